Source: an optimization exercise on an open RTL-to-GDS flow (aim: small area). Production flows keep margins and buffers that such runs may drop.
Only simulation tests tie the RTL to the original design; equivalence was not proved.
The runs stand in the order in which they began. Some may have run side by side, so a run need not build on the results above it, and the first need not be the original design.
Some runs may be left out. An edit can pass the tests and still lose a function that they never use.
Power figures rest on the tool's default switching activity, not on a simulated workload.

### flow/design.v
module fsk_frame (
    input  wire        clk,
    input  wire        rst_n,
    input  wire        en,           
    input  wire        edge_stb,
    input  wire [15:0] edge_count,
    input  wire        tick_stb,
    output wire        bitclk_run,
    output reg         put_stb,      
    output reg  [7:0]  put_data,
    output reg         parity_fail   
);
    localparam [15:0] MAX_COUNT       = 16'd50000;
    localparam [15:0] F0_THRESHOLD    = 16'd14000;
    localparam [15:0] START_THRESHOLD = 16'd17000;
    localparam [1:0]  INIT_EDGES      = 2'd2;
    localparam [1:0] ST_START = 2'd0;
    localparam [1:0] ST_INIT  = 2'd1;
    localparam [1:0] ST_READ  = 2'd2;
    localparam [1:0] ST_RESET = 2'd3;
    reg [1:0]  fs;
    reg [15:0] last;
    reg [15:0] time_diff;
    reg [1:0]  init_cnt;
    reg [7:0]  acc_out;
    reg [3:0]  bit_cnt;
    reg        parity_bit;
    reg        run;
    assign bitclk_run = run;
    reg [1:0]  e_fs;
    reg [15:0] e_last;
    reg [15:0] e_time_diff;
    reg [1:0]  e_init_cnt;
    reg [7:0]  e_acc_out;
    reg [3:0]  e_bit_cnt;
    reg        e_parity_bit;
    reg        e_run;
    reg [15:0] dur;
    reg [2:0]  n_init;
    always @* begin
        e_fs         = fs;
        e_last       = last;
        e_time_diff  = time_diff;
        e_init_cnt   = init_cnt;
        e_acc_out    = acc_out;
        e_bit_cnt    = bit_cnt;
        e_parity_bit = parity_bit;
        e_run        = run;
        if (edge_count >= last)
            dur = edge_count - last;
        else
            dur = edge_count + MAX_COUNT - last;
        n_init = {1'b0, init_cnt} + 3'd1;
        if (edge_stb && en) begin
            e_time_diff = dur;
            e_last      = edge_count;
            case (fs)
                ST_START: begin
                    if (dur < START_THRESHOLD)
                        e_fs = ST_INIT;
                end
                ST_INIT: begin
                    if (n_init >= {1'b0, INIT_EDGES}) begin
                        e_fs         = ST_READ;
                        e_run        = 1'b1;
                        e_init_cnt   = 2'd0;
                        e_acc_out    = 8'd0;
                        e_bit_cnt    = 4'd0;
                        e_parity_bit = 1'b0;
                    end else begin
                        e_init_cnt = n_init[1:0];
                    end
                end
                default: ;
            endcase
        end
    end
    reg [1:0]  t_fs;
    reg [7:0]  t_acc_out;
    reg [3:0]  t_bit_cnt;
    reg        t_parity_bit;
    reg        t_run;
    reg        t_put;
    reg        t_fail;
    reg        bit_val;
    always @* begin
        t_fs         = e_fs;
        t_acc_out    = e_acc_out;
        t_bit_cnt    = e_bit_cnt;
        t_parity_bit = e_parity_bit;
        t_run        = e_run;
        t_put        = 1'b0;
        t_fail       = 1'b0;
        bit_val      = (e_time_diff > F0_THRESHOLD);
        if (tick_stb && e_run) begin
            case (e_fs)
                ST_READ: begin
                    if (e_bit_cnt[3]) begin
                        t_parity_bit = bit_val;
                        t_bit_cnt    = 4'd0;
                        t_fs         = ST_RESET;
                    end else begin
                        t_acc_out[3'd7 - e_bit_cnt[2:0]] = bit_val;
                        t_bit_cnt = e_bit_cnt + 4'd1;
                    end
                end
                ST_RESET: begin
                    t_run = 1'b0;
                    if ((^e_acc_out) == e_parity_bit)
                        t_put = 1'b1;
                    else
                        t_fail = 1'b1;
                    t_acc_out    = 8'd0;
                    t_parity_bit = 1'b0;
                    t_fs         = ST_START;
                end
                default: begin
                    t_run        = 1'b0;
                    t_acc_out    = 8'd0;
                    t_parity_bit = 1'b0;
                    t_fs         = ST_START;
                end
            endcase
        end
    end
    always @* begin
        put_stb     = t_put;
        put_data    = e_acc_out;
        parity_fail = t_fail;
    end
    always @(posedge clk or negedge rst_n) begin
        if (!rst_n) begin
            fs         <= ST_START;
            last       <= 16'd0;
            time_diff  <= 16'd0;
            init_cnt   <= 2'd0;
            acc_out    <= 8'd0;
            bit_cnt    <= 4'd0;
            parity_bit <= 1'b0;
            run        <= 1'b0;
        end else begin
            fs         <= t_fs;
            last       <= e_last;
            time_diff  <= e_time_diff;
            init_cnt   <= e_init_cnt;
            acc_out    <= t_acc_out;
            bit_cnt    <= t_bit_cnt;
            parity_bit <= t_parity_bit;
            run        <= t_run;
        end
    end
endmodule
module fsk_fifo #(
    parameter integer N = 128
) (
    input  wire        clk,
    input  wire        rst_n,
    input  wire        put_stb,
    input  wire [7:0]  put_data,
    output wire        put_drop,     
    input  wire        get_stb,      
    output wire [7:0]  get_data,     
    input  wire [9:0]  peek_idx,
    output wire [7:0]  peek_data,    
    output wire [9:0]  fill,
    output wire        empty,
    output wire        full
);
    localparam integer SLOTS = N + 1;
    localparam integer PW    = $clog2(SLOTS);
    reg [7:0]    mem [0:SLOTS-1];
    reg [PW-1:0] wptr;
    reg [PW-1:0] rptr;
    wire [9:0] wptr_w = {{(10-PW){1'b0}}, wptr};
    wire [9:0] rptr_w = {{(10-PW){1'b0}}, rptr};
    assign fill  = (wptr_w >= rptr_w) ? (wptr_w - rptr_w)
                                      : (wptr_w + SLOTS[9:0] - rptr_w);
    assign empty = (fill == 10'd0);
    assign full  = (fill == N[9:0]);
    assign put_drop = put_stb && full;
    wire do_put = put_stb && !full;
    wire do_get = get_stb && !empty;
    wire [PW-1:0] wptr_next = (wptr == SLOTS[PW-1:0] - 1'b1) ? {PW{1'b0}} : wptr + 1'b1;
    wire [PW-1:0] rptr_next = (rptr == SLOTS[PW-1:0] - 1'b1) ? {PW{1'b0}} : rptr + 1'b1;
    assign get_data = empty ? 8'd0 : mem[rptr];
    wire [10:0] peek_sum  = {1'b0, rptr_w} + {1'b0, peek_idx};
    wire [10:0] peek_wrap = (peek_sum >= SLOTS[10:0]) ? peek_sum - SLOTS[10:0] : peek_sum;
    wire [PW-1:0] peek_addr = peek_wrap[PW-1:0];
    assign peek_data = (peek_idx >= fill) ? 8'd0 : mem[peek_addr];
    always @(posedge clk) begin
        if (do_put)
            mem[wptr] <= put_data;
    end
    always @(posedge clk or negedge rst_n) begin
        if (!rst_n) begin
            wptr <= {PW{1'b0}};
            rptr <= {PW{1'b0}};
        end else begin
            if (do_put)
                wptr <= wptr_next;
            if (do_get)
                rptr <= rptr_next;
        end
    end
endmodule
module fsk_host (
    input  wire        clk,
    input  wire        rst_n,
    input  wire        bus_req,
    input  wire        bus_wr,
    input  wire [7:0]  bus_addr,
    input  wire [1:0]  bus_size,
    input  wire [31:0] bus_wdata,
    output reg         bus_ack,
    output reg  [31:0] bus_rdata,
    output reg         bus_err,
    output wire        en,
    output wire [9:0]  peek_idx,
    output wire        get_stb,
    input  wire [7:0]  get_data,
    input  wire [7:0]  peek_data,
    input  wire [9:0]  fill,
    input  wire        empty,
    input  wire        full,
    input  wire        parity_err,
    input  wire        overflow
);
    localparam [7:0] A_CONTROL    = 8'h00;
    localparam [7:0] A_STATUS     = 8'h04;
    localparam [7:0] A_DATA       = 8'h08;
    localparam [7:0] A_PEEK_INDEX = 8'h0C;
    localparam [7:0] A_PEEK_DATA  = 8'h10;
    reg       en_r;
    reg [9:0] peek_idx_r;
    assign en       = en_r;
    assign peek_idx = peek_idx_r;
    wire mapped = (bus_addr == A_CONTROL) || (bus_addr == A_STATUS) ||
                  (bus_addr == A_DATA) || (bus_addr == A_PEEK_INDEX) ||
                  (bus_addr == A_PEEK_DATA);
    wire legal  = (bus_size == 2'b10) && mapped;
    wire rd_ok  = bus_req && !bus_wr && legal;
    wire wr_ok  = bus_req && bus_wr && legal;
    assign get_stb = rd_ok && (bus_addr == A_DATA);
    wire [31:0] status = {6'd0, fill, 11'd0, overflow, parity_err, full, empty, !empty};
    reg [31:0] rd_word;
    always @* begin
        case (bus_addr)
            A_CONTROL:    rd_word = {31'd0, en_r};
            A_STATUS:     rd_word = status;
            A_DATA:       rd_word = {24'd0, get_data};
            A_PEEK_INDEX: rd_word = {22'd0, peek_idx_r};
            A_PEEK_DATA:  rd_word = {24'd0, peek_data};
            default:      rd_word = 32'd0;
        endcase
    end
    always @(posedge clk or negedge rst_n) begin
        if (!rst_n) begin
            en_r       <= 1'b0;
            peek_idx_r <= 10'd0;
            bus_ack    <= 1'b0;
            bus_rdata  <= 32'd0;
            bus_err    <= 1'b0;
        end else begin
            if (wr_ok && bus_addr == A_CONTROL && bus_wdata[0])
                en_r <= 1'b1;
            if (wr_ok && bus_addr == A_PEEK_INDEX)
                peek_idx_r <= bus_wdata[9:0];
            bus_ack   <= bus_req;
            bus_err   <= bus_req && !legal;
            bus_rdata <= rd_ok ? rd_word : 32'd0;
        end
    end
endmodule
module fsk_rx (
    input  wire        clk,
    input  wire        rst_n,
    input  wire        edge_stb,
    input  wire [15:0] edge_count,
    input  wire        tick_stb,
    output wire        bitclk_run,
    input  wire        bus_req,
    input  wire        bus_wr,
    input  wire [7:0]  bus_addr,
    input  wire [1:0]  bus_size,
    input  wire [31:0] bus_wdata,
    output wire        bus_ack,
    output wire [31:0] bus_rdata,
    output wire        bus_err
);
    wire       en;
    wire       put_stb;
    wire [7:0] put_data;
    wire       parity_fail;
    wire       put_drop;
    wire       get_stb;
    wire [7:0] get_data;
    wire [9:0] peek_idx;
    wire [7:0] peek_data;
    wire [9:0] fill;
    wire       empty;
    wire       full;
    reg err_s;
    reg ovf_s;
    always @(posedge clk or negedge rst_n) begin
        if (!rst_n) begin
            err_s <= 1'b0;
            ovf_s <= 1'b0;
        end else begin
            if (parity_fail)
                err_s <= 1'b1;
            if (put_drop)
                ovf_s <= 1'b1;
        end
    end
    fsk_frame u_frame (
        .clk(clk), .rst_n(rst_n), .en(en),
        .edge_stb(edge_stb), .edge_count(edge_count), .tick_stb(tick_stb),
        .bitclk_run(bitclk_run),
        .put_stb(put_stb), .put_data(put_data), .parity_fail(parity_fail)
    );
    fsk_fifo #(.N(128)) u_fifo (
        .clk(clk), .rst_n(rst_n),
        .put_stb(put_stb), .put_data(put_data), .put_drop(put_drop),
        .get_stb(get_stb), .get_data(get_data),
        .peek_idx(peek_idx), .peek_data(peek_data),
        .fill(fill), .empty(empty), .full(full)
    );
    fsk_host u_host (
        .clk(clk), .rst_n(rst_n),
        .bus_req(bus_req), .bus_wr(bus_wr), .bus_addr(bus_addr),
        .bus_size(bus_size), .bus_wdata(bus_wdata),
        .bus_ack(bus_ack), .bus_rdata(bus_rdata), .bus_err(bus_err),
        .en(en), .peek_idx(peek_idx), .get_stb(get_stb),
        .get_data(get_data), .peek_data(peek_data),
        .fill(fill), .empty(empty), .full(full),
        .parity_err(err_s), .overflow(ovf_s)
    );
endmodule
### flow/run.sh
#!/bin/bash
# synth_recipe.tcl (not shown) runs the flow's synth.tcl, then flattens the netlist and writes it again
# the make line also repeats each setting of config.mk as NAME=value (left out here)
make -C /OpenROAD-flow-scripts/flow DESIGN_CONFIG=/design/flow/config.mk WORK_HOME=/design/flow/orfs CLKGATE_MAP_FILE= SYNTH_SCRIPT=/design/flow/synth_recipe.tcl finish
### flow/config.mk
export PLATFORM = sky130hd
export DESIGN_NAME = fsk_rx
export DESIGN_NICKNAME = fsk_rx
export VERILOG_FILES = /design/flow/design.v
export SDC_FILE = /design/flow/constraint.sdc
export NUM_CORES = 4
export LEC_CHECK = 0
export CAP_MARGIN = 20
export CORE_MARGIN = 2
export CORE_UTILIZATION = 40
export SLEW_MARGIN = 20
### flow/constraint.sdc
create_clock -name core_clock -period 10.0 [get_ports {clk}]
set_input_delay 2.0000 -clock core_clock [delete_from_list [all_inputs] [get_ports {clk}]]
set_output_delay 2.0000 -clock core_clock [all_outputs]
set_load 0.01 [all_outputs]
==> reports/summary.txt, run 1 <==
Status = timing/DRC/antenna clean
RR Endpoint = u_host.bus_rdata[3]$_DFF_PN0_
Worst slew pin tran = 1.33 ns
Fraction of registers with async set/reset = 8.91%
HPWL Detailed = 151000 um
Pin count of the biggest net entering global routing = 115
YS warnings = 4
Worst Hold End = u_frame.time_diff[8]$_DFF_PN0_
Row cnt = 144
Post-DRT Antenna Nets = 0
Fin Setup TNS = 0 ns
Mapped cell area = 62100 um^2
Post-synth EDFFs = 1032
Worst hold path cell count = 2
CTS tree = done
Final period util = 83.9%
First-pass GRT wire length = 332000 um
Worst-path clk slew = 0.07 ns
Max-slew violations = 0
Worst setup EP type = flip-flop
Max-cap violations = 0
Distinct cells, synth = 89
Tot GR Track Use = 29.0%
DR pass1 iterations = 10
Commonest non-fill, non-tap cell in the layout = edfxtp_1
H-tree Lvls = 3
I/O Pins = 99
Fin. Hold Viols = 0
DRT Wirelength = 235000 um
Number of global-route vias before repair = 45.6k
WP data required = 10.66 ns
CTS Buffer Depth = 3
Initial antenna violation count = 11
Remaining global-route overflow = 0
Die Height = 398 um
Hold Path Class = reg2reg
Area grow syn2layout = 11.6%
IO Port Bufs = 64
CTS buffer count = 121
Total clock sinks = 1133
Largest area contributor in the netlist = edfxtp_1
FF+latch count, synth = 1133
Cells after Synth = 4781
GP Congestion = 1.01
DRT iter0 DRCs = 8807
R2R cell count = 15
Worst Path Arrival = 9.05 ns
Dominant cells by area after synthesis = edfxtp_1 50%, mux4_2 12%, a221oi_1 4.7%
Reg2reg setup slack = 1.61 ns
Clk Latency, worst-skew pair = 0.80 ns
Post-CTS resize count = 0
Setup Buffers After CTS = 0
RSZ-0062 raised after global routing = no
Via count = 48.7k
Die W = 398 um
Final setup violation count = 0
Drt drc = 0
Sequential cell area fraction in the yosys report = 54.0%
Synth top area share = 49.9%
Slew margin rel. = 9.90%
Final Critical Period = 8.39 ns
Via/cell ratio = 7.08
Core area = 154000 um^2
Nets = 4883
Routed len/inst = 34.2 um
Max Clk Rate = 0.119 GHz
Initial Utilization = 40.3%
Crit start category = flip-flop
Reg2Reg Launch Point = u_fifo.rptr[1]$_DFFE_PN0P_
Hold_sp = u_frame.time_diff[8]$_DFF_PN0_
Clock Skews = 0.0504 ns
Primary FF master, synth = edfxtp_1
Post-cts hold buffer count = 0
Syn avg cell area = 13.0 um^2
Crit-path max FO = 53
Root buffer cell = clkbuf_16
Ratio of cells with drive above 1 in the final layout = 16.9%
WS Path Type = reg2reg
Die ar. = 158000 um^2
Most frequent cells in the layout = 1032 x edfxtp_1, 334 x mux4_2, 332 x a221oi_1, 329 x nand2_1, 294 x nor2_1
## worst max path at each step
| stage | start | end | slack, ns | cells past startpoint |
|---|---|---|---|---|
| 5_1_grt | u_fifo.rptr[1]$_DFFE_PN0P_ | u_host.bus_rdata[3]$_DFF_PN0_ | 1.67 | 15 |
| 6_report | u_fifo.rptr[1]$_DFFE_PN0P_ | u_host.bus_rdata[3]$_DFF_PN0_ | 1.61 | 15 |
| 3_3_place_gp | u_fifo.rptr[1]$_DFFE_PN0P_ | u_host.bus_rdata[6]$_DFF_PN0_ | 2.17 | 15 |
| 2_1_floorplan | u_fifo.rptr[2]$_DFFE_PN0P_ | u_host.bus_rdata[1]$_DFF_PN0_ | 3.99 | 24 |
| 4_1_cts | u_fifo.rptr[1]$_DFFE_PN0P_ | u_host.bus_rdata[6]$_DFF_PN0_ | 2.10 | 15 |
| 3_5_place_dp | u_fifo.rptr[1]$_DFFE_PN0P_ | u_host.bus_rdata[6]$_DFF_PN0_ | 2.13 | 15 |
## cells by family after synthesis
family | after synthesis | share of synthesized area [%]
AO/OA/AOI/OAI | 1357 | 16.2
adder cells (fa/ha/maj) | 96 | 2.10
buffers and inverters | 497 | 3.28
multiplexers | 538 | 15.5
AND/OR/NAND/NOR | 1087 | 7.98
flip-flops | 1133 | 54.0
other | 1 | 0.00604
XOR/XNOR | 72 | 1.04
## flip-flops by register name (all words and copies together) (netlist names), 2 cells and up
signal / count
u_frame.acc_out: 8
u_fifo.rptr: 8
u_frame.last: 16
u_frame.time_diff: 16
u_fifo.wptr: 8
u_host.bus_rdata: 20
u_frame.bit_cnt: 4
u_fifo.mem: 1032
u_frame.init_cnt: 2
u_frame.fs: 2
u_host.peek_idx_r: 10
## worst max-delay path: stages (launching register included)
cell and delay (ns):
dfrtp_4 1.04, inv_1 0.44, fa_4 1.20, nor2b_1 0.31, nand2_1 0.36, a21oi_1 0.46
nand2_1 0.22, o32ai_4 0.63, buf_4 0.36, nor2_1 0.14, a31oi_1 0.66, nor3_1 0.39
o311a_1 0.28, nor4_1 0.66, o2111ai_1 0.67, a32o_1 0.42
## Yosys cell counts (35+ instances only)
library cell and n:
and3_1 39, ha_1 82, clkbuf_1 255, buf_2 91, edfxtp_1 1032, o22ai_1 69, a31oi_1 41, a211oi_1 79
nand4_1 35, a22oi_1 108, a21oi_1 163, buf_1 52, o21ai_0 185, nand2_1 329, nor3_1 61, mux4_2 334
nor2_1 335, inv_1 81, a222oi_1 36, a221oi_1 332, xnor2_1 46, mux2i_1 173, nand3_1 140, dfrtp_1 101
## layout make-up
cell class | instances | area (um^2)
flip-flops and latches | 1133 | 33500
diodes | 1 | 2.50
multi-input cells | 3162 | 26900
inverters | 84 | 323
well taps | 2044 | 2560
clock inverters | 83 | 857
fillers | 13590 | 84700
clock buffers | 144 | 3170
repair buffers | 221 | 1980
## through the flow
stage          setup WS [ns]  instances  hold slack (ns)  util, %  cell area [um^2]
2_1_floorplan           3.99       4792            0.429        -             62200
5_1_grt                 1.67       6871            0.500     45.0             69300
4_1_cts                 2.10       6870            0.467     45.0             69300
3_3_place_gp            2.17       6641            0.451     42.3             65200
6_report                1.61       6872            0.459     45.0             69300
3_5_place_dp            2.13       6643            0.453     42.3             65200
## per-layer routing
layer	routed length, um	vias up	track usage (%)
met3	35000	768	10.0
li1	-	19527	-
met2	101000	3969	42.5
met4	14500	10	15.5
met1	84800	24389	37.8
met5	68	-	0
Power of run 1 is not shown: the default activity estimate is doubtful for this run.
==> inputs of run 2 (changes only) <==
==> flow/design.v (replaced) <==
module fsk_frame (
    input  wire        clk,
    input  wire        rst_n,
    input  wire        en,           
    input  wire        edge_stb,
    input  wire [15:0] edge_count,
    input  wire        tick_stb,
    output wire        bitclk_run,
    output wire        put_stb,      
    output wire [7:0]  put_data,
    output wire        parity_fail   
);
    reg [15:0] last;
    reg        gt;
    reg        run;
    reg        a;
    reg        b;
    reg [8:0]  sr;
    reg        par;
    assign bitclk_run = run;
    wire [16:0] diff   = {1'b0, edge_count} - {1'b0, last};
    wire        borrow = diff[16];
    wire [15:0] df     = diff[15:0];
    wire        d_gt   = borrow ? !(df >= 16'd15536 && df <= 16'd29536) : (df > 16'd14000);
    wire        d_lt   = borrow ?  (df >= 16'd15536 && df <= 16'd32535) : (df < 16'd17000);
    wire acc = edge_stb && en;
    wire       e_gt  = acc ? d_gt : gt;
    wire       go    = acc && !run && a && b;        
    wire       e_run = run || go;
    wire       e_a   = go ? 1'b0 : (acc && !run && !a && d_lt) ? 1'b1 : a;
    wire       e_b   = go ? 1'b0 : (acc && !run && a) ? 1'b1 : b;
    wire [8:0] e_sr  = go ? 9'd1 : sr;
    wire       e_par = go ? 1'b0 : par;
    wire tk     = tick_stb && e_run;
    wire t_read = tk && !e_a;
    wire t_pub  = tk && e_a;
    assign put_stb     = t_pub && !e_par;
    assign parity_fail = t_pub && e_par;
    assign put_data    = e_sr[7:0];
    always @(posedge clk or negedge rst_n) begin
        if (!rst_n) begin
            last <= 16'd0;
            gt   <= 1'b0;
            run  <= 1'b0;
            a    <= 1'b0;
            b    <= 1'b0;
            sr   <= 9'd0;
            par  <= 1'b0;
        end else begin
            if (acc)
                last <= edge_count;
            gt <= e_gt;
            if (t_pub) begin
                run <= 1'b0;
                a   <= 1'b0;
                b   <= 1'b0;
            end else begin
                run <= e_run;
                a   <= t_read ? e_sr[8] : e_a;
                b   <= e_b;
            end
            sr  <= (t_read && !e_sr[8]) ? {e_sr[7:0], e_gt} : e_sr;
            par <= t_read ? (e_par ^ e_gt) : e_par;
        end
    end
endmodule
module fsk_fifo (
    input  wire        clk,
    input  wire        rst_n,
    input  wire        put_stb,
    input  wire [7:0]  put_data,
    output wire        put_drop,     
    input  wire        get_stb,      
    input  wire [9:0]  rd_idx,       
    output wire [7:0]  rd_data,      
    output wire [7:0]  fill,
    output wire        empty,
    output wire        full
);
    reg [1023:0] ring;
    reg [7:0] pend;
    reg       pv;
    reg [6:0] hp;
    reg [6:0] wq;
    reg [7:0] cnt;
    assign fill  = cnt;
    assign full  = cnt[7];
    assign empty = (cnt == 8'd0);
    assign put_drop = put_stb && full;
    wire do_put = put_stb && !full;
    wire do_get = get_stb && !empty;
    wire flush  = pv && (wq[2:0] == 3'd7);
    wire [6:0] wq1 = wq + 7'd1;
    wire [1023:0] ring_nx;
    genvar g;
    generate
        for (g = 0; g < 128; g = g + 1) begin : g_byte
            if (g % 8 == 0) begin : g_wp
                assign ring_nx[g*8 +: 8] = (flush && wq1[6:3] == g / 8) ? pend
                                                                    : ring[((g + 127) % 128)*8 +: 8];
            end else begin : g_sh
                assign ring_nx[g*8 +: 8] = ring[(g - 1)*8 +: 8];
            end
        end
    endgenerate
    always @(posedge clk) begin
        ring <= ring_nx;
        if (do_put)
            pend <= put_data;
    end
    always @(posedge clk or negedge rst_n) begin
        if (!rst_n) begin
            pv  <= 1'b0;
            hp  <= 7'd0;
            wq  <= 7'd0;
            cnt <= 8'd0;
        end else begin
            pv  <= do_put || (pv && !flush);
            hp  <= hp + 7'd1 + {6'd0, do_get};
            wq  <= wq1 + {6'd0, flush};
            cnt <= cnt + {7'd0, do_put} - {7'd0, do_get};
        end
    end
    wire       in_range = (rd_idx < {2'b00, cnt});
    wire       is_pend  = pv && (rd_idx[7:0] + 8'd1 == cnt);
    wire [6:0] raddr    = hp + rd_idx[6:0];
    assign rd_data = !in_range ? 8'd0 : is_pend ? pend : ring[raddr*8 +: 8];
endmodule
module fsk_host (
    input  wire        clk,
    input  wire        rst_n,
    input  wire        bus_req,
    input  wire        bus_wr,
    input  wire [7:0]  bus_addr,
    input  wire [1:0]  bus_size,
    input  wire [31:0] bus_wdata,
    output reg         bus_ack,
    output reg  [31:0] bus_rdata,
    output reg         bus_err,
    output wire        en,
    output wire        get_stb,
    output wire [9:0]  rd_idx,
    input  wire [7:0]  rd_data,
    input  wire [7:0]  fill,
    input  wire        empty,
    input  wire        full,
    input  wire        parity_err,
    input  wire        overflow
);
    localparam [7:0] A_CONTROL    = 8'h00;
    localparam [7:0] A_STATUS     = 8'h04;
    localparam [7:0] A_DATA       = 8'h08;
    localparam [7:0] A_PEEK_INDEX = 8'h0C;
    localparam [7:0] A_PEEK_DATA  = 8'h10;
    reg       en_r;
    reg [9:0] peek_idx_r;
    assign en = en_r;
    wire mapped = (bus_addr == A_CONTROL) || (bus_addr == A_STATUS) ||
                  (bus_addr == A_DATA) || (bus_addr == A_PEEK_INDEX) ||
                  (bus_addr == A_PEEK_DATA);
    wire legal  = (bus_size == 2'b10) && mapped;
    wire rd_ok  = bus_req && !bus_wr && legal;
    wire wr_ok  = bus_req && bus_wr && legal;
    assign get_stb = rd_ok && (bus_addr == A_DATA);
    assign rd_idx  = (bus_addr == A_PEEK_DATA) ? peek_idx_r : 10'd0;
    wire [31:0] status = {8'd0, fill, 11'd0, overflow, parity_err, full, empty, !empty};
    reg [31:0] rd_word;
    always @* begin
        case (bus_addr)
            A_CONTROL:    rd_word = {31'd0, en_r};
            A_STATUS:     rd_word = status;
            A_DATA:       rd_word = {24'd0, rd_data};
            A_PEEK_INDEX: rd_word = {22'd0, peek_idx_r};
            A_PEEK_DATA:  rd_word = {24'd0, rd_data};
            default:      rd_word = 32'd0;
        endcase
    end
    always @(posedge clk or negedge rst_n) begin
        if (!rst_n) begin
            en_r       <= 1'b0;
            peek_idx_r <= 10'd0;
            bus_ack    <= 1'b0;
            bus_rdata  <= 32'd0;
            bus_err    <= 1'b0;
        end else begin
            if (wr_ok && bus_addr == A_CONTROL && bus_wdata[0])
                en_r <= 1'b1;
            if (wr_ok && bus_addr == A_PEEK_INDEX)
                peek_idx_r <= bus_wdata[9:0];
            bus_ack   <= bus_req;
            bus_err   <= bus_req && !legal;
            bus_rdata <= rd_ok ? rd_word : 32'd0;
        end
    end
endmodule
module fsk_rx (
    input  wire        clk,
    input  wire        rst_n,
    input  wire        edge_stb,
    input  wire [15:0] edge_count,
    input  wire        tick_stb,
    output wire        bitclk_run,
    input  wire        bus_req,
    input  wire        bus_wr,
    input  wire [7:0]  bus_addr,
    input  wire [1:0]  bus_size,
    input  wire [31:0] bus_wdata,
    output wire        bus_ack,
    output wire [31:0] bus_rdata,
    output wire        bus_err
);
    wire       en;
    wire       put_stb;
    wire [7:0] put_data;
    wire       parity_fail;
    wire       put_drop;
    wire       get_stb;
    wire [9:0] rd_idx;
    wire [7:0] rd_data;
    wire [7:0] fill;
    wire       empty;
    wire       full;
    reg err_s;
    reg ovf_s;
    always @(posedge clk or negedge rst_n) begin
        if (!rst_n) begin
            err_s <= 1'b0;
            ovf_s <= 1'b0;
        end else begin
            if (parity_fail)
                err_s <= 1'b1;
            if (put_drop)
                ovf_s <= 1'b1;
        end
    end
    fsk_frame u_frame (
        .clk(clk), .rst_n(rst_n), .en(en),
        .edge_stb(edge_stb), .edge_count(edge_count), .tick_stb(tick_stb),
        .bitclk_run(bitclk_run),
        .put_stb(put_stb), .put_data(put_data), .parity_fail(parity_fail)
    );
    fsk_fifo u_fifo (
        .clk(clk), .rst_n(rst_n),
        .put_stb(put_stb), .put_data(put_data), .put_drop(put_drop),
        .get_stb(get_stb), .rd_idx(rd_idx), .rd_data(rd_data),
        .fill(fill), .empty(empty), .full(full)
    );
    fsk_host u_host (
        .clk(clk), .rst_n(rst_n),
        .bus_req(bus_req), .bus_wr(bus_wr), .bus_addr(bus_addr),
        .bus_size(bus_size), .bus_wdata(bus_wdata),
        .bus_ack(bus_ack), .bus_rdata(bus_rdata), .bus_err(bus_err),
        .en(en), .get_stb(get_stb), .rd_idx(rd_idx), .rd_data(rd_data),
        .fill(fill), .empty(empty), .full(full),
        .parity_err(err_s), .overflow(ovf_s)
    );
endmodule
==> reports/summary.txt, run 2 <==
CP max stage cell = fa_4 (unchanged)
Fillers = 7532 (was 13.6k)
Pwr Total = 8880 uW
Count leader, synth = dfxtp_1 (was edfxtp_1)
Remaining global-route overflow = 0 (unchanged)
Worst-path clk slew = 0.06 ns (was 0.07 ns)
Worst Path Arrival = 7.85 ns (was 9.05 ns)
Drt drc = 0 (unchanged)
CTS tree = done (unchanged)
DRT iter0 DRCs = 950 (was 8807)
Crit start category = input port (was flip-flop)
Final Critical Period = 7.33 ns (was 8.39 ns)
Distinct cells, synth = 65 (was 89)
Final period util = 73.3% (was 83.9%)
Die ar. = 92300 um^2 (was 158000 um^2)
PwrDens = 213 nW/um^2
H-tree Lvls = 3 (unchanged)
Fraction of registers with async set/reset = 7.69% (was 8.91%)
Worst setup EP type = flip-flop (unchanged)
Status = timing/DRC/antenna clean (unchanged)
Most frequent cells in the layout = 1024 x dfxtp_1, 336 x mux4_2, 167 x mux2_2, 106 x clkbuf_16, 86 x dfrtp_1 (was 1032 x edfxtp_1, 334 x mux4_2, 332 x a221oi_1, 329 x nand2_1, 294 x nor2_1)
Clock Skews = 0.0139 ns (was 0.0504 ns)
YS warnings = 4 (unchanged)
Largest register FFs = 1024 (was 1032)
List of most frequent post-synthesis cells = 1024 x dfxtp_1, 336 x mux4_2, 167 x mux2_2 (was 1032 x edfxtp_1, 335 x nor2_1, 334 x mux4_2)
Cells after Synth = 2199 (was 4781)
Multi-input gate area = 12600 um^2 (was 26900 um^2)
CTS buffer count = 105 (was 121)
Die W = 304 um (was 398 um)
Max-slew violations = 0 (unchanged)
Root buffer cell = clkbuf_16 (unchanged)
Pin count of the biggest net entering global routing = 74 (was 115)
Most common cell on crit path = mux4_2 (was nand2_1)
Number of global-route vias before repair = 19.9k (was 45.6k)
Via count = 18.1k (was 48.7k)
Die Height = 304 um (was 398 um)
Slew margin rel. = 26.9% (was 9.90%)
Leakage power = 0.0166 uW
Post-CTS resize count = 0 (unchanged)
Final setup violation count = 0 (unchanged)
HPWL Detailed = 44500 um (was 151000 um)
Final Hold Slack = 0.341 ns (was 0.459 ns)
Worst VDD drop = 0.000141 V
Max-cap violations = 0 (unchanged)
GP Congestion = 0.812 (was 1.01)
Most flops, register = u_fifo.ring (was u_fifo.mem)
Ratio of cells with drive above 1 in the final layout = 30.7% (was 16.9%)
Crit-path max FO = 46 (was 53)
IO Port Bufs = 62 (was 64)
Post-cts hold buffer count = 0 (unchanged)
Routed len/inst = 20.1 um (was 34.2 um)
Core area = 88800 um^2 (was 154000 um^2)
Mapped cell area = 36000 um^2 (was 62100 um^2)
WP data required = 10.52 ns (was 10.66 ns)
Total clock sinks = 1118 (was 1133)
Worst slew pin tran = 1.09 ns (was 1.33 ns)
WS Path Type = in2reg (was reg2reg)
Hold Path Class = reg2reg (unchanged)
FF+latch area = 22900 um^2 (was 33500 um^2)
Clk Latency, worst-skew pair = 0.67 ns (was 0.80 ns)
Critical path cell sequence = clkdlybuf4s50_1, nor2_1, nor4b_4, nand2_1, inv_1, ha_4, fa_4, buf_4, mux4_2, mux4_2, mux4_2, mux2_2, mux2i_1, o21ai_1 (was inv_1, fa_4, nor2b_1, nand2_1, a21oi_1, nand2_1, o32ai_4, buf_4, nor2_1, a31oi_1, nor3_1, o311a_1, nor4_1, o2111ai_1, a32o_1)
Tot GR Track Use = 15.7% (was 29.0%)
CTS Buffer Depth = 3 (unchanged)
Setup Buffers After CTS = 0 (unchanged)
Sequential cell area fraction in the yosys report = 63.6% (was 54.0%)
Largest area contributor in the netlist = dfxtp_1 (was edfxtp_1)
Via/cell ratio = 5.10 (was 7.08)
Syn avg cell area = 16.4 um^2 (was 13.0 um^2)
Area grow syn2layout = 15.8% (was 11.6%)
Max Clk Rate = 0.136 GHz (was 0.119 GHz)
Row cnt = 109 (was 144)
Commonest non-fill, non-tap cell in the layout = dfxtp_1 (was edfxtp_1)
Initial Utilization = 40.5% (was 40.3%)
FF+latch count, synth = 1118 (was 1133)
Initial antenna violation count = 0 (was 11)
Fin. Hold Viols = 0 (unchanged)
Primary FF master, synth = dfxtp_1 (was edfxtp_1)
Post-DRT Antenna Nets = 0 (unchanged)
First-pass GRT wire length = 115000 um (was 332000 um)
Post-synth EDFFs = 8 (was 1032)
Dominant cells by area after synthesis = dfxtp_1 57%, mux4_2 21%, dfrtp_1 6.0% (was edfxtp_1 50%, mux4_2 12%, a221oi_1 4.7%)
DR pass1 iterations = 5 (was 10)
Fin Setup TNS = 0 ns (unchanged)
DRT Wirelength = 71500 um (was 235000 um)
RSZ-0062 raised after global routing = no (unchanged)
I/O Pins = 99 (unchanged)
Biggest regs = u_fifo.ring x1024, u_host.bus_rdata x18, u_frame.last x16 (was u_fifo.mem x1032, u_host.bus_rdata x20)
Slowest cell delay on critical path = 0.94 ns (was 1.20 ns)
Synth top area share = 57.0% (was 49.9%)
Nets = 2419 (was 4883)
-- run 2: changes by cell type after synthesis, sizes merged, moves of 108 or more --
cell | before | now
a22oi | 108 | 0
a221oi | 332 | 1
mux2 | 31 | 167
clkbuf | 255 | 68
o21ai | 201 | 25
dfxtp | 0 | 1024
mux2i | 173 | 14
edfxtp | 1032 | 8
buf | 158 | 39
nand3 | 140 | 20
a21oi | 163 | 30
nand2 | 329 | 54
nor2 | 338 | 30
-- run 2: final timing paths --
| check | startpoint | endpoint | slack [ns] | cells past startpoint |
|---|---|---|---|---|
| min in group asynchronous | rst_n | u_frame.last[2]$_DFFE_PN0P_ | 1.18 | 1 |
| max in group asynchronous | rst_n | u_host.peek_idx_r[1]$_DFFE_PN0P_ | 7.63 | 2 |
| min | u_fifo.ring[980]$_DFF_P_ | u_fifo.ring[988]$_DFF_P_ | 0.34 | 0 |
| max reg2reg | u_host.peek_idx_r[0]$_DFFE_PN0P_ | u_host.bus_rdata[5]$_DFF_PN0_ | 4.95 | 11 |
| max | bus_addr[3] | u_host.bus_rdata[5]$_DFF_PN0_ | 2.67 | 14 |
| min reg2reg | u_fifo.ring[980]$_DFF_P_ | u_fifo.ring[988]$_DFF_P_ | 0.34 | 0 |
-- run 2: per-stage QoR --
step | area [um^2] | utilization, % | instances | setup WS, ns
2_1_floorplan | 36000 | - | 2212 | 3.81
3_3_place_gp | 38100 | 42.9 | 3361 | 2.02
3_5_place_dp | 38100 | 42.9 | 3361 | 1.98
4_1_cts | 41700 | 46.9 | 3555 | 2.70
5_1_grt | 41700 | 46.9 | 3555 | 2.42
6_report | 41700 | 46.9 | 3556 | 2.67
-- run 2: kinds of logic (layout without fill, tap and decap cells) --
family | after synthesis | in the layout | synth area share (%)
flops | 1118 | 1118 | 63.6
mux | 517 | 517 | 26.7
simple gates | 187 | 187 | 2.71
buf+inv | 158 | 336 | 1.81
compound gates | 117 | 117 | 2.12
fa+ha+maj | 52 | 52 | 1.87
xor+xnor | 49 | 49 | 1.19
other cells | 1 | 15 | 0.0104
-- run 2: worst max-delay path: cells and delay by family --
family | cells | cell delay (ns)
buffers and inverters | 3 | 1.39
AO/OA/AOI/OAI | 1 | 0.10
multiplexers | 5 | 2.02
adder cells (fa/ha/maj) | 2 | 1.10
AND/OR/NAND/NOR | 3 | 1.14
-- run 2: cell type report --
class / instances / area share [%]
Inverter: 51 / 0.459
Antenna cell: 1 / 0.00601
Clock inverter: 44 / 1.31
Sequential cell: 1118 / 54.9
Clock buffer: 150 / 7.36
Multi-Input combinational cell: 936 / 30.2
Tap cell: 1165 / 3.50
Timing Repair Buffer: 91 / 2.25
-- run 2: layer usage --
metal	vias up	track usage [%]	routed length (um)
li1	8362	-	-
met1	9360	21.5	33400
met2	293	25.6	34100
met3	113	2.76	2530
met4	0	4.41	1560
met5	-	0	0
-- run 2: where the power goes --
group          internal [uW]  leakage (uW)  total [uW]  switching (uW)
logic                    124       0.00542         321             197
clock network           2400       0.00178        4080            1680
registers               4470       0.00943        4480            6.87
==> inputs of run 3 (changes only) <==
--- a/flow/design.v
+++ b/flow/design.v
@@ -40,16 +40,12 @@
     always @(posedge clk or negedge rst_n) begin
         if (!rst_n) begin
             last <= 16'd0;
-            gt   <= 1'b0;
             run  <= 1'b0;
             a    <= 1'b0;
             b    <= 1'b0;
-            sr   <= 9'd0;
-            par  <= 1'b0;
         end else begin
             if (acc)
                 last <= edge_count;
-            gt <= e_gt;
             if (t_pub) begin
                 run <= 1'b0;
                 a   <= 1'b0;
@@ -59,9 +55,12 @@
                 a   <= t_read ? e_sr[8] : e_a;
                 b   <= e_b;
             end
-            sr  <= (t_read && !e_sr[8]) ? {e_sr[7:0], e_gt} : e_sr;
-            par <= t_read ? (e_par ^ e_gt) : e_par;
-        end
+        end
+    end
+    always @(posedge clk) begin
+        gt  <= e_gt;
+        sr  <= (t_read && !e_sr[8]) ? {e_sr[7:0], e_gt} : e_sr;
+        par <= t_read ? (e_par ^ e_gt) : e_par;
     end
 endmodule
 module fsk_fifo (
@@ -77,32 +76,35 @@
     output wire        empty,
     output wire        full
 );
+    localparam integer WSTEP = 12;
     reg [1023:0] ring;
-    reg [7:0] pend;
-    reg       pv;
-    reg [6:0] hp;
-    reg [6:0] wq;
-    reg [7:0] cnt;
+    reg [7:0]    pend;
+    reg          pv;
+    reg [6:0]    hp;
+    reg [6:0]    wq;
+    reg [7:0]    cnt;
     assign fill  = cnt;
     assign full  = cnt[7];
     assign empty = (cnt == 8'd0);
     assign put_drop = put_stb && full;
     wire do_put = put_stb && !full;
     wire do_get = get_stb && !empty;
-    wire flush  = pv && (wq[2:0] == 3'd7);
     wire [6:0] wq1 = wq + 7'd1;
     wire [1023:0] ring_nx;
+    wire [10:0]   wp_hit;
     genvar g;
     generate
         for (g = 0; g < 128; g = g + 1) begin : g_byte
-            if (g % 8 == 0) begin : g_wp
-                assign ring_nx[g*8 +: 8] = (flush && wq1[6:3] == g / 8) ? pend
-                                                                    : ring[((g + 127) % 128)*8 +: 8];
+            if (g % WSTEP == 0) begin : g_wp
+                assign wp_hit[g / WSTEP] = pv && (wq1 == g);
+                assign ring_nx[g*8 +: 8] = wp_hit[g / WSTEP] ? pend
+                                                             : ring[((g + 127) % 128)*8 +: 8];
             end else begin : g_sh
-                assign ring_nx[g*8 +: 8] = ring[(g - 1)*8 +: 8];
+                assign ring_nx[g*8 +: 8] = ring[((g + 127) % 128)*8 +: 8];
             end
         end
     endgenerate
+    wire flush = |wp_hit;
     always @(posedge clk) begin
         ring <= ring_nx;
         if (do_put)
@@ -122,9 +124,81 @@
         end
     end
     wire       in_range = (rd_idx < {2'b00, cnt});
-    wire       is_pend  = pv && (rd_idx[7:0] + 8'd1 == cnt);
     wire [6:0] raddr    = hp + rd_idx[6:0];
-    assign rd_data = !in_range ? 8'd0 : is_pend ? pend : ring[raddr*8 +: 8];
+    wire       is_pend  = pv && (raddr == wq);
+    fsk_rdmux u_rdmux (
+        .en(in_range && !is_pend), .addr(raddr), .ring(ring),
+        .pend(pend), .pend_sel(in_range && is_pend), .q(rd_data)
+    );
+endmodule
+module fsk_rdmux (
+    input  wire          en,
+    input  wire [6:0]    addr,
+    input  wire [1023:0] ring,
+    input  wire [7:0]    pend,
+    input  wire          pend_sel,
+    output wire [7:0]    q
+);
+    wire [127:0] sel;
+    fsk_dec u_dec (.en(en), .addr(addr), .sel(sel));
+    genvar b, j;
+    generate
+        for (b = 0; b < 8; b = b + 1) begin : g_bit
+            wire [42:0] t_n;
+            for (j = 0; j < 43; j = j + 1) begin : g_ao
+                if (j < 42) begin : g3
+                    fsk_aoi222 u_ao (
+                        .a0(ring[(3*j)*8 + b]),   .s0(sel[3*j]),
+                        .a1(ring[(3*j+1)*8 + b]), .s1(sel[3*j+1]),
+                        .a2(ring[(3*j+2)*8 + b]), .s2(sel[3*j+2]),
+                        .y(t_n[j]));
+                end else begin : g2
+                    fsk_aoi222 u_ao (
+                        .a0(ring[126*8 + b]), .s0(sel[126]),
+                        .a1(ring[127*8 + b]), .s1(sel[127]),
+                        .a2(pend[b]),         .s2(pend_sel),
+                        .y(t_n[j]));
+                end
+            end
+            assign q[b] = ~&t_n;
+        end
+    endgenerate
+endmodule
+module fsk_dec (
+    input  wire         en,
+    input  wire [6:0]   addr,
+    output wire [127:0] sel
+);
+    wire [7:0]  lo_n;
+    wire [15:0] hi_n;
+    fsk_predec u_pre (.en(en), .addr(addr), .lo_n(lo_n), .hi_n(hi_n));
+    genvar k;
+    generate
+        for (k = 0; k < 128; k = k + 1) begin : g_sel
+            fsk_nor2 u_nor (.a(lo_n[k % 8]), .b(hi_n[k / 8]), .y(sel[k]));
+        end
+    endgenerate
+endmodule
+module fsk_predec (
+    input  wire        en,
+    input  wire [6:0]  addr,
+    output wire [7:0]  lo_n,
+    output wire [15:0] hi_n
+);
+    assign lo_n = ~(8'd1 << addr[2:0]);
+    assign hi_n = ~({15'd0, en} << addr[6:3]);
+endmodule
+module fsk_nor2 (
+    input  wire a, b,
+    output wire y
+);
+    assign y = ~(a | b);
+endmodule
+module fsk_aoi222 (
+    input  wire a0, s0, a1, s1, a2, s2,
+    output wire y
+);
+    assign y = ~((a0 & s0) | (a1 & s1) | (a2 & s2));
 endmodule
 module fsk_host (
     input  wire        clk,
--- a/flow/config.mk
+++ b/flow/config.mk
@@ -7,5 +7,8 @@
 export LEC_CHECK = 0
 export CAP_MARGIN = 20
 export CORE_MARGIN = 2
-export CORE_UTILIZATION = 40
+export CORE_UTILIZATION = 60
+export CTS_CLUSTER_DIAMETER = 80
+export CTS_CLUSTER_SIZE = 30
 export SLEW_MARGIN = 20
+export SYNTH_HIERARCHICAL = 1
==> reports/summary.txt, run 3 <==
WS Path Type = in2reg (unchanged)
Mapped cell area = 33200 um^2 (was 36000 um^2)
Switching power = 1830 uW (was 1880 uW)
DRT Wirelength = 86300 um (was 71500 um)
Largest area contributor in the netlist = dfxtp_1 (unchanged)
List of most frequent post-synthesis cells = 1035 x dfxtp_1, 344 x a222oi_1, 175 x nor2_1 (was 1024 x dfxtp_1, 336 x mux4_2, 167 x mux2_2)
YS warnings = 10 (was 4)
Area grow syn2layout = 8.58% (was 15.8%)
Status = timing/DRC/antenna clean (unchanged)
Worst Path Arrival = 9.20 ns (was 7.85 ns)
Worst slew pin tran = 1.07 ns (was 1.09 ns)
Most flops, register = u_fifo.ring (unchanged)
Max-slew violations = 0 (unchanged)
Most frequent cells in the layout = 1035 x dfxtp_1, 344 x a222oi_1, 175 x nor2_1, 104 x mux2_2, 99 x nand4_1 (was 1024 x dfxtp_1, 336 x mux4_2, 167 x mux2_2, 106 x clkbuf_16, 86 x dfrtp_1)
Post-DRT Antenna Nets = 0 (unchanged)
Ratio of cells with drive above 1 in the final layout = 8.85% (was 30.7%)
Distinct cells, synth = 95 (was 65)
Biggest regs = u_fifo.ring x1024, u_host.bus_rdata x18, u_frame.last x16 (unchanged)
Total clock sinks = 1118 (unchanged)
CTS buffer count = 46 (was 105)
Slew margin rel. = 28.4% (was 26.9%)
Tot GR Track Use = 29.9% (was 15.7%)
Sequential cell area fraction in the yosys report = 68.9% (was 63.6%)
Syn avg cell area = 13.2 um^2 (was 16.4 um^2)
Combinational share of power = 9.0% (was 3.6%)
PwrDens = 207 nW/um^2 (was 213 nW/um^2)
Die ar. = 57200 um^2 (was 92300 um^2)
Nets = 2725 (was 2419)
Largest register FFs = 1024 (unchanged)
FF+latch count, synth = 1118 (unchanged)
Post-CTS resize count = 0 (unchanged)
Fin Setup TNS = 0 ns (unchanged)
Fin. Hold Viols = 0 (unchanged)
DR pass1 iterations = 10 (was 5)
Final setup violation count = 0 (unchanged)
RSZ-0062 raised after global routing = no (unchanged)
Pin count of the biggest net entering global routing = 63 (was 74)
Routed len/inst = 25.9 um (was 20.1 um)
Dominant cells by area after synthesis = dfxtp_1 62%, a222oi_1 10%, dfrtp_1 5.7% (was dfxtp_1 57%, mux4_2 21%, dfrtp_1 6.0%)
Setup Buffers After CTS = 0 (unchanged)
Commonest non-fill, non-tap cell in the layout = dfxtp_1 (unchanged)
Max-cap violations = 0 (unchanged)
Pwr Total = 7440 uW (was 8880 uW)
Die W = 239 um (was 304 um)
Via count = 21.9k (was 18.1k)
Cells after Synth = 2516 (was 2199)
Final period util = 87.2% (was 73.3%)
Number of global-route vias before repair = 20.9k (was 19.9k)
Flop pwr share = 60.8% (was 50.4%)
Synth top area share = 62.5% (was 57.0%)
Leakage power = 0.0137 uW (was 0.0166 uW)
Sw Ratio = 24.6% (was 21.2%)
Clock Skews = 0.0291 ns (was 0.0139 ns)
R2R cell count = 20 (was 11)
Initial antenna violation count = 1 (was 0)
Core area = 54900 um^2 (was 88800 um^2)
HPWL Detailed = 60900 um (was 44500 um)
Worst-path clk slew = 0.11 ns (was 0.06 ns)
Root buffer cell = clkbuf_16 (unchanged)
Crit start category = input port (unchanged)
Worst setup EP type = flip-flop (unchanged)
Initial Utilization = 60.4% (was 40.5%)
Dpl cells = 3267 (was 3361)
Row cnt = 86 (was 109)
Hold Path Class = reg2reg (unchanged)
Drt drc = 0 (unchanged)
Clk Latency, worst-skew pair = 0.63 ns (was 0.67 ns)
H-tree Lvls = 2 (was 3)
Fraction of registers with async set/reset = 6.71% (was 7.69%)
Primary FF master, synth = dfxtp_1 (unchanged)
CTS tree = done (unchanged)
IO Port Bufs = 62 (unchanged)
Final Hold Slack = 0.340 ns (was 0.341 ns)
Worst hold path cell count = 0 (unchanged)
Worst VDD drop = 0.000144 V (was 0.000141 V)
Final Critical Period = 8.72 ns (was 7.33 ns)
I/O Pins = 99 (unchanged)
Clk pwr share = 30.2% (was 45.9%)
First-pass GRT wire length = 129000 um (was 115000 um)
Remaining global-route overflow = 0 (unchanged)
Crit-path max FO = 10 (was 46)
Reg2reg setup slack = 3.56 ns (was 4.95 ns)
Via/cell ratio = 6.58 (was 5.10)
Count leader, synth = dfxtp_1 (unchanged)
CTS Buffer Depth = 3 (unchanged)
WP data required = 10.48 ns (was 10.52 ns)
Non-Filler Instances = 3327 (was 3556)
Die Height = 239 um (was 304 um)
DRT iter0 DRCs = 3223 (was 950)
Post-synth EDFFs = 8 (unchanged)
Post-cts hold buffer count = 0 (unchanged)
Cell Int Power = 5610 uW (was 7000 uW)
GP Congestion = 0.920 (was 0.812)
Fillers = 4126 (was 7532)
Max Clk Rate = 0.115 GHz (was 0.136 GHz)
run 3: cell types whose count changed after synthesis, moves of 41 or more:
cell,delta
mux2_2,-63
mux4_2,-336
nor2_1,+145
nand4_1,+95
a222oi_1,+344
clkbuf_1,-41
run 3: final cells by class:
cell class | count | area [um^2] | area share (%)
well taps | 704 | 881 | 2.45
clock buffers | 50 | 1210 | 3.35
diodes | 1 | 2.50 | 0.00695
flip-flops and latches | 1118 | 22800 | 63.4
clock inverters | 9 | 151 | 0.420
repair buffers | 95 | 866 | 2.40
multi-input cells | 1292 | 9850 | 27.3
inverters | 58 | 218 | 0.605
run 3: power by group through the flow:
| stage | clock [uW] | sequential [uW] | combinational (uW) |
|---|---|---|---|
| finish | 2250 | 4530 | 667 |
| floorplan | 0 | 4620 | 443 |
| global placement | 0 | 4630 | 639 |
| CTS | 2280 | 4530 | 657 |
| global route | 2450 | 4530 | 726 |
| detailed placement | 0 | 4630 | 654 |
run 3: modules after synthesis, one instance, submodules excluded, excerpt:
module / cells inside / area [um^2] / flops+latches
fsk_fifo: 1423 / 24200 / 1055
fsk_rx: 4 / 62.6 / 2
fsk_rdmux: 120 / 721 / 0
fsk_predec: 32 / 179 / 0
fsk_nor2: 1 / 3.75 / 0
fsk_host: 137 / 1570 / 31
fsk_frame: 328 / 2480 / 30
fsk_aoi222: 1 / 10.0 / 0
run 3: per-layer routing:
layer,up-vias,part of all wire [%],GRT usage [%]
met3,141,6.9,3.64
met4,0,3.0,8.92
met5,-,0,0
met2,939,46,47.3
li1,9901,-,-
met1,10925,44,43.2
run 3: metrics by stage:
| stage | util, % | instance area (um^2) | setup WS (ns) |
|---|---|---|---|
| after global routing | 65.6 | 36000 | 0.763 |
| after detailed placement | 63.1 | 34600 | 0.769 |
| after floorplan | - | 33200 | 3.31 |
| final | 65.6 | 36000 | 1.28 |
| after CTS | 65.6 | 36000 | 1.41 |
| after global placement | 63.1 | 34600 | 0.959 |
run 3: worst max-delay path, cell delays in order:
cell	delay, ns
clkdlybuf4s50_1	0.49
nor3_2	0.33
and4_1	0.41
and2_1	0.20
ha_1	0.19
inv_1	0.06
fa_1	0.40
xnor2_1	0.55
xor2_1	0.15
or4b_2	0.69
mux2i_1	0.17
and4bb_2	0.26
nor2_1	0.07
nor3b_2	0.24
nand2_1	0.31
nor2_1	0.22
a222oi_1	0.86
nand4_1	0.28
nor4_1	0.68
buf_4	0.26
nand3_1	0.10
nand3b_1	0.16
a31oi_1	0.09
run 3: logic make-up after synthesis:
family          after synthesis  synth area share, %
flops                      1118                 68.9
simple gates                559                 8.88
compound gates              519                 13.8
buf+inv                     119                 1.61
mux                         107                 3.62
fa+ha+maj                    50                 1.95
xor+xnor                     43                 1.22
other cells                   1               0.0113
run 3: final timing paths:
check                                                 start                             to
max reg2reg                u_host.peek_idx_r[0]$_DFFE_PN0P_  u_host.bus_rdata[0]$_DFF_PN0_
min reg2reg                        u_fifo.ring[852]$_DFF_P_       u_fifo.ring[860]$_DFF_P_
max                                             bus_addr[1]  u_host.bus_rdata[0]$_DFF_PN0_
min in group asynchronous                             rst_n  u_host.bus_rdata[0]$_DFF_PN0_
min                                u_fifo.ring[852]$_DFF_P_       u_fifo.ring[860]$_DFF_P_
max in group asynchronous                             rst_n    u_frame.last[4]$_DFFE_PN0P_
==> inputs of run 4 (changes only) <==
--- a/flow/design.v
+++ b/flow/design.v
@@ -18,11 +18,34 @@
     reg [8:0]  sr;
     reg        par;
     assign bitclk_run = run;
-    wire [16:0] diff   = {1'b0, edge_count} - {1'b0, last};
-    wire        borrow = diff[16];
-    wire [15:0] df     = diff[15:0];
-    wire        d_gt   = borrow ? !(df >= 16'd15536 && df <= 16'd29536) : (df > 16'd14000);
-    wire        d_lt   = borrow ?  (df >= 16'd15536 && df <= 16'd32535) : (df < 16'd17000);
+    localparam integer LO = 11;
+    wire [15:0]   df;
+    wire [LO:0]   cl;
+    wire [16-LO:0] c0, c1;
+    wire [15-LO:0] h0, h1;
+    assign cl[0] = 1'b1;
+    assign c0[0] = 1'b0;
+    assign c1[0] = 1'b1;
+    genvar i;
+    generate
+        for (i = 0; i < LO; i = i + 1) begin : g_lo
+            assign {cl[i+1], df[i]} = {1'b0, edge_count[i]} + {1'b0, ~last[i]} + {1'b0, cl[i]};
+        end
+        for (i = 0; i < 16 - LO; i = i + 1) begin : g_hi
+            assign {c0[i+1], h0[i]} = {1'b0, edge_count[i+LO]} + {1'b0, ~last[i+LO]} + {1'b0, c0[i]};
+            assign {c1[i+1], h1[i]} = {1'b0, edge_count[i+LO]} + {1'b0, ~last[i+LO]} + {1'b0, c1[i]};
+        end
+    endgenerate
+    assign df[15:LO] = cl[LO] ? h1 : h0;
+    wire borrow = !(cl[LO] ? c1[16-LO] : c0[16-LO]);
+    wire gt14000, gt16999, gt15535, gt29536, gt32535;
+    fsk_gtc #(.K(16'd14000)) u_c0 (.x(df), .gt(gt14000));
+    fsk_gtc #(.K(16'd16999)) u_c1 (.x(df), .gt(gt16999));
+    fsk_gtc #(.K(16'd15535)) u_c2 (.x(df), .gt(gt15535));
+    fsk_gtc #(.K(16'd29536)) u_c3 (.x(df), .gt(gt29536));
+    fsk_gtc #(.K(16'd32535)) u_c4 (.x(df), .gt(gt32535));
+    wire d_gt = borrow ? (!gt15535 || gt29536) : gt14000;
+    wire d_lt = borrow ? (gt15535 && !gt32535) : !gt16999;
     wire acc = edge_stb && en;
     wire       e_gt  = acc ? d_gt : gt;
     wire       go    = acc && !run && a && b;        
@@ -63,6 +86,26 @@
         par <= t_read ? (e_par ^ e_gt) : e_par;
     end
 endmodule
+module fsk_gtc #(
+    parameter [15:0] K = 16'd0
+) (
+    input  wire [15:0] x,
+    output wire        gt
+);
+    wire [16:0] g;
+    assign g[0] = 1'b0;
+    genvar i;
+    generate
+        for (i = 0; i < 16; i = i + 1) begin : g_bit
+            if (K[i]) begin : g1
+                assign g[i+1] = x[i] & g[i];
+            end else begin : g0
+                assign g[i+1] = x[i] | g[i];
+            end
+        end
+    endgenerate
+    assign gt = g[16];
+endmodule
 module fsk_fifo (
     input  wire        clk,
     input  wire        rst_n,
@@ -89,14 +132,13 @@
     assign put_drop = put_stb && full;
     wire do_put = put_stb && !full;
     wire do_get = get_stb && !empty;
-    wire [6:0] wq1 = wq + 7'd1;
     wire [1023:0] ring_nx;
     wire [10:0]   wp_hit;
     genvar g;
     generate
         for (g = 0; g < 128; g = g + 1) begin : g_byte
             if (g % WSTEP == 0) begin : g_wp
-                assign wp_hit[g / WSTEP] = pv && (wq1 == g);
+                assign wp_hit[g / WSTEP] = pv && (wq == (g + 127) % 128);
                 assign ring_nx[g*8 +: 8] = wp_hit[g / WSTEP] ? pend
                                                              : ring[((g + 127) % 128)*8 +: 8];
             end else begin : g_sh
@@ -110,6 +152,32 @@
         if (do_put)
             pend <= put_data;
     end
+    wire [6:0] hp_nx, wq_nx, raddr;
+    wire [7:0] cnt_nx;
+    wire       up = do_put && !do_get;
+    wire       dn = do_get && !do_put;
+    wire [7:0] hp_c, wq_c;
+    wire [8:0] cnt_c;
+    wire [7:0] cnt_b = {{7{dn}}, up || dn};
+    assign hp_c[0]  = 1'b1;
+    assign wq_c[0]  = 1'b1;
+    assign cnt_c[0] = 1'b0;
+    genvar i;
+    generate
+        for (i = 0; i < 7; i = i + 1) begin : g_ptr
+            if (i == 0) begin : g0
+                assign {hp_c[1], hp_nx[0]} = {1'b0, hp[0]} + {1'b0, do_get} + 2'd1;
+                assign {wq_c[1], wq_nx[0]} = {1'b0, wq[0]} + {1'b0, flush} + 2'd1;
+            end else begin : gi
+                assign {hp_c[i+1], hp_nx[i]} = {1'b0, hp[i]} + {1'b0, hp_c[i]};
+                assign {wq_c[i+1], wq_nx[i]} = {1'b0, wq[i]} + {1'b0, wq_c[i]};
+            end
+        end
+        for (i = 0; i < 8; i = i + 1) begin : g_cnt
+            assign {cnt_c[i+1], cnt_nx[i]} = {1'b0, cnt[i]} + {1'b0, cnt_b[i]} + {1'b0, cnt_c[i]};
+        end
+    endgenerate
+    fsk_add #(.W(7)) u_ra  (.a(hp),  .b(rd_idx[6:0]), .ci(1'b0), .s(raddr), .co());
     always @(posedge clk or negedge rst_n) begin
         if (!rst_n) begin
             pv  <= 1'b0;
@@ -118,13 +186,14 @@
             cnt <= 8'd0;
         end else begin
             pv  <= do_put || (pv && !flush);
-            hp  <= hp + 7'd1 + {6'd0, do_get};
-            wq  <= wq1 + {6'd0, flush};
-            cnt <= cnt + {7'd0, do_put} - {7'd0, do_get};
+            hp  <= hp_nx;
+            wq  <= wq_nx;
+            cnt <= cnt_nx;
         end
     end
-    wire       in_range = (rd_idx < {2'b00, cnt});
-    wire [6:0] raddr    = hp + rd_idx[6:0];
+    wire idx_ge;
+    fsk_add #(.W(8)) u_cmp (.a(rd_idx[7:0]), .b(~cnt), .ci(1'b1), .s(), .co(idx_ge));
+    wire       in_range = !idx_ge && !rd_idx[9] && !rd_idx[8];
     wire       is_pend  = pv && (raddr == wq);
     fsk_rdmux u_rdmux (
         .en(in_range && !is_pend), .addr(raddr), .ring(ring),
@@ -200,6 +269,25 @@
 );
     assign y = ~((a0 & s0) | (a1 & s1) | (a2 & s2));
 endmodule
+module fsk_add #(
+    parameter integer W = 8
+) (
+    input  wire [W-1:0] a,
+    input  wire [W-1:0] b,
+    input  wire         ci,
+    output wire [W-1:0] s,
+    output wire         co
+);
+    wire [W:0] c;
+    assign c[0] = ci;
+    genvar i;
+    generate
+        for (i = 0; i < W; i = i + 1) begin : g_bit
+            assign {c[i+1], s[i]} = {1'b0, a[i]} + {1'b0, b[i]} + {1'b0, c[i]};
+        end
+    endgenerate
+    assign co = c[W];
+endmodule
 module fsk_host (
     input  wire        clk,
     input  wire        rst_n,
==> reports/summary.txt, run 4 <==
Status = timing/DRC/antenna clean (unchanged)
Mapped cell area = 32200 um^2 (was 33200 um^2)
First-pass GRT wire length = 121000 um (was 129000 um)
Routed len/inst = 25.5 um (was 25.9 um)
Remaining global-route overflow = 0 (unchanged)
Worst VDD drop = 0.000123 V (was 0.000144 V)
Crit start category = input port (unchanged)
GP Congestion = 0.902 (was 0.920)
Fillers = 3906 (was 4126)
Max-cap violations = 0 (unchanged)
Final critical-path setup slack = 1.12 ns (was 1.28 ns)
Biggest regs = u_fifo.ring x1024, u_host.bus_rdata x18, u_frame.last x16 (unchanged)
Crit-path max FO = 10 (unchanged)
CP max stage cell = clkdlybuf4s50_1 (was a222oi_1)
Flop pwr share = 62.3% (was 60.8%)
Dpl ws = 0.685 ns (was 0.769 ns)
HPWL Detailed = 56600 um (was 60900 um)
WS Path Type = in2reg (unchanged)
YS warnings = 10 (unchanged)
Clk pwr share = 30.0% (was 30.2%)
Slew margin rel. = 30.8% (was 28.4%)
Die ar. = 55500 um^2 (was 57200 um^2)
Max Clk Rate = 0.113 GHz (was 0.115 GHz)
Clk Latency, worst-skew pair = 0.62 ns (was 0.63 ns)
Pin count of the biggest net entering global routing = 76 (was 63)
Most frequent cells in the layout = 1035 x dfxtp_1, 344 x a222oi_1, 149 x nor2_1, 104 x mux2_2, 98 x nand4_1 (was 1035 x dfxtp_1, 344 x a222oi_1, 175 x nor2_1, 104 x mux2_2, 99 x nand4_1)
Max-slew violations = 0 (unchanged)
Worst-path clk slew = 0.11 ns (about the same)
Die Height = 236 um (was 239 um)
Cell Int Power = 5480 uW (was 5610 uW)
PwrDens = 205 nW/um^2 (was 207 nW/um^2)
Post-DRT Antenna Nets = 0 (unchanged)
Leakage power = 0.0136 uW (was 0.0137 uW)
Final Hold Slack = 0.348 ns (was 0.340 ns)
Pwr Total = 7220 uW (was 7440 uW)
Die W = 236 um (was 239 um)
Sw Ratio = 24.0% (was 24.6%)
RSZ-0062 raised after global routing = no (unchanged)
FF+latch area = 22800 um^2 (unchanged)
Multi-input gate area = 8860 um^2 (was 9850 um^2)
Area grow syn2layout = 9.57% (was 8.58%)
Most flops, register = u_fifo.ring (unchanged)
Slowest cell delay on critical path = 0.63 ns (was 0.86 ns)
Clock Skews = 0.0314 ns (was 0.0291 ns)
CTS Buffer Depth = 3 (unchanged)
Setup Buffers After CTS = 0 (unchanged)
DR pass1 iterations = 13 (was 10)
I/O Pins = 99 (unchanged)
Drt drc = 0 (unchanged)
H-tree Lvls = 2 (unchanged)
Largest register FFs = 1024 (unchanged)
Hold Path Class = reg2reg (unchanged)
Total clock sinks = 1118 (unchanged)
Core area = 52800 um^2 (was 54900 um^2)
Syn avg cell area = 14.0 um^2 (was 13.2 um^2)
Initial Utilization = 61.0% (was 60.4%)
CTS tree = done (unchanged)
Final setup violation count = 0 (unchanged)
Initial antenna violation count = 1 (unchanged)
Worst Path Arrival = 9.41 ns (was 9.20 ns)
Commonest non-fill, non-tap cell in the layout = dfxtp_1 (unchanged)
Via count = 20.3k (was 21.9k)
Most common cell on crit path = fa_1 (was nor2_1)
Final period util = 88.8% (was 87.2%)
Row cnt = 84 (was 86)
Ratio of cells with drive above 1 in the final layout = 10.7% (was 8.85%)
Worst slew pin tran = 1.03 ns (was 1.07 ns)
Fin. Hold Viols = 0 (unchanged)
DRT Wirelength = 80200 um (was 86300 um)
Worst setup EP type = flip-flop (unchanged)
Via/cell ratio = 6.44 (was 6.58)
IO Port Bufs = 62 (unchanged)
Tot GR Track Use = 28.5% (was 29.9%)
WP data required = 10.53 ns (was 10.48 ns)
Post-cts hold buffer count = 0 (unchanged)
DRT iter0 DRCs = 3316 (was 3223)
Final Critical Period = 8.88 ns (was 8.72 ns)
Number of global-route vias before repair = 20.0k (was 20.9k)
Post-CTS resize count = 0 (unchanged)
CTS buffer count = 44 (was 46)
Root buffer cell = clkbuf_16 (unchanged)
Fin Setup TNS = 0 ns (unchanged)
Antenna Diode Count = 0 (was 1)
Combinational share of power = 7.7% (was 9.0%)
Cells after Synth = 2294 (was 2516)
Nets = 2568 (was 2725)
Switching power = 1730 uW (was 1830 uW)
==> run 4: cell count changes in the layout (fill, tap and decap cells not counted), moves of 26 or more <==
cell     before  now
buf_4        34   77
fa_1          3   39
nand2_1      87   55
ha_1         47   17
o21ai_0      50   22
a21oi_1      45   19
nor2_1      175  149
==> run 4: stage by stage <==
stage / cells / cell area [um^2] / utilization [%]
2_1_floorplan: 2307 / 32200 / -
3_3_place_gp: 3090 / 34000 / 64.5
3_5_place_dp: 3090 / 34000 / 64.5
4_1_cts: 3146 / 35300 / 66.8
5_1_grt: 3146 / 35300 / 66.8
6_report: 3146 / 35300 / 66.8
==> run 4: worst paths after layout <==
check                                            startpoint                       endpoint  slack [ns]  cells past startpoint
max                                             bus_addr[2]  u_host.bus_rdata[0]$_DFF_PN0_        1.12                     29
min                                u_fifo.ring[944]$_DFF_P_       u_fifo.ring[952]$_DFF_P_        0.35                      0
max reg2reg                u_host.peek_idx_r[0]$_DFFE_PN0P_  u_host.bus_rdata[0]$_DFF_PN0_        3.21                     26
min reg2reg                        u_fifo.ring[944]$_DFF_P_       u_fifo.ring[952]$_DFF_P_        0.35                      0
max in group asynchronous                             rst_n    u_frame.last[2]$_DFFE_PN0P_        7.85                      1
min in group asynchronous                             rst_n  u_host.bus_rdata[8]$_DFF_PN0_        1.53                      1
==> run 4: routing by layer <==
layer	global-route usage, %	vias up	share of wire [%]
li1	-	9124	-
met1	41.2	10154	44
met2	44.7	870	46
met3	4.34	119	8.0
met4	8.07	0	2.7
met5	0	-	0
==> run 4: cell type report <==
class	instances	area share (%)
tap	688	2.44
sequential	1118	64.8
multi-input combinational	1068	25.1
clock inverter	6	0.234
timing repair buffer	138	3.37
clock buffer	50	3.25
inverter	78	0.830
==> run 4: critical path, delay by kind of cell <==
kind / cells / cell delay [ns]
AO/OA/AOI/OAI: 2 / 0.45
adder cells (fa/ha/maj): 7 / 2.49
buffers and inverters: 6 / 1.08
XOR/XNOR: 1 / 0.07
AND/OR/NAND/NOR: 13 / 3.30
==> run 4: power by group through the flow <==
stage	clock, uW	combinational [uW]	sequential (uW)
final	2160	559	4490
after global routing	2350	595	4500
after global placement	0	531	4590
after CTS	2200	543	4490
after detailed placement	0	542	4590
after floorplan	0	301	4590
==> inputs of run 5 (changes only) <==
==> flow/flow/run.sh (new file) <==
#!/bin/bash
# The standard layout (standard.sh: standard synthesis, floorplan, place,
# CTS, route, finish) with two settings changed:
#  - each port gets a buf_1 as its port buffer instead of the default cell;
#  - clock tree synthesis clusters the flip-flops under clkbuf_8 leaf buffers
#    and inserts no dummy loads.
# make's full output goes to standard.log; each ORFS step also writes its own
# log under orfs/logs/.
set -euo pipefail
export BUFFER_PORTS_ARGS="-buffer_cell sky130_fd_sc_hd__buf_1"
export CTS_ARGS="-sink_clustering_enable -repair_clock_nets -sink_clustering_size 20 -sink_clustering_max_diameter 60 -dont_use_dummy_load -buf_list sky130_fd_sc_hd__clkbuf_8"
bash standard.sh > standard.log 2>&1
==> flow/standard.sh (new file) <==
#!/bin/bash
# synth_recipe.tcl (not shown) runs the flow's synth.tcl, then flattens the netlist and writes it again
# the make line also repeats each setting of config.mk as NAME=value (left out here)
make -C /OpenROAD-flow-scripts/flow DESIGN_CONFIG=/design/flow/config.mk WORK_HOME=/design/flow/orfs CLKGATE_MAP_FILE= SYNTH_SCRIPT=/design/flow/synth_recipe.tcl "${@:-finish}"
removed: flow/run.sh
==> reports/summary.txt, run 5 <==
Status = timing/DRC/antenna clean (unchanged)
Total clock sinks = 1118 (unchanged)
Commonest non-fill, non-tap cell in the layout = dfxtp_1 (unchanged)
Largest register FFs = 1024 (unchanged)
First-pass GRT wire length = 121000 um (about the same)
Clock Skews = 0.0832 ns (was 0.0314 ns)
DR pass1 iterations = 13 (unchanged)
Post-cts hold buffer count = 0 (unchanged)
Initial antenna violation count = 1 (unchanged)
Most flops, register = u_fifo.ring (unchanged)
Ratio of cells with drive above 1 in the final layout = 9.84% (was 10.7%)
Post-DRT Antenna Nets = 0 (unchanged)
CTS buffer count = 68 (was 44)
FF+latch area = 22800 um^2 (unchanged)
Routed len/inst = 25.7 um (was 25.5 um)
Fin. Hold Viols = 0 (unchanged)
Worst-path clk slew = 0.11 ns (about the same)
Initial Utilization = 61.0% (unchanged)
Final Critical Period = 8.74 ns (was 8.88 ns)
Core area = 52800 um^2 (unchanged)
Multi-input gate area = 8860 um^2 (unchanged)
DRT iter0 DRCs = 3247 (was 3316)
WP data required = 10.53 ns (about the same)
Number of global-route vias before repair = 20.0k (about the same)
Pin count of the biggest net entering global routing = 76 (unchanged)
Worst Path Buf+Inv = 6 (unchanged)
Final setup violation count = 0 (unchanged)
Drt drc = 0 (unchanged)
Max-cap violations = 0 (unchanged)
Cells after Synth = 2294 (unchanged)
Reg2Reg Launch Point = u_host.peek_idx_r[0]$_DFFE_PN0P_ (unchanged)
Max-slew violations = 0 (unchanged)
Mapped cell area = 32200 um^2 (unchanged)
Reg2reg setup slack = 2.92 ns (was 3.21 ns)
CP max stage cell = nor2_1 (was clkdlybuf4s50_1)
Die W = 236 um (unchanged)
Root buffer cell = clkbuf_8 (was clkbuf_16)
Biggest regs = u_fifo.ring x1024, u_host.bus_rdata x18, u_frame.last x16 (unchanged)
H-tree Lvls = 3 (was 2)
PwrDens = 202 nW/um^2 (was 205 nW/um^2)
RSZ-0062 raised after global routing = no (unchanged)
WS Path Type = in2reg (unchanged)
RR Endpoint = u_host.bus_rdata[5]$_DFF_PN0_ (was u_host.bus_rdata[0]$_DFF_PN0_)
Worst setup EP type = flip-flop (unchanged)
I/O Pins = 99 (unchanged)
Die ar. = 55500 um^2 (unchanged)
DRT Wirelength = 80100 um (was 80200 um)
Die Height = 236 um (unchanged)
Slew margin rel. = 15.7% (was 30.8%)
Area grow syn2layout = 6.55% (was 9.57%)
Worst VDD drop = 0.000140 V (was 0.000123 V)
Most common cell on crit path = fa_1 (unchanged)
Worst hold path cell count = 0 (unchanged)
CTS tree = done (unchanged)
Final Hold Slack = 0.293 ns (was 0.348 ns)
Fillers = 3923 (was 3906)
Setup Buffers After CTS = 0 (unchanged)
Pwr Total = 6910 uW (was 7220 uW)
Post-CTS resize count = 0 (unchanged)
Via count = 20.2k (was 20.3k)
Nets = 2552 (was 2568)
Remaining global-route overflow = 0 (unchanged)
Via/cell ratio = 6.48 (was 6.44)
Clk Latency, worst-skew pair = 0.69 ns (was 0.62 ns)
Crit start category = input port (unchanged)
IO Port Bufs = 62 (unchanged)
HPWL Detailed = 56300 um (was 56600 um)
Slowest cell delay on critical path = 0.69 ns (was 0.63 ns)
Cell family with most CP delay = simple AND/OR/NAND/NOR gates (unchanged)
Worst Hold End = u_fifo.ring[784]$_DFF_P_ (was u_fifo.ring[952]$_DFF_P_)
YS warnings = 10 (unchanged)
Dpl cells = 3050 (was 3090)
Row cnt = 84 (unchanged)
Max Clk Rate = 0.114 GHz (was 0.113 GHz)
Final period util = 87.4% (was 88.8%)
CTS Buffer Depth = 3 (unchanged)
Tot GR Track Use = 28.6% (was 28.5%)
Hold_sp = u_fifo.ring[776]$_DFF_P_ (was u_fifo.ring[944]$_DFF_P_)
Worst Path Arrival = 9.26 ns (was 9.41 ns)
Worst slew pin tran = 1.26 ns (was 1.03 ns)
Most frequent cells in the layout = 1035 x dfxtp_1, 344 x a222oi_1, 149 x nor2_1, 104 x mux2_2, 98 x nand4_1 (unchanged)
Fin Setup TNS = 0 ns (unchanged)
R2R cell count = 26 (unchanged)
Non-Filler Instances = 3119 (was 3146)
Hold Path Class = reg2reg (unchanged)
Crit-path max FO = 10 (unchanged)
Leakage power = 0.0131 uW (was 0.0136 uW)
Syn avg cell area = 14.0 um^2 (unchanged)
GP Congestion = 0.856 (was 0.902)
==> run 5: layout make-up <==
type,count,area share [%]
timing repair buffer,98,1.48
multi-input combinational,1068,25.8
tap,688,2.51
inverter,78,0.854
clock buffer,68,2.73
antenna,1,0.00730
sequential,1118,66.6
==> run 5: metrics by stage <==
step	setup slack [ns]	instance area, um^2	util, %
after floorplan	2.29	32200	-
after global placement	0.862	33400	63.2
after detailed placement	0.865	33400	63.2
after CTS	1.48	34300	65.0
after global routing	0.888	34300	65.0
final	1.26	34300	65.0
==> run 5: worst max-delay path by stage <==
stage	start	slack (ns)	depth (start not counted)	end
after global placement	bus_addr[2]	0.86	29	u_host.bus_rdata[0]$_DFF_PN0_
final	bus_addr[2]	1.26	29	u_host.bus_rdata[5]$_DFF_PN0_
after global routing	bus_addr[2]	0.89	29	u_host.bus_rdata[5]$_DFF_PN0_
after detailed placement	bus_addr[2]	0.87	29	u_host.bus_rdata[7]$_DFF_PN0_
after floorplan	edge_count[0]	2.29	23	u_frame.par$_DFF_P_
after CTS	bus_addr[2]	1.48	29	u_host.bus_rdata[7]$_DFF_PN0_
==> run 5: where the power goes <==
part	internal, uW	total (uW)	switching, uW
clock network	618	1880	1260
logic	126	537	411
registers	4480	4490	16.0
==> run 5: worst register-to-register path, delay by kind of cell (launching register included) <==
| kind | cells | cell delay [ns] |
|---|---|---|
| buffers and inverters | 5 | 0.47 |
| and+or+nand+nor | 11 | 3.01 |
| DFF | 1 | 0.42 |
| adders and majority gates | 7 | 2.52 |
| AOI/OAI and AO/OA | 2 | 0.46 |
| xor gates and xnor gates | 1 | 0.07 |
==> run 5: metal layers <==
metal,up-vias,routed length (um),global-route usage (%)
met5,-,0,0
met4,0,2660,10.5
met3,134,5860,3.80
met2,855,36100,44.8
met1,10168,35500,40.9
li1,9067,-,-
==> inputs of run 6 (changes only) <==
--- a/flow/design.v
+++ b/flow/design.v
@@ -10,7 +10,7 @@
     output wire [7:0]  put_data,
     output wire        parity_fail   
 );
-    reg [15:0] last;
+    reg [15:0] nlast;    
     reg        gt;
     reg        run;
     reg        a;
@@ -29,11 +29,11 @@
     genvar i;
     generate
         for (i = 0; i < LO; i = i + 1) begin : g_lo
-            assign {cl[i+1], df[i]} = {1'b0, edge_count[i]} + {1'b0, ~last[i]} + {1'b0, cl[i]};
+            assign {cl[i+1], df[i]} = {1'b0, edge_count[i]} + {1'b0, nlast[i]} + {1'b0, cl[i]};
         end
         for (i = 0; i < 16 - LO; i = i + 1) begin : g_hi
-            assign {c0[i+1], h0[i]} = {1'b0, edge_count[i+LO]} + {1'b0, ~last[i+LO]} + {1'b0, c0[i]};
-            assign {c1[i+1], h1[i]} = {1'b0, edge_count[i+LO]} + {1'b0, ~last[i+LO]} + {1'b0, c1[i]};
+            assign {c0[i+1], h0[i]} = {1'b0, edge_count[i+LO]} + {1'b0, nlast[i+LO]} + {1'b0, c0[i]};
+            assign {c1[i+1], h1[i]} = {1'b0, edge_count[i+LO]} + {1'b0, nlast[i+LO]} + {1'b0, c1[i]};
         end
     endgenerate
     assign df[15:LO] = cl[LO] ? h1 : h0;
@@ -62,13 +62,13 @@
     assign put_data    = e_sr[7:0];
     always @(posedge clk or negedge rst_n) begin
         if (!rst_n) begin
-            last <= 16'd0;
+            nlast <= 16'hffff;
             run  <= 1'b0;
             a    <= 1'b0;
             b    <= 1'b0;
         end else begin
             if (acc)
-                last <= edge_count;
+                nlast <= ~edge_count;
             if (t_pub) begin
                 run <= 1'b0;
                 a   <= 1'b0;
@@ -138,19 +138,33 @@
     generate
         for (g = 0; g < 128; g = g + 1) begin : g_byte
             if (g % WSTEP == 0) begin : g_wp
+                wire wp_keep;
                 assign wp_hit[g / WSTEP] = pv && (wq == (g + 127) % 128);
-                assign ring_nx[g*8 +: 8] = wp_hit[g / WSTEP] ? pend
-                                                             : ring[((g + 127) % 128)*8 +: 8];
+                assign wp_keep = !wp_hit[g / WSTEP];
+                genvar k;
+                for (k = 0; k < 8; k = k + 1) begin : g_b
+                    fsk_ao22 u_wp (
+                        .a(pend[k]), .s(wp_hit[g / WSTEP]),
+                        .b(ring[((g + 127) % 128)*8 + k]), .t(wp_keep),
+                        .y(ring_nx[g*8 + k]));
+                end
             end else begin : g_sh
                 assign ring_nx[g*8 +: 8] = ring[((g + 127) % 128)*8 +: 8];
             end
         end
     endgenerate
     wire flush = |wp_hit;
+    wire       pend_keep = !do_put;
+    wire [7:0] pend_nx;
+    genvar j;
+    generate
+        for (j = 0; j < 8; j = j + 1) begin : g_pend
+            fsk_ao22 u_sel (.a(put_data[j]), .s(do_put), .b(pend[j]), .t(pend_keep), .y(pend_nx[j]));
+        end
+    endgenerate
     always @(posedge clk) begin
         ring <= ring_nx;
-        if (do_put)
-            pend <= put_data;
+        pend <= pend_nx;
     end
     wire [6:0] hp_nx, wq_nx, raddr;
     wire [7:0] cnt_nx;
@@ -191,9 +205,9 @@
             cnt <= cnt_nx;
         end
     end
-    wire idx_ge;
-    fsk_add #(.W(8)) u_cmp (.a(rd_idx[7:0]), .b(~cnt), .ci(1'b1), .s(), .co(idx_ge));
-    wire       in_range = !idx_ge && !rd_idx[9] && !rd_idx[8];
+    wire idx_lt;
+    fsk_ltc u_cmp (.a(rd_idx[7:0]), .b(cnt), .lt(idx_lt));
+    wire       in_range = idx_lt && !rd_idx[9] && !rd_idx[8];
     wire       is_pend  = pv && (raddr == wq);
     fsk_rdmux u_rdmux (
         .en(in_range && !is_pend), .addr(raddr), .ring(ring),
@@ -288,6 +302,27 @@
     endgenerate
     assign co = c[W];
 endmodule
+module fsk_ltc (
+    input  wire [7:0] a,
+    input  wire [7:0] b,
+    output wire       lt
+);
+    wire [8:0] c;
+    assign c[0] = 1'b0;
+    genvar i;
+    generate
+        for (i = 0; i < 8; i = i + 1) begin : g_bit
+            assign c[i+1] = (~a[i] & b[i]) | (~(a[i] ^ b[i]) & c[i]);
+        end
+    endgenerate
+    assign lt = c[8];
+endmodule
+module fsk_ao22 (
+    input  wire a, s, b, t,
+    output wire y
+);
+    assign y = (a & s) | (b & t);
+endmodule
 module fsk_host (
     input  wire        clk,
     input  wire        rst_n,
@@ -337,6 +372,15 @@
             default:      rd_word = 32'd0;
         endcase
     end
+    wire       pi_wr   = wr_ok && bus_addr == A_PEEK_INDEX;
+    wire       pi_keep = !pi_wr;
+    wire [9:0] peek_idx_nx;
+    genvar k;
+    generate
+        for (k = 0; k < 10; k = k + 1) begin : g_pi
+            fsk_ao22 u_sel (.a(bus_wdata[k]), .s(pi_wr), .b(peek_idx_r[k]), .t(pi_keep), .y(peek_idx_nx[k]));
+        end
+    endgenerate
     always @(posedge clk or negedge rst_n) begin
         if (!rst_n) begin
             en_r       <= 1'b0;
@@ -347,8 +391,7 @@
         end else begin
             if (wr_ok && bus_addr == A_CONTROL && bus_wdata[0])
                 en_r <= 1'b1;
-            if (wr_ok && bus_addr == A_PEEK_INDEX)
-                peek_idx_r <= bus_wdata[9:0];
+            peek_idx_r <= peek_idx_nx;
             bus_ack   <= bus_req;
             bus_err   <= bus_req && !legal;
             bus_rdata <= rd_ok ? rd_word : 32'd0;
==> flow/flow/run.sh (replaced) <==
#!/bin/bash
# The standard layout (standard.sh: standard synthesis, floorplan, place,
# CTS, route, finish) with these settings changed:
#  - each port gets a buf_1 as its port buffer instead of the default cell;
#  - clock tree synthesis clusters the flip-flops under clkbuf_8 leaf buffers
#    and inserts no dummy loads.
# make's full output goes to standard.log; each ORFS step also writes its own
# log under orfs/logs/.
set -euo pipefail
export BUFFER_PORTS_ARGS="-buffer_cell sky130_fd_sc_hd__buf_1"
export CTS_ARGS="-sink_clustering_enable -repair_clock_nets -sink_clustering_size 16 -sink_clustering_max_diameter 50 -dont_use_dummy_load -buf_list sky130_fd_sc_hd__clkbuf_8"
bash standard.sh > standard.log 2>&1
==> reports/summary.txt, run 6 <==
Max Clk Rate = 0.117 GHz (was 0.114 GHz)
Fin. Hold Viols = 0 (unchanged)
Final period util = 85.3% (was 87.4%)
Worst-path clk slew = 0.10 ns (was 0.11 ns)
Dpl cells = 3057 (was 3050)
Nets = 2577 (was 2552)
First-pass GRT wire length = 122000 um (was 121000 um)
Cell family with most CP delay = simple AND/OR/NAND/NOR gates (unchanged)
Final setup violation count = 0 (unchanged)
Via count = 20.5k (was 20.2k)
Worst slew pin tran = 1.09 ns (was 1.26 ns)
PwrDens = 230 nW/um^2 (was 202 nW/um^2)
WP data required = 10.59 ns (was 10.53 ns)
CTS buffer count = 86 (was 68)
Status = timing/DRC/antenna clean (unchanged)
Combinational share of power = 12.6% (was 7.8%)
Cell count along the critical path = 29 (unchanged)
Row cnt = 84 (unchanged)
Drt drc = 0 (unchanged)
Via/cell ratio = 6.52 (was 6.48)
WS Path Type = in2reg (unchanged)
Crit start category = input port (unchanged)
Antenna Diode Count = 0 (was 1)
Fillers = 3925 (was 3923)
Pin count of the biggest net entering global routing = 76 (unchanged)
Core area = 52400 um^2 (was 52800 um^2)
Commonest non-fill, non-tap cell in the layout = dfxtp_1 (unchanged)
Final Hold Slack = 0.292 ns (was 0.293 ns)
Clk Latency, worst-skew pair = 0.71 ns (was 0.69 ns)
YS warnings = 10 (unchanged)
I/O Pins = 99 (unchanged)
DR pass1 iterations = 10 (was 13)
Hold Path Class = reg2reg (unchanged)
Leakage power = 0.0129 uW (was 0.0131 uW)
DRT iter0 DRCs = 3273 (was 3247)
DRT Wirelength = 82100 um (was 80100 um)
Clock Skews = 0.0723 ns (was 0.0832 ns)
Root buffer cell = clkbuf_8 (unchanged)
Area grow syn2layout = 7.76% (was 6.55%)
Worst Path Arrival = 9.12 ns (was 9.26 ns)
Cell Int Power = 5690 uW (was 5220 uW)
IO Port Bufs = 62 (unchanged)
Final critical-path setup slack = 1.47 ns (was 1.26 ns)
Most flops, register = u_fifo.ring (unchanged)
HPWL Detailed = 57100 um (was 56300 um)
CP max stage cell = nor4_1 (was nor2_1)
Biggest regs = u_fifo.ring x1024, u_host.bus_rdata x18, u_frame.nlast x16 (was u_fifo.ring x1024, u_host.bus_rdata x18, u_frame.last x16)
Routed len/inst = 26.1 um (was 25.7 um)
Flop pwr share = 60.9% (was 65.0%)
Final instance area = 34200 um^2 (was 34300 um^2)
Cell Area, Placed = 33000 um^2 (was 33400 um^2)
Die W = 234 um (was 236 um)
Post-Route M1 WL = 36100 um (was 35500 um)
Worst hold path cell count = 0 (unchanged)
Remaining global-route overflow = 0 (unchanged)
CTS tree = done (unchanged)
Sw Ratio = 27.7% (was 24.4%)
CTS Buffer Depth = 3 (unchanged)
Cells after Synth = 2282 (was 2294)
Setup Buffers After CTS = 0 (unchanged)
Die ar. = 54700 um^2 (was 55500 um^2)
Initial antenna violation count = 1 (unchanged)
Crit-path max FO = 8 (was 10)
Max-slew violations = 0 (unchanged)
Worst Path Buf+Inv = 6 (unchanged)
Worst setup EP type = flip-flop (unchanged)
Met3 WL = 6610 um (was 5860 um)
Mapped cell area = 31700 um^2 (was 32200 um^2)
DR WL met2 = 36600 um (was 36100 um)
Fin Setup TNS = 0 ns (unchanged)
RSZ-0062 raised after global routing = no (unchanged)
Most common cell on crit path = fa_1 (unchanged)
Final Critical Period = 8.53 ns (was 8.74 ns)
Post-cts hold buffer count = 0 (unchanged)
Total clock sinks = 1118 (unchanged)
Switching power = 2180 uW (was 1690 uW)
GP Congestion = 0.919 (was 0.856)
Die Height = 234 um (was 236 um)
Clk pwr share = 26.5% (was 27.2%)
Tot GR Track Use = 29.9% (was 28.6%)
Top Metal Used = met5 (was met4)
Post-CTS resize count = 0 (unchanged)
Syn avg cell area = 13.9 um^2 (was 14.0 um^2)
Ratio of cells with drive above 1 in the final layout = 7.17% (was 9.84%)
Non-Filler Instances = 3144 (was 3119)
Number of global-route vias before repair = 20.0k (about the same)
H-tree Lvls = 3 (unchanged)
Most frequent cells in the layout = 1043 x dfxtp_1, 344 x a222oi_1, 153 x nor2_1, 106 x a22o_1, 86 x clkbuf_8 (was 1035 x dfxtp_1, 344 x a222oi_1, 149 x nor2_1, 104 x mux2_2, 98 x nand4_1)
Slew margin rel. = 27.1% (was 15.7%)
Slowest cell delay on critical path = 0.63 ns (was 0.69 ns)
R2R cell count = 22 (was 26)
Initial Utilization = 60.5% (was 61.0%)
Max-cap violations = 0 (unchanged)
Post-DRT Antenna Nets = 0 (unchanged)
Worst VDD drop = 0.000147 V (was 0.000140 V)
Dpl ws = 0.929 ns (was 0.865 ns)
Largest register FFs = 1024 (unchanged)
[run 6: cell type report]
class                   instances  area [um^2]  share of cell area [%]
clock buffers                  86         1180                    3.46
inverters                      68          255                   0.747
multi-input cells            1079         8540                    25.0
well taps                     688          861                    2.52
flip-flops and latches       1118        22800                    66.6
repair buffers                105          572                    1.67
[run 6: path summary, 6_finish.rpt]
check | from | to | slack [ns]
worst min-delay path | u_fifo.ring[701]$_DFF_P_ | u_fifo.ring[709]$_DFF_P_ | 0.29
max in group asynchronous | rst_n | u_frame.nlast[13]$_DFFE_PN1P_ | 7.99
worst min register to register | u_fifo.ring[701]$_DFF_P_ | u_fifo.ring[709]$_DFF_P_ | 0.29
worst max-delay path | bus_addr[5] | u_host.bus_rdata[3]$_DFF_PN0_ | 1.47
min in group asynchronous | rst_n | u_host.bus_err$_DFF_PN0_ | 1.28
worst max register to register | u_frame.nlast[0]$_DFFE_PN1P_ | u_frame.sr[2]$_DFF_P_ | 2.77
[run 6: power by group through the flow]
stage | Combinational [uW] | Clock (uW) | Sequential (uW)
floorplan | 593 | 0 | 4820
global placement | 943 | 0 | 4880
detailed placement | 969 | 0 | 4880
CTS | 972 | 2130 | 4780
global route | 1060 | 2280 | 4810
finish | 994 | 2090 | 4790
[run 6: per-stage QoR]
stage	utilization, %	total power, uW
6_report	65.2	7870
5_1_grt	65.2	8140
4_1_cts	65.1	7880
3_5_place_dp	62.9	5850
3_3_place_gp	62.9	5820
2_1_floorplan	-	5420
[run 6: routing by layer]
layer	vias up	global-route usage (%)
met5	-	0
met4	2	10.5
met3	161	6.06
met2	864	45.9
met1	10231	42.5
li1	9250	-
==> inputs of run 7 (changes only) <==
--- a/flow/flow/run.sh
+++ b/flow/flow/run.sh
@@ -8,5 +8,5 @@
 # log under orfs/logs/.
 set -euo pipefail
 export BUFFER_PORTS_ARGS="-buffer_cell sky130_fd_sc_hd__buf_1"
-export CTS_ARGS="-sink_clustering_enable -repair_clock_nets -sink_clustering_size 16 -sink_clustering_max_diameter 50 -dont_use_dummy_load -buf_list sky130_fd_sc_hd__clkbuf_8"
+export CTS_ARGS="-sink_clustering_enable -repair_clock_nets -sink_clustering_size 20 -sink_clustering_max_diameter 60 -dont_use_dummy_load -buf_list sky130_fd_sc_hd__clkbuf_8"
 bash standard.sh > standard.log 2>&1
==> reports/summary.txt, run 7 <==
I/O Pins = 99 (unchanged)
Final setup violation count = 0 (unchanged)
Hold_sp = u_fifo.ring[7]$_DFF_P_ (was u_fifo.ring[701]$_DFF_P_)
CP max stage cell = nor4_1 (unchanged)
Number of global-route vias before repair = 19.9k (was 20.0k)
CP startpoint = bus_addr[5] (unchanged)
Row cnt = 84 (unchanged)
Syn avg cell area = 13.9 um^2 (unchanged)
Leakage power = 0.0128 uW (was 0.0129 uW)
Max Clk Rate = 0.117 GHz (about the same)
Antenna Diode Count = 0 (unchanged)
DR pass1 iterations = 13 (was 10)
Initial antenna violation count = 1 (unchanged)
Initial Utilization = 60.5% (unchanged)
HPWL Detailed = 57100 um (unchanged)
Final period util = 85.2% (was 85.3%)
DRT iter0 DRCs = 3019 (was 3273)
Nets = 2560 (was 2577)
Slowest cell delay on critical path = 0.59 ns (was 0.63 ns)
Hold Path Class = reg2reg (unchanged)
Routed len/inst = 26.1 um (about the same)
Worst VDD drop = 0.000133 V (was 0.000147 V)
Cells after Synth = 2282 (unchanged)
Worst-path clk slew = 0.11 ns (was 0.10 ns)
IO Port Bufs = 62 (unchanged)
Core area = 52400 um^2 (unchanged)
WP data required = 10.53 ns (was 10.59 ns)
PwrDens = 226 nW/um^2 (was 230 nW/um^2)
Commonest non-fill, non-tap cell in the layout = dfxtp_1 (unchanged)
Via count = 20.4k (was 20.5k)
Largest register FFs = 1024 (unchanged)
Dpl cells = 3057 (unchanged)
H-tree Lvls = 3 (unchanged)
Die ar. = 54700 um^2 (unchanged)
Clk Latency, worst-skew pair = 0.71 ns (about the same)
Fin. Hold Viols = 0 (unchanged)
Cell Area, Placed = 33000 um^2 (unchanged)
First-pass GRT wire length = 121000 um (was 122000 um)
Die Height = 234 um (unchanged)
Worst hold path cell count = 0 (unchanged)
Tot GR Track Use = 29.8% (was 29.9%)
Cell family with most CP delay = simple AND/OR/NAND/NOR gates (unchanged)
Slew margin rel. = 27.9% (was 27.1%)
Setup Buffers After CTS = 0 (unchanged)
Post-CTS resize count = 0 (unchanged)
Biggest regs = u_fifo.ring x1024, u_host.bus_rdata x18, u_frame.nlast x16 (unchanged)
Total clock sinks = 1118 (unchanged)
Mapped cell area = 31700 um^2 (unchanged)
Final Critical Period = 8.52 ns (was 8.53 ns)
GP Congestion = 0.919 (unchanged)
Crit start category = input port (unchanged)
Reg2Reg Launch Point = u_frame.nlast[0]$_DFFE_PN1P_ (unchanged)
Most common cell on crit path = fa_1 (unchanged)
Ratio of cells with drive above 1 in the final layout = 6.52% (was 7.17%)
DRT Wirelength = 81700 um (was 82100 um)
Final critical-path setup slack = 1.48 ns (was 1.47 ns)
RSZ-0062 raised after global routing = no (unchanged)
YS warnings = 10 (unchanged)
CTS tree = done (unchanged)
Root buffer cell = clkbuf_8 (unchanged)
Crit-path max FO = 8 (unchanged)
Worst slew pin tran = 1.08 ns (was 1.09 ns)
Fin Setup TNS = 0 ns (unchanged)
Post-cts hold buffer count = 0 (unchanged)
Area grow syn2layout = 7.02% (was 7.76%)
Most flops, register = u_fifo.ring (unchanged)
Final instance area = 34000 um^2 (was 34200 um^2)
Status = timing/DRC/antenna clean (unchanged)
Dpl ws = 0.929 ns (unchanged)
Max-slew violations = 0 (unchanged)
Remaining global-route overflow = 0 (unchanged)
Die W = 234 um (unchanged)
Cell count along the critical path = 29 (unchanged)
Worst Path Arrival = 9.05 ns (was 9.12 ns)
Most frequent cells in the layout = 1043 x dfxtp_1, 344 x a222oi_1, 153 x nor2_1, 106 x a22o_1, 84 x nand4_1 (was 1043 x dfxtp_1, 344 x a222oi_1, 153 x nor2_1, 106 x a22o_1, 86 x clkbuf_8)
Pin count of the biggest net entering global routing = 76 (unchanged)
CTS Buffer Depth = 3 (unchanged)
CTS buffer count = 69 (was 86)
WS Path Type = in2reg (unchanged)
Drt drc = 0 (unchanged)
Via/cell ratio = 6.54 (was 6.52)
Worst Path Buf+Inv = 6 (unchanged)
Post-DRT Antenna Nets = 0 (unchanged)
Non-Filler Instances = 3127 (was 3144)
R2R cell count = 22 (unchanged)
Max-cap violations = 0 (unchanged)
Final core utilization = 64.7% (was 65.2%)
Worst setup EP type = flip-flop (unchanged)
Clock Skews = 0.0691 ns (was 0.0723 ns)
## run 7: routing by layer
metal / vias up / routed length, um / global-route usage [%]
met5: - / 13 / 0
met4: 2 / 3080 / 10.9
met3: 162 / 6010 / 5.68
met2: 824 / 36300 / 45.4
met1: 10242 / 36300 / 42.6
li1: 9218 / - / -
## run 7: area by class of cell
cell class / instances / area, um^2
tap: 688 / 861
multi-input combinational: 1079 / 8540
sequential: 1118 / 22800
timing repair buffer: 105 / 572
inverter: 68 / 255
clock buffer: 69 / 950
fill: 3954 / 18500
## run 7: path summary, 6_finish.rpt
check                                                 to  slack (ns)
setup / recovery           u_host.bus_rdata[3]$_DFF_PN0_        1.48
hold / removal                   u_fifo.ring[15]$_DFF_P_        0.32
setup reg to reg                   u_frame.sr[2]$_DFF_P_        2.76
hold reg to reg                  u_fifo.ring[15]$_DFF_P_        0.32
max in group asynchronous  u_frame.nlast[14]$_DFFE_PN1P_        7.99
min in group asynchronous        u_fifo.cnt[4]$_DFF_PN0_        1.32
## run 7: power breakdown
group | leakage, uW | internal, uW | total, uW | switching [uW]
Sequential | 0.00933 | 4620 | 4790 | 175
Clock | 0.000496 | 626 | 1910 | 1280
Combinational | 0.00298 | 301 | 990 | 689
Total | 0.0128 | 5540 | 7690 | 2150
## run 7: stage by stage
stage | hold WS (ns) | total power [uW]
global placement | 0.333 | 5820
detailed placement | 0.336 | 5850
global route | 0.314 | 7960
finish | 0.319 | 7690
CTS | 0.320 | 7700
floorplan | 0.330 | 5420

port drivers added, routing unchanged:
Ports are ideal in the flow. The routed layouts listed here were re-timed in OpenROAD.
Step 1 assumes that a clkbuf_16 drives the clock port and a buf_2 every other input.
Step 2 adds t to the input delays and takes it off the output delays; t is the mean of the earliest and latest rising clock arrival at the registers after step 1. Input paths then give back, and output paths get back, about the clock's delay inside the block.
a / b / c = no drivers / after step 1 / after step 2; a / b = the first two.
| run | t, ns | setup WS [ns] | worst data-port slew with drivers (ns) |
|---|---|---|---|
| run 1 | 0.854 | 1.609 / 1.609 / 1.609 | 0.06 |
| run 2 | 0.717 | 2.665 / 2.695 / 1.978 | 0.05 |
| run 3 | 0.678 | 1.282 / 1.289 / 0.610 | 0.09 |
| run 4 | 0.671 | 1.119 / 1.153 / 0.481 | 0.04 |
| run 5 | 0.702 | 1.264 / 1.291 / 0.590 | 0.04 |
| run 6 | 0.733 | 1.469 / 1.503 / 0.770 | 0.05 |
| run 7 | 0.734 | 1.475 / 1.510 / 0.777 | 0.05 |
After both steps every run listed still meets setup and hold. For run 6, which loses most, drivers alone change the setup slack by +0.034 ns; drivers and shift together by -0.699 ns.
